From an optimization exercise on the open Yosys and OpenROAD flow, aimed at small area, a short achievable clock period and few clock cycles per item; shortcuts taken in it are not production practice.
Only simulation tests tie the RTL to the original design; equivalence was not proved.
The runs stand in the order in which they began. Some may have run side by side, so a run need not build on the results above it, and the first need not be the original design.
Not every run is shown, and edits may drop behaviour that the tests do not exercise.
Power is estimated from default activity; no workload was simulated.

[design/flow/config.mk]
export PLATFORM = sky130hd
export DESIGN_NAME = ppsb_packer
export DESIGN_NICKNAME = ppsb_packer
export VERILOG_FILES = /design/flow/design.v
export SDC_FILE = /design/flow/constraint.sdc
export NUM_CORES = 4
export LEC_CHECK = 0
export CAP_MARGIN = 20
export CORE_MARGIN = 2
export CORE_UTILIZATION = 40
export SLEW_MARGIN = 20
[design/flow/constraint.sdc]
create_clock -name core_clock -period 35.0 [get_ports {clk}]
set_input_delay 7.0000 -clock core_clock [delete_from_list [all_inputs] [get_ports {clk}]]
set_output_delay 7.0000 -clock core_clock [all_outputs]
set_load 0.01 [all_outputs]
[design/flow/design.v]
module ppsb_fp_addstep (
    input  wire [31:0] x,
    input  wire [31:0] y,
    output wire [27:0] sum,    
    output wire [7:0]  eb,     
    output wire        inf     
);
    wire        x_norm = (x[30:23] != 8'd0);
    wire        y_norm = (y[30:23] != 8'd0);
    wire [7:0]  ex     = {x[30:24], x[23] | !x_norm};
    wire [7:0]  ey     = {y[30:24], y[23] | !y_norm};
    wire [8:0]  dxy    = {1'b0, ex} - {1'b0, ey};
    wire [8:0]  dyx    = {1'b0, ey} - {1'b0, ex};
    wire        eff_sub = (x[31] == y[31]);
    wire        x_big   = eff_sub ? !x[31] : !dxy[8];
    wire [7:0]  shift   = x_big ? dxy[7:0] : dyx[7:0];
    wire [30:0] larger  = x_big ? x[30:0] : y[30:0];
    wire [30:0] lesser  = x_big ? y[30:0] : x[30:0];
    wire        ls_norm = x_big ? y_norm : x_norm;
    assign inf = (larger[30:23] == 8'hFF);
    assign eb  = x_big ? ex : ey;
    wire [23:0] mb = {x_big ? x_norm : y_norm, larger[22:0]};
    wire [23:0] ms = {ls_norm, lesser[22:0]};
    reg  [26:0] r;
    reg         st;
    always @(*) begin
        r  = {ms, 3'b000};
        st = 1'b0;
        if (shift[0]) begin st = st | r[0];       r = {1'b0,  r[26:1]};  end
        if (shift[1]) begin st = st | (|r[1:0]);  r = {2'b0,  r[26:2]};  end
        if (shift[2]) begin st = st | (|r[3:0]);  r = {4'b0,  r[26:4]};  end
        if (shift[3]) begin st = st | (|r[7:0]);  r = {8'b0,  r[26:8]};  end
        if (shift[4]) begin st = st | (|r[15:0]); r = {16'b0, r[26:16]}; end
        if (shift[7:5] != 3'd0) begin
            r  = 27'd0;
            st = |ms;
        end
    end
    wire [26:0] ms_ext = {r[26:1], r[0] | st};
    assign sum = {1'b0, mb, 3'b000} + ({1'b0, ms_ext} ^ {28{eff_sub}}) + {27'd0, eff_sub};
endmodule
module ppsb_fp_roundstep (
    input  wire [27:0] sum,
    input  wire [7:0]  eb,
    input  wire        inf,
    output wire [30:0] d
);
    wire [26:0] s = sum[27] ? {sum[27:2], sum[1] | sum[0]} : sum[26:0];
    reg  [26:0] stop;
    integer     i;
    always @(*)
        for (i = 0; i <= 26; i = i + 1)
            stop[i] = (eb == 8'd27 - i[7:0]);
    wire [26:0] sz = s | stop;
    reg  [4:0]  sh;
    always @(*) begin
        sh = 5'd0;
        for (i = 0; i <= 26; i = i + 1)
            if (sz[i])
                sh = 5'd26 - i[4:0];
    end
    reg  [26:0] n;
    always @(*) begin
        n = s;
        if (sh[4]) n = {n[10:0], 16'd0};
        if (sh[3]) n = {n[18:0], 8'd0};
        if (sh[2]) n = {n[22:0], 4'd0};
        if (sh[1]) n = {n[24:0], 2'd0};
        if (sh[0]) n = {n[25:0], 1'd0};
    end
    wire [8:0] e_n  = {1'b0, eb} + {8'd0, sum[27]} - {4'd0, sh};
    wire [7:0] e_pr = n[26] ? e_n[7:0] : 8'd0;
    wire        rnd_up  = n[2] && (n[1] || n[0] || n[3]);
    wire [30:0] rounded = {e_pr, n[25:3]} + {30'd0, rnd_up};
    assign d = (inf || e_pr == 8'hFF) ? 31'h7F80_0000 : rounded;
endmodule
module ppsb_packer (
    input  wire        clk,
    input  wire        rst,
    input  wire        cfg_we,
    input  wire [4:0]  cfg_addr,
    input  wire [31:0] cfg_data,
    input  wire        in_valid,
    output wire        in_ready,
    input  wire [31:0] in_phase,
    output reg         out_valid,
    input  wire        out_ready,
    output reg  [23:0] out_px0,    
    output reg  [23:0] out_px1,    
    output reg  [23:0] out_px2,    
    output reg  [23:0] out_px3     
);
    genvar g;
    integer t;
    wire        cd_zero = (cfg_data[30:0] == 31'd0);
    wire        cd_nan  = (cfg_data[30:23] == 8'hFF) && (cfg_data[22:0] != 23'd0);
    wire [31:0] lut_wd  = rst ? 32'd0 : {cfg_data[31] & ~cd_zero, cfg_data[30:0]};
    wire        nan_wd  = !rst && cd_nan;
    wire [31:0] code_wd = rst ? 32'd0 : cfg_data;
    reg  [31:0] lut [0:16];
    reg  [16:0] lnan;
    reg  [63:0] code_tab;
    generate
        for (g = 0; g < 17; g = g + 1) begin : tab
            always @(posedge clk)
                if (rst || (cfg_we && cfg_addr == g)) begin
                    lut[g]  <= lut_wd;
                    lnan[g] <= nan_wd;
                end
        end
    endgenerate
    always @(posedge clk) begin
        if (rst || (cfg_we && cfg_addr == 5'd17))
            code_tab[31:0] <= code_wd;
        if (rst || (cfg_we && cfg_addr == 5'd18))
            code_tab[63:32] <= code_wd;
    end
    reg  [1:0] credit;
    reg  [4:0] in_plane;
    assign in_ready = !credit[1];
    wire in_fire  = in_valid && in_ready;
    wire in_last  = in_fire && (in_plane == 5'd23);
    wire out_fire = out_valid && out_ready;
    always @(posedge clk) begin
        if (rst) begin
            credit   <= 2'd0;
            in_plane <= 5'd0;
        end else begin
            credit <= credit + {1'b0, in_last} - {1'b0, out_fire};
            if (in_fire)
                in_plane <= in_last ? 5'd0 : in_plane + 5'd1;
        end
    end
    reg [31:0] v0;
    reg        val0;
    always @(posedge clk) begin
        v0   <= in_phase;
        val0 <= !rst && in_fire;
    end
    wire        v_zero = (v0[30:0] == 31'd0);
    wire        v_nan  = (v0[30:23] == 8'hFF) && (v0[22:0] != 23'd0);
    wire        v_neg  = v0[31] && !v_zero;
    wire [16:0] lut_lt_v;    
    wire [16:0] v_lt_lut;    
    generate
        for (g = 0; g < 17; g = g + 1) begin : cmp
            wire l_neg = lut[g][31];
            wire m_lt  = lut[g][30:0] < v0[30:0];
            wire m_gt  = v0[30:0] < lut[g][30:0];
            assign lut_lt_v[g] = !lnan[g] &&
                ((l_neg && !v_neg) || (!l_neg && !v_neg && m_lt) || (l_neg && v_neg && m_gt));
            assign v_lt_lut[g] = !lnan[g] &&
                ((!l_neg && v_neg) || (!l_neg && !v_neg && m_gt) || (l_neg && v_neg && m_lt));
        end
    endgenerate
    wire [15:0] match = lut_lt_v[15:0] & v_lt_lut[16:1] & {16{!v_nan}};
    reg  [15:0] fm;
    reg         seen;
    integer     b;
    always @(*) begin
        seen = 1'b0;
        for (b = 0; b < 16; b = b + 1) begin
            fm[b] = match[b] && !seen;
            seen  = seen || match[b];
        end
    end
    reg [31:0] sel_lo, sel_hi;
    reg [3:0]  sel_clo, sel_chi;
    always @(*) begin
        sel_lo  = 32'd0;
        sel_hi  = 32'd0;
        sel_clo = seen ? 4'd0 : code_tab[3:0];
        sel_chi = seen ? 4'd0 : code_tab[3:0];
        for (t = 0; t < 16; t = t + 1) begin
            sel_lo  = sel_lo  | ({32{fm[t]}} & lut[t]);
            sel_hi  = sel_hi  | ({32{fm[t]}} & lut[t + 1]);
            sel_clo = sel_clo | ({4{fm[t]}} & code_tab[4 * t +: 4]);
            sel_chi = sel_chi | ({4{fm[t]}} & code_tab[4 * ((t + 1) % 16) +: 4]);
        end
    end
    reg [31:0] v1, lo1, hi1;
    reg [3:0]  clo1, chi1;
    reg        val1;
    always @(posedge clk) begin
        v1   <= v0;
        lo1  <= sel_lo;
        hi1  <= sel_hi;
        clo1 <= sel_clo;
        chi1 <= sel_chi;
        val1 <= !rst && val0;
    end
    wire [27:0] sum_lo_w, sum_hi_w;
    wire [7:0]  eb_lo_w, eb_hi_w;
    wire        inf_lo_w, inf_hi_w;
    ppsb_fp_addstep u_alo (.x(v1),  .y(lo1), .sum(sum_lo_w), .eb(eb_lo_w), .inf(inf_lo_w));
    ppsb_fp_addstep u_ahi (.x(hi1), .y(v1),  .sum(sum_hi_w), .eb(eb_hi_w), .inf(inf_hi_w));
    reg [27:0] sum_lo2, sum_hi2;
    reg [7:0]  eb_lo2, eb_hi2;
    reg        inf_lo2, inf_hi2;
    reg [3:0]  clo2, chi2;
    reg        val2;
    always @(posedge clk) begin
        sum_lo2 <= sum_lo_w;
        sum_hi2 <= sum_hi_w;
        eb_lo2  <= eb_lo_w;
        eb_hi2  <= eb_hi_w;
        inf_lo2 <= inf_lo_w;
        inf_hi2 <= inf_hi_w;
        clo2    <= clo1;
        chi2    <= chi1;
        val2    <= !rst && val1;
    end
    wire [30:0] d_lo_w, d_hi_w;
    ppsb_fp_roundstep u_rlo (.sum(sum_lo2), .eb(eb_lo2), .inf(inf_lo2), .d(d_lo_w));
    ppsb_fp_roundstep u_rhi (.sum(sum_hi2), .eb(eb_hi2), .inf(inf_hi2), .d(d_hi_w));
    reg [30:0] d_lo3, d_hi3;
    reg [3:0]  clo3, chi3;
    reg        val3;
    always @(posedge clk) begin
        d_lo3 <= d_lo_w;
        d_hi3 <= d_hi_w;
        clo3  <= clo2;
        chi3  <= chi2;
        val3  <= !rst && val2;
    end
    wire       upper = d_hi3 < d_lo3;
    wire [3:0] code  = upper ? chi3 : clo3;
    reg [23:0] acc0, acc1, acc2, acc3;
    reg [4:0]  wb_plane;
    reg        acc_full;
    wire       to_out = acc_full && (!out_valid || out_ready);
    always @(posedge clk) begin
        if (val3) begin
            acc0[wb_plane] <= code[1];
            acc1[wb_plane] <= code[3];
            acc2[wb_plane] <= code[0];
            acc3[wb_plane] <= code[2];
        end
        if (to_out) begin
            out_px0 <= acc0;
            out_px1 <= acc1;
            out_px2 <= acc2;
            out_px3 <= acc3;
        end
    end
    always @(posedge clk) begin
        if (rst) begin
            wb_plane  <= 5'd0;
            acc_full  <= 1'b0;
            out_valid <= 1'b0;
        end else begin
            if (val3)
                wb_plane <= (wb_plane == 5'd23) ? 5'd0 : wb_plane + 5'd1;
            acc_full <= (val3 && wb_plane == 5'd23) || (acc_full && !to_out);
            if (to_out)
                out_valid <= 1'b1;
            else if (out_ready)
                out_valid <= 1'b0;
        end
    end
endmodule
[design/flow/run.sh]
#!/bin/bash
# synth_recipe.tcl (not shown) runs the flow's synth.tcl, then flattens the netlist and writes it again
# the make line also repeats each setting of config.mk as NAME=value (left out here)
make -C /OpenROAD-flow-scripts/flow DESIGN_CONFIG=/design/flow/config.mk WORK_HOME=/design/flow/orfs CLKGATE_MAP_FILE= SYNTH_SCRIPT=/design/flow/synth_recipe.tcl finish
==> results.json, run 1 <==
{
  "cts_root_buf": "clkbuf_16",
  "synth-seq-cells": 1123,
  "synth_area_um2": 72200,
  "rows": 155,
  "maxSlewViolCount": 0,
  "rsz0062_at_grt": "no",
  "routabilityCongestion": 0.996,
  "dpl.hpwl_um": 208000,
  "ctsLongestPathBuffers": 3,
  "wl_per_cell_um": 27.8,
  "io_buffers": 171,
  "cp.arrival_ps": 9460,
  "grt_pass1_wl_um": 404000,
  "grt_overflow": 0,
  "ctsHoldBuffers": 0,
  "tns_ps": 0,
  "critPathSlowestCell": "nand2_2",
  "ys_warn_count": 4,
  "path_buf_inv": 4,
  "antenna_found_initial": 15,
  "tightestPinTransition_ps": 1190,
  "vias": 62600,
  "final_nets": 8354,
  "seq_area_frac_synth_pct": 42.5,
  "status": "finished clean",
  "synth_top_flop_cell": "edfxtp_1",
  "grtUsageTotal_pct": 29.4,
  "synth_cell_type_count": 117,
  "h-tree-depth": 4,
  "ys_async_sr_fraction_pct": 0,
  "dieHeight_um": 429,
  "hold_class": "flop to flop",
  "timing.critical_path.mode_cell": "buf_4",
  "p_per_area_nw_per_um2": 80.7,
  "via_per_inst": 6.22,
  "syn_avg_cell_area_um2": 9.68,
  "critPathLaunchType": "primary input",
  "die-area_um2": 184000,
  "endpoint_kind": "flop",
  "worstSetupPathType": "primary input to flop",
  "r2r_start": "v1[24]",
  "cp-startpoint": "rst",
  "area_delta_synth_final_pct": 12.6,
  "drc": 0,
  "crit_family": "buffers and inverters",
  "cellLeakagePower_nw": 33.6,
  "finalHoldViolCount": 0,
  "tritoncts": "done",
  "reg2reg_to": "sum_hi2[24]",
  "ant_nets": 0,
  "grt_max_degree": 76,
  "cap_violations": 0,
  "holdPathEnd": "clo2[3]",
  "cts.sinks": 1123,
  "r2r_slack_ps": 26100,
  "die_x_um": 429,
  "ctsResizeCount": 0,
  "synth_edf_count": 817,
  "max_freq_mhz": 111,
  "ios": 172,
  "clkTransAtPathRegs_ps": 60,
  "drive_above_1_share_pct": 7.15,
  "max_slew_margin_pct": 20.3,
  "min-delay-start": "clo1[3]",
  "ir_drop_mv": 0.0509,
  "drt_iter0_drc": 8360,
  "path_cells": "buf_2, buf_4, inv_1, nand2_2, buf_4",
  "firstDrtPassIters": 10,
  "grt_pass1_vias": 59200,
  "totalWireLength_um": 280000,
  "critPathMaxStageDelay_ps": 660,
  "period_share_pct": 25.8,
  "initial_core_util_pct": 40.4,
  "rr_worst_depth": 28,
  "finClkSkew_ps": 53.0,
  "holdPathStages": 0,
  "cts_buffers": 131,
  "finalCriticalPeriod_ps": 9040,
  "critPathMaxFanout": 55,
  "netlist_instances": 7458,
  "clk_latency_ps": 790,
  "hold_ws_ps": 309,
  "core_area_um2": 179000,
  "setup_viol": 0,
  "fillers": 17100,
  "post_cts_buffers": 0,
  "cp.required_ps": 35430
}
[synth_stat cells, drive strengths merged (45+ instances only)]
cell	n	area [um2]
a211oi	61	463
a21o	244	1830
a21oi	462	2320
a221oi	93	815
a222oi	76	761
a22o	80	701
a32oi	71	622
buf	74	339
clkbuf	239	900
dfxtp	306	6130
edfxtp	817	24500
ha	672	8410
inv	669	2510
mux2	51	574
mux2i	213	2140
nand2	899	3380
nand2b	75	469
nand3	221	1110
nand4	202	1260
nor2	340	1290
nor2b	146	913
nor3	120	612
nor4	76	516
o2111a	66	744
o21a	99	743
o21ai	327	1640
o31ai	45	348
xnor2	130	1140
xor2	48	420
[power breakdown]
| part | internal (mW) | switching (mW) |
|---|---|---|
| registers | 1.65 | 0.229 |
| clock network | 0.768 | 0.596 |
| logic | 1.24 | 2.08 |
| total | 3.66 | 2.90 |
[registers in the layout (all words and copies together), names as in the netlist, 8 cells and up]
register and flops:
eb_hi2 8, acc1 24, acc0 24, out_px3 24, out_px1 24, code_tab 64
sum_hi2 28, acc2 24, d_hi3 31, hi1 32, v0 32, acc3 24
lo1 32, out_px0 24, lnan 17, eb_lo2 8, v1 32, out_px2 24
lut 544, sum_lo2 28, d_lo3 31
[per-layer routing]
layer / global-route usage, % / part of all wire (%) / vias up
met5: 0 / 0.040 / -
met4: 12.5 / 4.7 / 16
met1: 39.1 / 41 / 30500
met3: 7.13 / 11 / 626
met2: 45.7 / 44 / 3414
li1: - / - / 28100
[area by class of cell]
class                      count  area (um2)  share of cell area [%]
inverter                     671        2520                    3.10
clock buffer                 172        3570                    4.39
multi-input combinational   5351       38000                    46.8
timing repair buffer         324        2880                    3.54
tap                         2355        2950                    3.62
clock inverter                66         699                   0.860
sequential                  1123       30700                    37.7
antenna                        5        12.5                  0.0154
[worst max path at each step]
stage / to / slack, ps / depth (start not counted)
after floorplan: out_px0[0] / 23120 / 2
after detailed placement: lut[4][21] / 25240 / 5
final: lut[4][16] / 25960 / 5
after CTS: lut[4][15] / 26070 / 5
after global placement: lut[9][17] / 25300 / 4
after global routing: sum_lo2[26] / 25600 / 33
[layout by cell type (no fill, tap or decap), types with 19 or more instances in the layout]
cell | synthesis | routed
a221oi_1 | 93 | 93
nand4_1 | 202 | 202
mux2_2 | 50 | 50
o211ai_1 | 37 | 37
edfxtp_1 | 817 | 817
a31oi_1 | 33 | 33
nor2_1 | 337 | 331
clkbuf_1 | 237 | 27
and3_1 | 29 | 28
xor2_1 | 48 | 47
o22ai_1 | 32 | 32
clkbuf_16 | 0 | 133
buf_4 | 3 | 151
nand2b_1 | 75 | 75
o21a_1 | 99 | 99
o2111a_1 | 65 | 65
o21bai_1 | 19 | 19
nand3_1 | 220 | 219
o21ai_0 | 308 | 304
dfxtp_1 | 306 | 303
a21oi_1 | 460 | 459
ha_1 | 672 | 672
nor3_1 | 119 | 116
o31ai_1 | 43 | 43
o21ai_1 | 19 | 21
clkdlybuf4s50_1 | 0 | 170
mux2i_1 | 212 | 211
nor2b_1 | 146 | 142
a32oi_1 | 71 | 71
or3_1 | 39 | 39
nand2_1 | 898 | 884
xnor2_1 | 130 | 129
a222oi_1 | 76 | 76
and2_1 | 30 | 30
nor4_1 | 71 | 70
inv_1 | 662 | 662
a211oi_1 | 60 | 60
a21o_1 | 244 | 241
a22o_1 | 80 | 80
clkinv_2 | 0 | 23
[logic make-up after synthesis]
| logic type | after synthesis | synth area share, % |
|---|---|---|
| AND/OR/NAND/NOR | 2283 | 15.3 |
| buffers and inverters | 984 | 5.21 |
| XOR/XNOR | 178 | 2.16 |
| flip-flops | 1123 | 42.5 |
| multiplexers | 282 | 4.31 |
| AO/OA/AOI/OAI | 1930 | 18.8 |
| adder cells (fa/ha/maj) | 678 | 11.8 |
[stage by stage]
step / setup WS [ps] / area (um2) / utilization, % / total power [mW] / std cells
detailed placement: 25240 / 77000 / 43.1 / 5.14 / 9824
CTS: 26070 / 81300 / 45.5 / 6.51 / 10100
global route: 25600 / 81300 / 45.5 / 6.94 / 10100
global placement: 25300 / 77000 / 43.0 / 5.12 / 9822
floorplan: 23120 / 72200 / - / 4.16 / 7458
finish: 25960 / 81300 / 45.5 / 6.56 / 10100
Testbench counts, summed over its fixed seeds: cycles 18,528, items 768.
==> run 2: changes to the inputs <==
==> design/flow/design.v (replaced) <==
module ppsb_fp_diff (
    input  wire [31:0] a,         
    input  wire [31:0] v,         
    input  wire [31:0] b,         
    output wire [30:0] d_lo,      
    output wire [30:0] d_hi,      
    output wire        inf_lo,    
    output wire        inf_hi,    
    output wire [1:0]  etop       
);
    localparam FT = 28;           
    wire a_inf = (a[30:23] == 8'hFF);
    wire b_inf = (b[30:23] == 8'hFF);
    wire        a_norm = (a[30:23] != 8'd0);
    wire        v_norm = (v[30:23] != 8'd0);
    wire        b_norm = (b[30:23] != 8'd0);
    wire [7:0]  ea = {a[30:24], a[23] | !a_norm};
    wire [7:0]  ev = {v[30:24], v[23] | !v_norm};
    wire [7:0]  eb = {b[30:24], b[23] | !b_norm};
    wire [7:0]  el = a_inf ? ev : ea;
    wire [7:0]  ef = (el > eb) ? el : eb;
    wire [7:0]  sha = ef - ea;
    wire [7:0]  shv = ef - ev;
    wire [7:0]  shb = ef - eb;
    wire [FT:0] xa, xv, xb;
    ppsb_fp_align #(.W(FT + 1)) u_aa (.m({a_norm, a[22:0]}), .sh(sha), .x(xa));
    ppsb_fp_align #(.W(FT + 1)) u_av (.m({v_norm, v[22:0]}), .sh(shv), .x(xv));
    ppsb_fp_align #(.W(FT + 1)) u_ab (.m({b_norm, b[22:0]}), .sh(shb), .x(xb));
    wire [FT+1:0] pa = {1'b0, xa};
    wire [FT+1:0] pv = {1'b0, xv};
    wire [FT+1:0] pb = {1'b0, xb};
    wire [FT+1:0] dlo = (v[31] ? ~pv : pv) + (a[31] ? pa : ~pa) + {{FT+1{1'b0}}, v[31] | !a[31]};
    wire [FT+1:0] dhi = (b[31] ? ~pb : pb) + (v[31] ? pv : ~pv) + {{FT+1{1'b0}}, b[31] | !v[31]};
    assign d_lo   = {1'b0, dlo};
    assign d_hi   = {1'b0, dhi};
    assign inf_lo = a_inf;
    assign inf_hi = b_inf;
    assign etop   = {ef == 8'd253, ef == 8'd254};
endmodule
module ppsb_fp_align #(
    parameter W = 29
) (
    input  wire [23:0]  m,
    input  wire [7:0]   sh,
    output wire [W-1:0] x
);
    reg [W-1:0] r;
    reg         st;
    always @(*) begin
        r  = {m, {(W - 24){1'b0}}};
        st = 1'b0;
        if (sh[0]) begin st = st | r[0];       r = r >> 1;  end
        if (sh[1]) begin st = st | (|r[1:0]);  r = r >> 2;  end
        if (sh[2]) begin st = st | (|r[3:0]);  r = r >> 4;  end
        if (sh[3]) begin st = st | (|r[7:0]);  r = r >> 8;  end
        if (sh[4]) begin st = st | (|r[15:0]); r = r >> 16; end
        if (sh[7:5] != 3'd0) begin
            r  = {W{1'b0}};
            st = |m;
        end
    end
    assign x = {r[W-1:1], r[0] | st};
endmodule
module ppsb_fp_pick (
    input  wire [30:0] d_lo,
    input  wire [30:0] d_hi,
    input  wire        inf_lo,
    input  wire        inf_hi,
    input  wire [1:0]  etop,
    output wire        upper
);
    wire [30:0] r_lo, r_hi;
    ppsb_fp_frnd u_rlo (.d(d_lo), .r(r_lo));
    ppsb_fp_frnd u_rhi (.d(d_hi), .r(r_hi));
    wire big_lo = inf_lo || (etop[0] && (r_lo[30] || r_lo[29])) || (etop[1] && r_lo[30]);
    wire big_hi = inf_hi || (etop[0] && (r_hi[30] || r_hi[29])) || (etop[1] && r_hi[30]);
    assign upper = !big_hi && (big_lo || (r_hi < r_lo));
endmodule
module ppsb_fp_frnd (
    input  wire [30:0] d,
    output wire [30:0] r
);
    reg  [30:0] keep;
    reg         above;
    integer     j;
    always @(*) begin
        above = 1'b0;
        for (j = 30; j >= 0; j = j - 1) begin
            if (j + 24 <= 30)
                above = above | d[j + 24];
            keep[j] = !above;
        end
    end
    wire [30:0] lsb_at = keep & ~{keep[29:0], 1'b0};
    reg         lsb, rb, sb;
    always @(*) begin
        lsb = |(d & lsb_at);
        rb  = 1'b0;
        sb  = 1'b0;
        for (j = 0; j < 30; j = j + 1) begin
            rb = rb | (d[j] & !keep[j] & keep[j + 1]);
            sb = sb | (d[j] & !keep[j + 1]);
        end
    end
    wire up = rb && (sb || lsb);
    assign r = (d & keep) + (up ? lsb_at : 31'd0);
endmodule
module ppsb_packer (
    input  wire        clk,
    input  wire        rst,
    input  wire        cfg_we,
    input  wire [4:0]  cfg_addr,
    input  wire [31:0] cfg_data,
    input  wire        in_valid,
    output wire        in_ready,
    input  wire [31:0] in_phase,
    output reg         out_valid,
    input  wire        out_ready,
    output reg  [23:0] out_px0,    
    output reg  [23:0] out_px1,    
    output reg  [23:0] out_px2,    
    output reg  [23:0] out_px3     
);
    genvar g;
    integer t;
    wire        cd_zero = (cfg_data[30:0] == 31'd0);
    wire        cd_nan  = (cfg_data[30:23] == 8'hFF) && (cfg_data[22:0] != 23'd0);
    wire [31:0] lut_wd  = rst ? 32'd0 : {cfg_data[31] & ~cd_zero, cfg_data[30:0]};
    wire        nan_wd  = !rst && cd_nan;
    wire [31:0] code_wd = rst ? 32'd0 : cfg_data;
    reg  [31:0] lut [0:16];
    reg  [16:0] lnan;
    reg  [63:0] code_tab;
    generate
        for (g = 0; g < 17; g = g + 1) begin : tab
            always @(posedge clk)
                if (rst || (cfg_we && cfg_addr == g)) begin
                    lut[g]  <= lut_wd;
                    lnan[g] <= nan_wd;
                end
        end
    endgenerate
    always @(posedge clk) begin
        if (rst || (cfg_we && cfg_addr == 5'd17))
            code_tab[31:0] <= code_wd;
        if (rst || (cfg_we && cfg_addr == 5'd18))
            code_tab[63:32] <= code_wd;
    end
    reg  [1:0] credit;
    reg  [4:0] in_plane;
    assign in_ready = !credit[1];
    wire in_fire  = in_valid && in_ready;
    wire in_last  = in_fire && (in_plane == 5'd23);
    wire out_fire = out_valid && out_ready;
    always @(posedge clk) begin
        if (rst) begin
            credit   <= 2'd0;
            in_plane <= 5'd0;
        end else begin
            credit <= credit + {1'b0, in_last} - {1'b0, out_fire};
            if (in_fire)
                in_plane <= in_last ? 5'd0 : in_plane + 5'd1;
        end
    end
    reg [31:0] v0;
    reg        val0;
    always @(posedge clk) begin
        v0   <= in_phase;
        val0 <= !rst && in_fire;
    end
    wire        v_zero = (v0[30:0] == 31'd0);
    wire        v_nan  = (v0[30:23] == 8'hFF) && (v0[22:0] != 23'd0);
    wire        v_neg  = v0[31] && !v_zero;
    wire [16:0] lut_lt_v;    
    wire [16:0] v_lt_lut;    
    generate
        for (g = 0; g < 17; g = g + 1) begin : cmp
            wire l_neg = lut[g][31];
            wire m_lt  = lut[g][30:0] < v0[30:0];
            wire m_gt  = v0[30:0] < lut[g][30:0];
            assign lut_lt_v[g] = !lnan[g] &&
                ((l_neg && !v_neg) || (!l_neg && !v_neg && m_lt) || (l_neg && v_neg && m_gt));
            assign v_lt_lut[g] = !lnan[g] &&
                ((!l_neg && v_neg) || (!l_neg && !v_neg && m_gt) || (l_neg && v_neg && m_lt));
        end
    endgenerate
    wire [15:0] match = lut_lt_v[15:0] & v_lt_lut[16:1] & {16{!v_nan}};
    reg  [15:0] fm;
    reg         seen;
    integer     b;
    always @(*) begin
        seen = 1'b0;
        for (b = 0; b < 16; b = b + 1) begin
            fm[b] = match[b] && !seen;
            seen  = seen || match[b];
        end
    end
    reg [31:0] sel_lo, sel_hi;
    reg [3:0]  sel_clo, sel_chi;
    always @(*) begin
        sel_lo  = 32'd0;
        sel_hi  = 32'd0;
        sel_clo = seen ? 4'd0 : code_tab[3:0];
        sel_chi = seen ? 4'd0 : code_tab[3:0];
        for (t = 0; t < 16; t = t + 1) begin
            sel_lo  = sel_lo  | ({32{fm[t]}} & lut[t]);
            sel_hi  = sel_hi  | ({32{fm[t]}} & lut[t + 1]);
            sel_clo = sel_clo | ({4{fm[t]}} & code_tab[4 * t +: 4]);
            sel_chi = sel_chi | ({4{fm[t]}} & code_tab[4 * ((t + 1) % 16) +: 4]);
        end
    end
    reg [31:0] v1, lo1, hi1;
    reg [3:0]  clo1, chi1;
    reg        val1;
    always @(posedge clk) begin
        v1   <= v0;
        lo1  <= sel_lo;
        hi1  <= sel_hi;
        clo1 <= sel_clo;
        chi1 <= sel_chi;
        val1 <= !rst && val0;
    end
    wire [30:0] d_lo_w, d_hi_w;
    wire        inf_lo_w, inf_hi_w;
    wire [1:0]  etop_w;
    ppsb_fp_diff u_diff (
        .a(lo1), .v(v1), .b(hi1),
        .d_lo(d_lo_w), .d_hi(d_hi_w),
        .inf_lo(inf_lo_w), .inf_hi(inf_hi_w), .etop(etop_w)
    );
    reg [29:0] d_lo2, d_hi2;
    reg        inf_lo2, inf_hi2;
    reg [1:0]  etop2;
    reg [3:0]  clo2, chi2;
    reg        val2;
    always @(posedge clk) begin
        d_lo2   <= d_lo_w[29:0];
        d_hi2   <= d_hi_w[29:0];
        inf_lo2 <= inf_lo_w;
        inf_hi2 <= inf_hi_w;
        etop2   <= etop_w;
        clo2    <= clo1;
        chi2    <= chi1;
        val2    <= !rst && val1;
    end
    wire upper;
    ppsb_fp_pick u_pick (
        .d_lo({1'b0, d_lo2}), .d_hi({1'b0, d_hi2}),
        .inf_lo(inf_lo2), .inf_hi(inf_hi2), .etop(etop2),
        .upper(upper)
    );
    wire [3:0] code = upper ? chi2 : clo2;
    reg [23:0] acc0, acc1, acc2, acc3;
    reg [4:0]  wb_plane;
    reg        acc_full;
    wire       to_out = acc_full && (!out_valid || out_ready);
    always @(posedge clk) begin
        if (val2) begin
            acc0[wb_plane] <= code[1];
            acc1[wb_plane] <= code[3];
            acc2[wb_plane] <= code[0];
            acc3[wb_plane] <= code[2];
        end
        if (to_out) begin
            out_px0 <= acc0;
            out_px1 <= acc1;
            out_px2 <= acc2;
            out_px3 <= acc3;
        end
    end
    always @(posedge clk) begin
        if (rst) begin
            wb_plane  <= 5'd0;
            acc_full  <= 1'b0;
            out_valid <= 1'b0;
        end else begin
            if (val2)
                wb_plane <= (wb_plane == 5'd23) ? 5'd0 : wb_plane + 5'd1;
            acc_full <= (val2 && wb_plane == 5'd23) || (acc_full && !to_out);
            if (to_out)
                out_valid <= 1'b1;
            else if (out_ready)
                out_valid <= 1'b0;
        end
    end
endmodule
==> run 2 against run 1 <==
Against the previous run: still clean on timing, DRC and antenna; final area is 11% lower; critical path depth is 37 higher; non-clock buffer count is 29 lower; clock skew is 12 ps higher; largest power group unchanged.
==> results.json, run 2 <==
{
  "synth-simple-area-share_pct": 12.5,
  "crit_end": "d_lo2[28]",
  "r2r_start": "lo1[30]",
  "grt_max_degree": 85,
  "final_cell_mix": "817 x edfxtp_1, 663 x ha_1, 612 x inv_1",
  "totalWireLength_um": 212000,
  "grt_pass1_vias": 48600,
  "antenna_found_initial": 11,
  "reg2reg_to": "d_lo2[28]",
  "status": "finished clean",
  "rr_worst_depth": 42,
  "cp.arrival_ps": 11480,
  "p_total_mw": 6.93,
  "rsz0062_at_grt": "no",
  "netlist_instances": 6102,
  "drc": 0,
  "area_delta_synth_final_pct": 13.3,
  "path_buf_inv": 3,
  "ios": 172,
  "dpl.hpwl_um": 160000,
  "setup_viol": 0,
  "finalCriticalPeriod_ps": 10840,
  "r2r_slack_ps": 24160,
  "syn_avg_cell_area_um2": 10.5,
  "initial_core_util_pct": 40.3,
  "cellLeakagePower_nw": 28.8,
  "synth_area_um2": 63900,
  "p_per_area_nw_per_um2": 95.7,
  "finClkSkew_ps": 64.7,
  "synth-seq-cells": 1042,
  "switching_share_pct": 46.1,
  "critPathLaunchType": "flop",
  "tritoncts": "done",
  "die_x_um": 404,
  "critPathSlowestCell": "or4_1",
  "ir_drop_mv": 0.121,
  "cap_violations": 0,
  "hold_class": "flop to flop",
  "grt_overflow": 0,
  "netlist_top_cells_count": "817 x edfxtp_1, 663 x ha_1, 612 x inv_1, 493 x nand2_1, 338 x nor2_1",
  "ctsResizeCount": 0,
  "grt_pass1_wl_um": 311000,
  "p_sw_mw": 3.19,
  "final_common_cell": "edfxtp_1",
  "post_cts_buffers": 0,
  "routabilityCongestion": 0.953,
  "ctsLongestPathBuffers": 3,
  "seq_area_frac_synth_pct": 45.4,
  "via_per_inst": 6.04,
  "crit_family": "compound AO/OA/AOI/OAI gates",
  "synth_largest_area_cell": "edfxtp_1",
  "clk_latency_ps": 780,
  "synth_top_cells_by_area": "edfxtp_1 38%, ha_1 13%, dfxtp_1 7.0%, inv_1 3.6%, nand2_1 2.9%",
  "cts_root_buf": "clkbuf_16",
  "maxSlewViolCount": 0,
  "yosysMostFrequentCell": "edfxtp_1",
  "p_int_mw": 3.74,
  "tightestPinTransition_ps": 1190,
  "hold_ws_ps": 327,
  "cp.depth": 42,
  "synth_compound_area_share_pct": 15.9,
  "firstDrtPassIters": 13,
  "drive_above_1_share_pct": 8.48,
  "core_area_um2": 159000,
  "synth_top_area_share_pct": 38.4,
  "critPathMaxStageDelay_ps": 550,
  "synth_edf_count": 817,
  "endpoint_kind": "flop",
  "seqPwrFrac_pct": 24.1,
  "cp.required_ps": 35640,
  "final_nets": 7023,
  "worstSetupPathType": "flop to flop",
  "top_register": "lut",
  "ys_async_sr_fraction_pct": 0,
  "cp-startpoint": "lo1[30]",
  "rows": 146,
  "synth_xor_area_share_pct": 3.25,
  "cts_buffers": 114,
  "ant_nets": 0,
  "vias": 51000,
  "dieHeight_um": 404,
  "die-area_um2": 163000,
  "largest_reg_flops": 544,
  "max_freq_mhz": 92.3,
  "clkTransAtPathRegs_ps": 60,
  "synth_cell_type_count": 100,
  "tns_ps": 0,
  "finalHoldViolCount": 0,
  "h-tree-depth": 3,
  "synth_mux_area_share_pct": 4.50,
  "clkPwrFrac_pct": 18.4,
  "ys_warn_count": 4,
  "fillers": 14800,
  "wl_per_cell_um": 25.1,
  "grtUsageTotal_pct": 25.3,
  "synth_top_flop_cell": "edfxtp_1",
  "synth_comb_area_leader": "compound AO/OA/AOI/OAI gates",
  "io_buffers": 171,
  "max_slew_margin_pct": 19.8,
  "critPathMaxFanout": 33,
  "power.share.combinational_pct": 57.5,
  "synthAdderAreaFrac_pct": 13.3,
  "period_share_pct": 31.0,
  "drt_iter0_drc": 5711,
  "ctsHoldBuffers": 0,
  "reg_top3": "lut: 544 flops, code_tab: 64 flops",
  "cts.sinks": 1042
}
[run 2: layer usage]
| metal | GRT usage [%] | wire length, um | up-vias |
|---|---|---|---|
| met3 | 3.56 | 16300 | 378 |
| li1 | - | - | 23400 |
| met5 | 0 | 65 | - |
| met4 | 11.6 | 10500 | 8 |
| met1 | 34.3 | 89000 | 24900 |
| met2 | 40.1 | 96400 | 2259 |
[run 2: power by group through the flow]
stage,registers [mW],logic (mW),clock network [mW]
3_3_place_gp,1.69,3.94,0
2_1_floorplan,1.62,2.87,0
4_1_cts,1.66,3.96,1.29
3_5_place_dp,1.69,3.94,0
6_report,1.67,3.98,1.28
5_1_grt,1.68,4.38,1.34
[run 2: how the worst min path moves through the flow]
stage | startpoint | endpoint | slack (ps) | depth (start not counted)
floorplan | chi1[0] | chi2[0] | 310 | 0
global placement | clo1[3] | clo2[3] | 310 | 0
detailed placement | chi1[0] | chi2[0] | 310 | 0
CTS | chi1[0] | chi2[0] | 330 | 0
global route | chi1[0] | chi2[0] | 330 | 0
finish | chi1[0] | chi2[0] | 330 | 0
[run 2: area by class of cell]
type | count | area [um2] | area share, %
flip-flops and latches | 1042 | 29000 | 40.1
well taps | 2072 | 2590 | 3.58
clock inverters | 69 | 846 | 1.17
multi-input cells | 4209 | 31900 | 44.0
inverters | 615 | 2310 | 3.19
repair buffers | 295 | 2650 | 3.66
clock buffers | 147 | 3080 | 4.25
diodes | 3 | 7.51 | 0.0104
[run 2: kinds of logic (layout without fill, tap and decap cells)]
kind of cell / Yosys count / in the layout
DFF: 1042 / 1042
adders and majority gates: 672 / 672
xor gates and xnor gates: 237 / 237
and+or+nand+nor: 1634 / 1634
muxes: 235 / 235
other: 1 / 5
AOI/OAI and AO/OA: 1429 / 1429
buffers and inverters: 852 / 1126
[run 2: per-stage QoR]
step                cells  util [%]  setup slack (ps)  cell area, um2
floorplan            6103         -             23120           63900
global placement     8232      43.2             24340           68400
detailed placement   8232      43.2             24330           68400
CTS                  8448      45.6             24230           72400
global route         8449      45.7             23420           72400
finish               8452      45.7             24160           72400
Testbench counts for the RTL of run 2, summed over its fixed seeds: cycles 18,512, items 768.
==> run 3: changes to the inputs <==
==> design/flow/design.v (replaced) <==
module ppsb_fp_frame (
    input  wire [31:0] a,         
    input  wire [31:0] v,         
    input  wire [31:0] b,         
    output wire        a_big,     
    output wire [5:0]  shs,       
    output wire [5:0]  shv,       
    output wire        inf_lo,    
    output wire        inf_hi,    
    output wire [1:0]  etop       
);
    wire a_inf = (a[30:23] == 8'hFF);
    wire b_inf = (b[30:23] == 8'hFF);
    wire [7:0]  ea = {a[30:24], a[23] | (a[30:23] == 8'd0)};
    wire [7:0]  ev = {v[30:24], v[23] | (v[30:23] == 8'd0)};
    wire [7:0]  eb = {b[30:24], b[23] | (b[30:23] == 8'd0)};
    wire [7:0]  el  = a_inf ? ev : ea;
    wire [8:0]  tlb = {1'b0, el} - {1'b0, eb};
    wire [8:0]  tba = {1'b0, eb} - {1'b0, ea};
    wire [8:0]  tlv = {1'b0, el} - {1'b0, ev};
    wire [8:0]  tbv = {1'b0, eb} - {1'b0, ev};
    wire        l_big = !tlb[8];
    wire [7:0]  ss = l_big ? tlb[7:0] : tba[7:0];
    wire [7:0]  sv = l_big ? tlv[7:0] : tbv[7:0];
    wire [7:0]  ef = l_big ? el : eb;
    assign a_big  = l_big;
    assign shs    = {ss[7:5] != 3'd0, ss[4:0]};
    assign shv    = {sv[7:5] != 3'd0, sv[4:0]};
    assign inf_lo = a_inf;
    assign inf_hi = b_inf;
    assign etop   = {ef == 8'd253, ef == 8'd254};
endmodule
module ppsb_fp_diff (
    input  wire [24:0] a,
    input  wire [24:0] v,
    input  wire [24:0] b,
    input  wire        a_big,
    input  wire [5:0]  shs,
    input  wire [5:0]  shv,
    output wire [29:0] d_lo,      
    output wire [29:0] d_hi       
);
    localparam FT = 28;           
    wire [FT:0] xs, xv;
    ppsb_fp_align #(.W(FT + 1)) u_as (.m(a_big ? b[23:0] : a[23:0]), .sh(shs), .x(xs));
    ppsb_fp_align #(.W(FT + 1)) u_av (.m(v[23:0]), .sh(shv), .x(xv));
    wire [FT:0] xa = a_big ? {a[23:0], {(FT - 23){1'b0}}} : xs;
    wire [FT:0] xb = a_big ? xs : {b[23:0], {(FT - 23){1'b0}}};
    wire [FT+1:0] pa = {1'b0, xa};
    wire [FT+1:0] pv = {1'b0, xv};
    wire [FT+1:0] pb = {1'b0, xb};
    ppsb_add #(.W(FT + 2)) u_lo (
        .x(v[24] ? ~pv : pv), .y(a[24] ? pa : ~pa), .cin(v[24] | !a[24]), .s(d_lo));
    ppsb_add #(.W(FT + 2)) u_hi (
        .x(b[24] ? ~pb : pb), .y(v[24] ? pv : ~pv), .cin(b[24] | !v[24]), .s(d_hi));
endmodule
module ppsb_add #(
    parameter W = 30
) (
    input  wire [W-1:0] x,
    input  wire [W-1:0] y,
    input  wire         cin,
    output wire [W-1:0] s
);
    reg [W:0] g, p;
    integer   i, k;
    always @(*) begin
        g = {x & y, cin};
        p = {x ^ y, 1'b0};
        for (k = 0; (1 << k) <= W; k = k + 1)
            for (i = W; i >= 0; i = i - 1)
                if ((i >> k) & 1) begin
                    g[i] = g[i] | (p[i] & g[((i >> k) << k) - 1]);
                    p[i] = p[i] & p[((i >> k) << k) - 1];
                end
    end
    assign s = x ^ y ^ g[W-1:0];
endmodule
module ppsb_fp_align #(
    parameter W = 29
) (
    input  wire [23:0]  m,
    input  wire [5:0]   sh,       
    output wire [W-1:0] x
);
    reg [W-1:0] r;
    reg         st;
    always @(*) begin
        r  = {m, {(W - 24){1'b0}}};
        st = 1'b0;
        if (sh[0]) begin st = st | r[0];       r = r >> 1;  end
        if (sh[1]) begin st = st | (|r[1:0]);  r = r >> 2;  end
        if (sh[2]) begin st = st | (|r[3:0]);  r = r >> 4;  end
        if (sh[3]) begin st = st | (|r[7:0]);  r = r >> 8;  end
        if (sh[4]) begin st = st | (|r[15:0]); r = r >> 16; end
        if (sh[5]) begin
            r  = {W{1'b0}};
            st = |m;
        end
    end
    assign x = {r[W-1:1], r[0] | st};
endmodule
module ppsb_fp_pick (
    input  wire [30:0] d_lo,
    input  wire [30:0] d_hi,
    input  wire        inf_lo,
    input  wire        inf_hi,
    input  wire [1:0]  etop,
    output wire        upper
);
    wire [30:0] r_lo, r_hi;
    ppsb_fp_frnd u_rlo (.d(d_lo), .r(r_lo));
    ppsb_fp_frnd u_rhi (.d(d_hi), .r(r_hi));
    wire big_lo = inf_lo || (etop[0] && (r_lo[30] || r_lo[29])) || (etop[1] && r_lo[30]);
    wire big_hi = inf_hi || (etop[0] && (r_hi[30] || r_hi[29])) || (etop[1] && r_hi[30]);
    assign upper = !big_hi && (big_lo || (r_hi < r_lo));
endmodule
module ppsb_fp_frnd (
    input  wire [30:0] d,
    output wire [30:0] r
);
    reg  [30:0] keep;
    reg         above;
    integer     j;
    always @(*) begin
        above = 1'b0;
        for (j = 30; j >= 0; j = j - 1) begin
            if (j + 24 <= 30)
                above = above | d[j + 24];
            keep[j] = !above;
        end
    end
    wire [30:0] lsb_at = keep & ~{keep[29:0], 1'b0};
    reg         lsb, rb, sb;
    always @(*) begin
        lsb = |(d & lsb_at);
        rb  = 1'b0;
        sb  = 1'b0;
        for (j = 0; j < 30; j = j + 1) begin
            rb = rb | (d[j] & !keep[j] & keep[j + 1]);
            sb = sb | (d[j] & !keep[j + 1]);
        end
    end
    wire up = rb && (sb || lsb);
    assign r = (d & keep) + (up ? lsb_at : 31'd0);
endmodule
module ppsb_mag_cmp #(
    parameter W = 31
) (
    input  wire [W-1:0] a,
    input  wire [W-1:0] b,
    output wire         gt,
    output wire         eq
);
    generate
        if (W == 1) begin : leaf
            assign gt = a[0] && !b[0];
            assign eq = (a[0] == b[0]);
        end else begin : node
            localparam L = W / 2;
            wire hg, he, lg, le;
            ppsb_mag_cmp #(.W(W - L)) u_hi (.a(a[W-1:L]), .b(b[W-1:L]), .gt(hg), .eq(he));
            ppsb_mag_cmp #(.W(L))     u_lo (.a(a[L-1:0]), .b(b[L-1:0]), .gt(lg), .eq(le));
            assign gt = hg || (he && lg);
            assign eq = he && le;
        end
    endgenerate
endmodule
module ppsb_packer (
    input  wire        clk,
    input  wire        rst,
    input  wire        cfg_we,
    input  wire [4:0]  cfg_addr,
    input  wire [31:0] cfg_data,
    input  wire        in_valid,
    output wire        in_ready,
    input  wire [31:0] in_phase,
    output reg         out_valid,
    input  wire        out_ready,
    output reg  [23:0] out_px0,    
    output reg  [23:0] out_px1,    
    output reg  [23:0] out_px2,    
    output reg  [23:0] out_px3     
);
    genvar g;
    integer t;
    reg        wr_rst, wr_we;
    reg [4:0]  wr_addr;
    reg [31:0] wr_data;
    always @(posedge clk) begin
        wr_rst  <= rst;
        wr_we   <= cfg_we && !rst;
        wr_addr <= cfg_addr;
        wr_data <= cfg_data;
    end
    wire        cd_zero = (wr_data[30:0] == 31'd0);
    wire        cd_nan  = (wr_data[30:23] == 8'hFF) && (wr_data[22:0] != 23'd0);
    wire [31:0] lut_wd  = wr_rst ? 32'd0 : {wr_data[31] & ~cd_zero, wr_data[30:0]};
    wire        nan_wd  = !wr_rst && cd_nan;
    wire [31:0] code_wd = wr_rst ? 32'd0 : wr_data;
    reg  [31:0] lut [0:16];
    reg  [16:0] lnan;
    reg  [63:0] code_tab;
    generate
        for (g = 0; g < 17; g = g + 1) begin : tab
            always @(posedge clk)
                if (wr_rst || (wr_we && wr_addr == g)) begin
                    lut[g]  <= lut_wd;
                    lnan[g] <= nan_wd;
                end
        end
    endgenerate
    always @(posedge clk) begin
        if (wr_rst || (wr_we && wr_addr == 5'd17))
            code_tab[31:0] <= code_wd;
        if (wr_rst || (wr_we && wr_addr == 5'd18))
            code_tab[63:32] <= code_wd;
    end
    reg  [2:0] sk_n;
    reg        in_rdy;
    assign in_ready = in_rdy;
    wire in_fire  = in_valid && in_ready;
    reg [31:0] v0;
    reg        val0;
    always @(posedge clk) begin
        v0   <= in_phase;
        val0 <= !rst && in_fire;
    end
    wire        v_zero = (v0[30:0] == 31'd0);
    wire        v_nan  = (v0[30:23] == 8'hFF) && (v0[22:0] != 23'd0);
    wire        v_neg  = v0[31] && !v_zero;
    wire [16:0] lut_lt_v;    
    wire [16:0] v_lt_lut;    
    generate
        for (g = 0; g < 17; g = g + 1) begin : cmp
            wire l_neg = lut[g][31];
            wire m_gt, m_eq;
            ppsb_mag_cmp #(.W(31)) u_cmp (.a(lut[g][30:0]), .b(v0[30:0]), .gt(m_gt), .eq(m_eq));
            wire m_lt = !m_gt && !m_eq;
            assign lut_lt_v[g] = !lnan[g] &&
                ((l_neg && !v_neg) || (!l_neg && !v_neg && m_lt) || (l_neg && v_neg && m_gt));
            assign v_lt_lut[g] = !lnan[g] &&
                ((!l_neg && v_neg) || (!l_neg && !v_neg && m_gt) || (l_neg && v_neg && m_lt));
        end
    endgenerate
    wire [15:0] match = lut_lt_v[15:0] & v_lt_lut[16:1] & {16{!v_nan}};
    reg  [15:0] fm;
    reg         seen;
    integer     b;
    always @(*) begin
        seen = 1'b0;
        for (b = 0; b < 16; b = b + 1) begin
            fm[b] = match[b] && !seen;
            seen  = seen || match[b];
        end
    end
    reg [31:0] vm;
    reg [15:0] fmm;
    reg        seenm, valm;
    always @(posedge clk) begin
        vm    <= v0;
        fmm   <= fm;
        seenm <= seen;
        valm  <= !rst && val0;
    end
    reg [31:0] sel_lo, sel_hi;
    reg [3:0]  sel_clo, sel_chi;
    always @(*) begin
        sel_lo  = 32'd0;
        sel_hi  = 32'd0;
        sel_clo = seenm ? 4'd0 : code_tab[3:0];
        sel_chi = seenm ? 4'd0 : code_tab[3:0];
        for (t = 0; t < 16; t = t + 1) begin
            sel_lo  = sel_lo  | ({32{fmm[t]}} & lut[t]);
            sel_hi  = sel_hi  | ({32{fmm[t]}} & lut[t + 1]);
            sel_clo = sel_clo | ({4{fmm[t]}} & code_tab[4 * t +: 4]);
            sel_chi = sel_chi | ({4{fmm[t]}} & code_tab[4 * ((t + 1) % 16) +: 4]);
        end
    end
    wire [5:0] shs_w, shv_w;
    wire       a_big_w;
    wire       inf_lo_w, inf_hi_w;
    wire [1:0] etop_w;
    ppsb_fp_frame u_frame (
        .a(sel_lo), .v(vm), .b(sel_hi),
        .a_big(a_big_w), .shs(shs_w), .shv(shv_w),
        .inf_lo(inf_lo_w), .inf_hi(inf_hi_w), .etop(etop_w)
    );
    reg [24:0] v1, lo1, hi1;
    reg [5:0]  shs1, shv1;
    reg        a_big1;
    reg        inf_lo1, inf_hi1;
    reg [1:0]  etop1;
    reg [3:0]  clo1, chi1;
    reg        val1;
    always @(posedge clk) begin
        v1      <= {vm[31],     vm[30:23] != 8'd0,     vm[22:0]};
        lo1     <= {sel_lo[31], sel_lo[30:23] != 8'd0, sel_lo[22:0]};
        hi1     <= {sel_hi[31], sel_hi[30:23] != 8'd0, sel_hi[22:0]};
        a_big1  <= a_big_w;
        shs1    <= shs_w;
        shv1    <= shv_w;
        inf_lo1 <= inf_lo_w;
        inf_hi1 <= inf_hi_w;
        etop1   <= etop_w;
        clo1    <= sel_clo;
        chi1    <= sel_chi;
        val1    <= !rst && valm;
    end
    wire [29:0] d_lo_w, d_hi_w;
    ppsb_fp_diff u_diff (
        .a(lo1), .v(v1), .b(hi1),
        .a_big(a_big1), .shs(shs1), .shv(shv1),
        .d_lo(d_lo_w), .d_hi(d_hi_w)
    );
    reg [29:0] d_lo2, d_hi2;
    reg        inf_lo2, inf_hi2;
    reg [1:0]  etop2;
    reg [3:0]  clo2, chi2;
    reg        val2;
    always @(posedge clk) begin
        d_lo2   <= d_lo_w;
        d_hi2   <= d_hi_w;
        inf_lo2 <= inf_lo1;
        inf_hi2 <= inf_hi1;
        etop2   <= etop1;
        clo2    <= clo1;
        chi2    <= chi1;
        val2    <= !rst && val1;
    end
    wire upper;
    ppsb_fp_pick u_pick (
        .d_lo({1'b0, d_lo2}), .d_hi({1'b0, d_hi2}),
        .inf_lo(inf_lo2), .inf_hi(inf_hi2), .etop(etop2),
        .upper(upper)
    );
    wire [3:0] code = upper ? chi2 : clo2;
    reg  [3:0] sk [0:4];
    reg  [2:0] sk_wp, sk_rp;
    reg  [4:0] wb_plane;
    wire       sk_any = (sk_n != 3'd0);
    wire       can_wr = !out_valid || out_ready;
    wire       pop    = can_wr && sk_any;
    wire       push   = val2 && (sk_any || !can_wr);
    wire [3:0] wcode  = sk_any ? sk[sk_rp] : code;
    wire       pop0   = !out_valid && sk_any;
    wire       push0  = val2 && (sk_any || out_valid);
    wire [2:0] sk_nx0 = sk_n + {2'b0, push0} - {2'b0, pop0};
    wire [2:0] sk_nx1 = sk_n + {2'b0, val2 && sk_any} - {2'b0, sk_any};
    wire [2:0] sk_nx  = out_ready ? sk_nx1 : sk_nx0;
    wire       rdy_nx = out_ready ? (sk_nx1 == 3'd0) : (sk_nx0 == 3'd0);
    wire        wr_any = sk_any || val2;
    wire [23:0] wr_at;
    generate
        for (g = 0; g < 24; g = g + 1) begin : wsel
            assign wr_at[g] = wr_any && (wb_plane == g);
        end
    endgenerate
    always @(posedge clk)
        if (val2)
            sk[sk_wp] <= code;
    integer q;
    always @(posedge clk)
        for (q = 0; q < 24; q = q + 1)
            if (wr_at[q] && can_wr) begin
                out_px0[q] <= wcode[1];
                out_px1[q] <= wcode[3];
                out_px2[q] <= wcode[0];
                out_px3[q] <= wcode[2];
            end
    always @(posedge clk) begin
        if (rst) begin
            sk_n      <= 3'd0;
            sk_wp     <= 3'd0;
            sk_rp     <= 3'd0;
            in_rdy    <= 1'b1;
            wb_plane  <= 5'd0;
            out_valid <= 1'b0;
        end else begin
            sk_n   <= sk_nx;
            in_rdy <= rdy_nx;
            if (push)
                sk_wp <= (sk_wp == 3'd4) ? 3'd0 : sk_wp + 3'd1;
            if (pop)
                sk_rp <= (sk_rp == 3'd4) ? 3'd0 : sk_rp + 3'd1;
            if (wr_any && can_wr)
                wb_plane <= (wb_plane == 5'd23) ? 5'd0 : wb_plane + 5'd1;
            if (wr_at[23] && can_wr)
                out_valid <= 1'b1;
            else if (out_ready)
                out_valid <= 1'b0;
        end
    end
endmodule
==> run 3 against run 2 <==
Against the previous run: still clean; worst hold slack lost 17 ps; final area fell by 7.1%; via count fell by 7.0%; wire length is 6.4% higher; non-clock buffer count is 39 lower; synthesized area is 7.4% lower; core utilization barely moved; critical path type is now primary input to flop; critical endpoint is now out_px1[7].
==> results.json, run 3 <==
{
  "tns_ps": 0,
  "area_delta_synth_final_pct": 13.7,
  "synth_area_um2": 59200,
  "max_slew_margin_pct": 20.7,
  "grt_max_degree": 61,
  "die-area_um2": 151000,
  "setup_viol": 0,
  "io_buffers": 171,
  "critPathMaxFanout": 12,
  "cp.required_ps": 35380,
  "grt_pass1_vias": 44900,
  "core_area_um2": 147000,
  "stdcell_count": 7346,
  "antenna_found_initial": 5,
  "initial_core_util_pct": 40.2,
  "vias": 47500,
  "final_common_cell": "edfxtp_1",
  "synth_largest_area_cell": "edfxtp_1",
  "final_cell_mix": "741 x edfxtp_1, 661 x ha_1, 296 x dfxtp_1",
  "cts_buffers": 116,
  "synth_top_area_share_pct": 37.6,
  "synth-seq-cells": 1056,
  "netlist_instances": 5156,
  "die_x_um": 389,
  "finClkSkew_ps": 61.4,
  "finalCriticalPeriod_ps": 9340,
  "placedCellCount": 7123,
  "maxSlewViolCount": 0,
  "wl_per_cell_um": 30.8,
  "seqPwrFrac_pct": 37.0,
  "tritoncts": "done",
  "synth_top_cells_by_area": "edfxtp_1 38%, ha_1 14%, dfxtp_1 11%, a221oi_1 3.6%, a22o_1 3.4%",
  "p_int_mw": 2.98,
  "endpoint_kind": "flop",
  "ctsResizeCount": 0,
  "min-delay-start": "vm[0]",
  "largest_reg_flops": 544,
  "post_cts_buffers": 0,
  "ios": 172,
  "holdPathEnd": "v1[0]",
  "ctsLongestPathBuffers": 3,
  "r2r_slack_ps": 27040,
  "drive_above_1_share_pct": 7.87,
  "hold_class": "flop to flop",
  "drt_iter0_drc": 6378,
  "final_util_pct": 45.7,
  "rr_worst_depth": 32,
  "period_share_pct": 26.7,
  "cellLeakagePower_nw": 26.1,
  "synth_cell_type_count": 88,
  "clk_latency_ps": 770,
  "dieHeight_um": 389,
  "final_nets": 6064,
  "fillers": 13500,
  "worstSetupPathType": "primary input to flop",
  "grt_overflow": 0,
  "yosysMostFrequentCell": "edfxtp_1",
  "power.share.combinational_pct": 37.1,
  "p_per_area_nw_per_um2": 72.1,
  "ys_async_sr_fraction_pct": 0,
  "ys_warn_count": 6,
  "p_total_mw": 4.85,
  "drc": 0,
  "cp.arrival_ps": 9720,
  "seq_area_frac_synth_pct": 48.3,
  "reg2reg_to": "out_px0[4]",
  "rows": 141,
  "cts.sinks": 1056,
  "netlist_top_cells_count": "741 x edfxtp_1, 661 x ha_1, 315 x dfxtp_1, 292 x nor2_1, 266 x nand2_1",
  "max_freq_mhz": 107,
  "cap_violations": 0,
  "clkTransAtPathRegs_ps": 70,
  "grtUsageTotal_pct": 29.1,
  "h-tree-depth": 3,
  "cts_root_buf": "clkbuf_16",
  "synth_edf_count": 741,
  "holdPathStages": 0,
  "r2r_start": "d_lo2[28]",
  "dpl.hpwl_um": 159000,
  "ctsHoldBuffers": 0,
  "switching_share_pct": 38.6,
  "ant_nets": 0,
  "ir_drop_mv": 0.0476,
  "reg_top3": "lut: 544 flops, code_tab: 64 flops",
  "grt_pass1_wl_um": 320000,
  "totalWireLength_um": 226000,
  "finalHoldViolCount": 0,
  "via_per_inst": 6.46,
  "rsz0062_at_grt": "no",
  "routabilityCongestion": 0.987,
  "clkPwrFrac_pct": 25.9,
  "top_register": "lut",
  "p_sw_mw": 1.87,
  "status": "finished clean",
  "syn_avg_cell_area_um2": 11.5,
  "tightestPinTransition_ps": 1190,
  "firstDrtPassIters": 9,
  "critPathLaunchType": "primary input",
  "synth_top_flop_cell": "edfxtp_1"
}
==> run 3: worst max-delay path by stage <==
stage | depth (start not counted) | slack [ps] | endpoint | from
2_1_floorplan | 4 | 26630 | out_px0[7] | out_ready
3_3_place_gp | 5 | 24950 | out_px0[7] | out_ready
3_5_place_dp | 5 | 24830 | out_px1[7] | out_ready
4_1_cts | 5 | 25660 | out_px3[7] | out_ready
5_1_grt | 5 | 25390 | out_px1[7] | out_ready
6_report | 5 | 25660 | out_px1[7] | out_ready
==> run 3: power groups by stage <==
stage	logic, mW	clock network (mW)	registers, mW
5_1_grt	1.97	1.32	1.81
4_1_cts	1.78	1.27	1.79
2_1_floorplan	1.28	0	1.68
3_5_place_dp	1.77	0	1.81
6_report	1.80	1.26	1.80
3_3_place_gp	1.75	0	1.81
==> run 3: cell families (layout without fill, tap and decap cells) <==
kind of cell	count (synthesis)	after routing	share of synthesized area [%]
fa+ha+maj	681	681	14.6
buf+inv	378	636	2.40
simple gates	1290	1290	11.1
mux	133	133	3.17
flops	1056	1056	48.3
xor+xnor	211	211	3.12
other cells	1	3	0.00634
compound gates	1406	1406	17.3
==> run 3: cell type report <==
cell class / instances / area (um2) / share of cell area (%)
Timing Repair Buffer: 256 / 2370 / 3.52
Multi-Input combinational cell: 3723 / 29400 / 43.6
Sequential cell: 1056 / 28600 / 42.5
Clock inverter: 91 / 910 / 1.35
Tap cell: 1930 / 2410 / 3.59
Clock buffer: 130 / 3040 / 4.52
Inverter: 159 / 597 / 0.887
Antenna cell: 1 / 2.50 / 0.00372
==> run 3: worst max-delay path, stage by stage <==
cell,delay [ps]
clkdlybuf4s50_1,600
nor2b_1,130
a21oi_1,710
nand2_1,400
nor4b_1,870
==> run 3: metal layers <==
metal | vias to the layer above | routed length, um | GRT usage [%]
met4 | 0 | 14300 | 15.1
met1 | 23000 | 87600 | 38.2
met3 | 685 | 26500 | 7.03
met2 | 3162 | 97500 | 44.4
li1 | 20600 | - | -
met5 | - | 0 | 0
==> run 3: through the flow <==
step                instance area, um2  setup slack, ps  hold WS [ps]
finish                           67300            25660           310
global route                     67300            25390           323
CTS                              67300            25660           313
detailed placement               63300            24830           312
global placement                 63300            24950           310
floorplan                        59200            26630           310
Testbench counts for the RTL of run 3, summed over its fixed seeds: cycles 18,512, items 768.
==> run 4: changes to the inputs <==
--- a/design/flow/design.v
+++ b/design/flow/design.v
@@ -337,7 +337,7 @@
     wire [3:0] code = upper ? chi2 : clo2;
     reg  [3:0] sk [0:4];
     reg  [2:0] sk_wp, sk_rp;
-    reg  [4:0] wb_plane;
+    reg  [23:0] wb_at;       
     wire       sk_any = (sk_n != 3'd0);
     wire       can_wr = !out_valid || out_ready;
     wire       pop    = can_wr && sk_any;
@@ -350,19 +350,14 @@
     wire [2:0] sk_nx  = out_ready ? sk_nx1 : sk_nx0;
     wire       rdy_nx = out_ready ? (sk_nx1 == 3'd0) : (sk_nx0 == 3'd0);
     wire        wr_any = sk_any || val2;
-    wire [23:0] wr_at;
-    generate
-        for (g = 0; g < 24; g = g + 1) begin : wsel
-            assign wr_at[g] = wr_any && (wb_plane == g);
-        end
-    endgenerate
+    wire        wr_go  = wr_any && can_wr;
     always @(posedge clk)
         if (val2)
             sk[sk_wp] <= code;
     integer q;
     always @(posedge clk)
         for (q = 0; q < 24; q = q + 1)
-            if (wr_at[q] && can_wr) begin
+            if (wb_at[q] && wr_go) begin
                 out_px0[q] <= wcode[1];
                 out_px1[q] <= wcode[3];
                 out_px2[q] <= wcode[0];
@@ -374,7 +369,7 @@
             sk_wp     <= 3'd0;
             sk_rp     <= 3'd0;
             in_rdy    <= 1'b1;
-            wb_plane  <= 5'd0;
+            wb_at     <= 24'd1;
             out_valid <= 1'b0;
         end else begin
             sk_n   <= sk_nx;
@@ -383,9 +378,9 @@
                 sk_wp <= (sk_wp == 3'd4) ? 3'd0 : sk_wp + 3'd1;
             if (pop)
                 sk_rp <= (sk_rp == 3'd4) ? 3'd0 : sk_rp + 3'd1;
-            if (wr_any && can_wr)
-                wb_plane <= (wb_plane == 5'd23) ? 5'd0 : wb_plane + 5'd1;
-            if (wr_at[23] && can_wr)
+            if (wr_go)
+                wb_at <= {wb_at[22:0], wb_at[23]};
+            if (wb_at[23] && wr_go)
                 out_valid <= 1'b1;
             else if (out_ready)
                 out_valid <= 1'b0;
--- a/design/flow/config.mk
+++ b/design/flow/config.mk
@@ -8,4 +8,6 @@
 export CAP_MARGIN = 20
 export CORE_MARGIN = 2
 export CORE_UTILIZATION = 40
+export CTS_CLUSTER_DIAMETER = 150
+export CTS_CLUSTER_SIZE = 20
 export SLEW_MARGIN = 20
==> run 4 against run 3 <==
Against the previous run: combinational power is 3% higher; register-to-register slack got worse by 270 ps; total power down 8.9%; first-iteration DRC count increased by 4.1%; cell count down 1.5%; critical path type is now flop to output port.
==> results.json, run 4 <==
{
  "status": "finished clean",
  "critPathMaxStageDelay_ps": 590,
  "finalHoldViolCount": 0,
  "synth_cell_type_count": 94,
  "ctsResizeCount": 0,
  "crit_family": "buffers and inverters",
  "critPathMaxFanout": 5,
  "seq_area_frac_synth_pct": 48.5,
  "post_cts_buffers": 0,
  "tritoncts": "done",
  "p_per_area_nw_per_um2": 67.4,
  "grt_pass1_wl_um": 324000,
  "min-delay-start": "etop1[0]",
  "p_int_mw": 2.65,
  "switching_share_pct": 40.1,
  "multi_input_area_um2": 29500,
  "synth_area_um2": 59700,
  "final_common_cell": "edfxtp_1",
  "synth_top_area_share_pct": 37.3,
  "finClkSkew_ps": 68.5,
  "die-area_um2": 152000,
  "setup_viol": 0,
  "final_cell_mix": "741 x edfxtp_1, 656 x ha_1, 315 x dfxtp_1",
  "max_freq_mhz": 115,
  "final_nets": 6001,
  "drt_iter0_drc": 6638,
  "clk_latency_ps": 750,
  "routabilityCongestion": 1.00,
  "syn_avg_cell_area_um2": 11.6,
  "ys_async_sr_fraction_pct": 0,
  "firstDrtPassIters": 9,
  "rsz0062_at_grt": "no",
  "max_slew_margin_pct": 15.7,
  "tightestPinTransition_ps": 1250,
  "ios": 172,
  "ys_warn_count": 6,
  "die_x_um": 390,
  "ctsHoldBuffers": 0,
  "cp.arrival_ps": 1700,
  "path_cells": "clkdlybuf4s50_1",
  "p_sw_mw": 1.77,
  "cp-startpoint": "out_valid",
  "endpoint_kind": "output port",
  "dieHeight_um": 390,
  "synth_top_flop_cell": "edfxtp_1",
  "clkTransAtPathRegs_ps": 90,
  "reg_top3": "lut: 544 flops, code_tab: 64 flops",
  "critPathSlowestCell": "clkdlybuf4s50_1",
  "cellLeakagePower_nw": 25.3,
  "grt_pass1_vias": 44400,
  "synth_largest_area_cell": "edfxtp_1",
  "seqCellArea_um2": 29000,
  "worstSetupPathType": "flop to output port",
  "grt_overflow": 0,
  "h-tree-depth": 2,
  "grtUsageTotal_pct": 29.4,
  "via_per_inst": 6.53,
  "grt_max_degree": 79,
  "core_area_um2": 148000,
  "ctsLongestPathBuffers": 3,
  "cts.sinks": 1075,
  "synth-seq-cells": 1075,
  "maxSlewViolCount": 0,
  "seqPwrFrac_pct": 40.8,
  "drc": 0,
  "wl_per_cell_um": 31.8,
  "path_buf_inv": 1,
  "period_share_pct": 24.8,
  "critPathLaunchType": "flop",
  "cp.required_ps": 28000,
  "top_register": "lut",
  "antenna_found_initial": 12,
  "io_buffers": 171,
  "stdcell_count": 7237,
  "fillers": 13600,
  "netlist_instances": 5156,
  "ir_drop_mv": 0.0462,
  "drive_above_1_share_pct": 6.03,
  "initial_core_util_pct": 40.3,
  "cts_root_buf": "clkbuf_16",
  "area_delta_synth_final_pct": 9.91,
  "synth_top_cells_by_area": "edfxtp_1 37%, ha_1 14%, dfxtp_1 11%, a221oi_1 3.5%, a22o_1 3.4%",
  "placedCellCount": 7123,
  "ant_nets": 0,
  "totalWireLength_um": 230000,
  "power.share.combinational_pct": 41.8,
  "hold_class": "flop to flop",
  "finalCriticalPeriod_ps": 8700,
  "cts_buffers": 59,
  "vias": 47200,
  "clkPwrFrac_pct": 17.4,
  "cap_violations": 0,
  "synth_edf_count": 741,
  "rows": 141,
  "r2r_start": "d_lo2[29]",
  "tns_ps": 0,
  "netlist_top_cells_count": "741 x edfxtp_1, 656 x ha_1, 334 x dfxtp_1, 287 x nand2_1, 276 x a21oi_1",
  "largest_reg_flops": 544,
  "dpl.hpwl_um": 163000,
  "yosysMostFrequentCell": "edfxtp_1",
  "r2r_slack_ps": 26770
}
## run 4: cell types whose count changed after synthesis, sizes merged, moves of 14 or more
cell   change
dfxtp     +19
nand2     +21
nor3      +14
nor2      -64
nand3     -18
## run 4: cells by family after synthesis
group | after synthesis | synth area share [%]
flops | 1075 | 48.5
simple gates | 1223 | 10.5
compound gates | 1439 | 17.6
mux | 147 | 3.55
xor+xnor | 206 | 3.02
other cells | 1 | 0.00628
buf+inv | 390 | 2.49
fa+ha+maj | 675 | 14.4
## run 4: metrics by stage
stage / area [um2] / hold WS (ps) / utilization [%] / setup WS, ps / power, mW
floorplan: 59700 / 310 / - / 26610 / 2.99
global placement: 63800 / 311 / 43.1 / 26170 / 3.62
detailed placement: 63800 / 312 / 43.1 / 26130 / 3.64
CTS: 65600 / 326 / 44.3 / 26230 / 4.40
global route: 65600 / 333 / 44.3 / 26120 / 4.66
finish: 65600 / 324 / 44.3 / 26300 / 4.42
## run 4: final cells by class
class                           count  area share [%]
Multi-Input combinational cell   3692            44.9
Clock buffer                      109            2.60
Timing Repair Buffer              256            3.57
Antenna cell                        3          0.0114
Sequential cell                  1075            44.2
Tap cell                         1930            3.68
Inverter                          170           0.972
Clock inverter                      2          0.0763
## run 4: path summary, 6_finish.rpt
| path | endpoint | cells past startpoint |
|---|---|---|
| max reg2reg | out_px0[11] | 30 |
| min reg2reg | etop2[0] | 0 |
| min | etop2[0] | 0 |
| max | out_valid | 1 |
## run 4: routing by layer
layer  track usage [%]  part of all wire (%)
met3              6.87                    11
met1              38.9                    39
met5                 0                 0.040
met4              14.0                   5.8
met2              45.4                    44
## run 4: power by group through the flow
| stage | clock network, mW | logic [mW] | registers [mW] |
|---|---|---|---|
| 4_1_cts | 0.781 | 1.83 | 1.79 |
| 3_3_place_gp | 0 | 1.80 | 1.82 |
| 5_1_grt | 0.821 | 2.02 | 1.81 |
| 3_5_place_dp | 0 | 1.82 | 1.82 |
| 2_1_floorplan | 0 | 1.30 | 1.69 |
| 6_report | 0.771 | 1.85 | 1.80 |
## run 4: worst register-to-register path, delay by kind of cell, from the launching register on
| kind | cells | cell delay (ps) |
|---|---|---|
| muxes | 1 | 410 |
| xor gates and xnor gates | 1 | 160 |
| and+or+nand+nor | 9 | 1840 |
| DFF | 1 | 610 |
| adders and majority gates | 2 | 660 |
| AOI/OAI and AO/OA | 17 | 4180 |
Testbench counts for the RTL of run 4, summed over its fixed seeds: cycles 18,512, items 768.
==> run 5: changes to the inputs <==
--- a/design/flow/config.mk
+++ b/design/flow/config.mk
@@ -7,7 +7,8 @@
 export LEC_CHECK = 0
 export CAP_MARGIN = 20
 export CORE_MARGIN = 2
-export CORE_UTILIZATION = 40
+export CORE_UTILIZATION = 55
 export CTS_CLUSTER_DIAMETER = 150
 export CTS_CLUSTER_SIZE = 20
+export PLACE_DENSITY = 0.65
 export SLEW_MARGIN = 20
==> run 5 against run 4 <==
Against the previous run: still clean; synthesized area did not move; final area fell by 0.95%; via count rose by 0.54%; global-route usage rose by 10 points; cell count fell by 7.1%; clock power fell by 2%; clock skew fell by 18 ps; synthesized cell count did not move; worst hold slack got worse by 4.4 ps; worst setup slack improved by 3.3 ps; total power fell by 0.60%; flip-flop and latch count did not move.
==> results.json, run 5 <==
{
  "final_common_cell": "edfxtp_1",
  "p_total_mw": 4.39,
  "grt_max_degree": 82,
  "maxSlewViolCount": 0,
  "final_nets": 6015,
  "setup_slack_ps": 26310,
  "synth_top_flop_cell": "edfxtp_1",
  "ir_drop_mv": 0.0498,
  "critPathMaxStageDelay_ps": 630,
  "drc": 0,
  "cellLeakagePower_nw": 25.3,
  "cap_violations": 0,
  "path_buf_inv": 1,
  "via_per_inst": 7.07,
  "cts_buffers": 59,
  "cts.sinks": 1075,
  "min-delay-start": "vm[16]",
  "die_x_um": 333,
  "worstSetupPathType": "flop to output port",
  "ctsLongestPathBuffers": 3,
  "dpl.hpwl_um": 161000,
  "tns_ps": 0,
  "period_share_pct": 24.8,
  "seq_area_frac_synth_pct": 48.5,
  "post_cts_buffers": 0,
  "core_area_um2": 107000,
  "clk_latency_ps": 740,
  "io_buffers": 171,
  "final_cell_mix": "741 x edfxtp_1, 656 x ha_1, 315 x dfxtp_1",
  "status": "finished clean",
  "ys_async_sr_fraction_pct": 0,
  "synth_top_area_share_pct": 37.3,
  "finClkSkew_ps": 50.3,
  "ctsResizeCount": 0,
  "grt_pass1_wl_um": 319000,
  "initial_core_util_pct": 55.6,
  "dieHeight_um": 333,
  "path_cells": "clkdlybuf4s50_1",
  "critPathMaxFanout": 1,
  "hold_class": "flop to flop",
  "synth_area_um2": 59700,
  "drt_iter0_drc": 6994,
  "tritoncts": "done",
  "placedCellCount": 6610,
  "cp.required_ps": 28000,
  "cp.arrival_ps": 1690,
  "synth_edf_count": 741,
  "top_register": "lut",
  "final_cell_area_um2": 65000,
  "critPathSlowestCell": "clkdlybuf4s50_1",
  "ys_warn_count": 6,
  "max_slew_margin_pct": 13.4,
  "r2r_start": "fmm[7]",
  "ios": 172,
  "reg_top3": "lut: 544 flops, code_tab: 64 flops",
  "cp-startpoint": "out_px0[10]",
  "crit_family": "buffers and inverters",
  "p_per_area_nw_per_um2": 67.6,
  "max_freq_mhz": 115,
  "grt_pass1_vias": 44800,
  "area_delta_synth_final_pct": 8.87,
  "endpoint_kind": "output port",
  "vias": 47500,
  "stdcell_count": 6721,
  "setup_viol": 0,
  "totalWireLength_um": 225000,
  "netlist_top_cells_count": "741 x edfxtp_1, 656 x ha_1, 334 x dfxtp_1, 287 x nand2_1, 276 x a21oi_1",
  "synth-seq-cells": 1075,
  "rsz0062_at_grt": "no",
  "tightestPinTransition_ps": 1270,
  "ctsHoldBuffers": 0,
  "largest_reg_flops": 544,
  "h-tree-depth": 2,
  "synth_cell_type_count": 94,
  "ant_nets": 0,
  "clkTransAtPathRegs_ps": 90,
  "finalHoldViolCount": 0,
  "netlist_instances": 5156,
  "cts_root_buf": "clkbuf_16",
  "grt_overflow": 0,
  "synth_largest_area_cell": "edfxtp_1",
  "pre_cts_ws_ps": 26200,
  "synth_top_cells_by_area": "edfxtp_1 37%, ha_1 14%, dfxtp_1 11%, a221oi_1 3.5%, a22o_1 3.4%",
  "critPathLaunchType": "flop",
  "wl_per_cell_um": 33.5,
  "die-area_um2": 111000,
  "grtUsageTotal_pct": 39.7,
  "firstDrtPassIters": 8,
  "rows": 120,
  "antenna_found_initial": 19,
  "finalCriticalPeriod_ps": 8690,
  "yosysMostFrequentCell": "edfxtp_1",
  "syn_avg_cell_area_um2": 11.6,
  "placed_cell_area_um2": 63300,
  "drive_above_1_share_pct": 6.11,
  "routabilityCongestion": 1.02
}
[run 5: cell counts after synthesis]
No cell type changed its count.
[run 5: report_power, final]
| part | internal, mW | leakage [nW] | switching, mW |
|---|---|---|---|
| Sequential | 1.58 | 9.88 | 0.227 |
| Clock | 0.326 | 0.818 | 0.429 |
| Combinational | 0.729 | 14.6 | 1.10 |
| Total | 2.64 | 25.3 | 1.75 |
[run 5: cells by family after synthesis]
group | share of synthesized area, %
compound gates | 17.6
simple gates | 10.5
flops | 48.5
fa+ha+maj | 14.4
buf+inv | 2.49
xor+xnor | 3.02
mux | 3.55
other cells | 0.00628
[run 5: layer usage]
layer  part of all wire (%)  track usage, %  vias up
met2                     44            61.2     3334
met1                     37            50.4    22800
met5                  0.040               0        -
met4                    7.3            23.2       12
met3                     12            10.5      801
li1                       -               -    20500
[run 5: stage by stage]
| stage | utilization (%) | hold slack, ps |
|---|---|---|
| 3_3_place_gp | 58.9 | 311 |
| 6_report | 60.5 | 319 |
| 2_1_floorplan | - | 310 |
| 5_1_grt | 60.5 | 329 |
| 4_1_cts | 60.5 | 323 |
| 3_5_place_dp | 58.9 | 312 |
[run 5: path summary, 6_finish.rpt]
kind | end | slack [ps] | depth (start not counted)
worst max-delay path | out_px0[10] | 26310 | 1
worst min-delay path | v1[16] | 320 | 0
worst max register to register | shv1[5] | 26830 | 29
worst min register to register | v1[16] | 320 | 0
[run 5: final cells by class]
cell class	instances	area, um2
Sequential cell	1075	29000
Timing Repair Buffer	270	2450
Inverter	170	638
Multi-Input combinational cell	3692	29400
Tap cell	1403	1760
Antenna cell	3	7.51
Clock inverter	3	56.3
Fill cell	8778	42400
Clock buffer	105	1670

-- static timing again, ports no longer ideal --
The results above use ideal ports. As a check the final layouts listed here were re-extracted and re-timed, cells and wires unchanged.
Step 1 (the two cells are an assumption about what drives the block):
set clk [get_ports {clk}]
set_driving_cell -lib_cell sky130_fd_sc_hd__clkbuf_16 $clk
set_driving_cell -lib_cell sky130_fd_sc_hd__buf_2 [delete_from_list [all_inputs] $clk]
Step 2 times the ports against the registers' clock, not the clock port: input delays grow and output delays shrink by t, the midpoint of the rising clock arrivals with the driver on.
Three values: no drivers, after step 1, after step 2; two values: the first two.
| run | shift t [ns] | setup WS [ns] | hold WS [ns] | worst slew at a driven data input, ns |
|---|---|---|---|---|
| run 1 | 0.845 | 25.962 / 26.024 / 25.180 | 0.309 / 0.309 / 0.309 | 0.08 |
| run 2 | 0.831 | 24.160 / 24.160 / 24.160 | 0.327 / 0.327 / 0.327 | 0.06 |
| run 3 | 0.821 | 25.657 / 25.712 / 24.892 | 0.310 / 0.310 / 0.310 | 0.04 |
| run 4 | 0.796 | 26.303 / 26.222 / 26.085 | 0.324 / 0.324 / 0.324 | 0.04 |
| run 5 | 0.799 | 26.306 / 26.226 / 26.170 | 0.319 / 0.319 / 0.319 | 0.05 |
After both steps setup and hold are still met in every run listed. The setup slack of run 1, which loses most, moves by +0.062 ns with the drivers and by -0.782 ns with both steps.
